This is an optimization exercise on Yosys and OpenROAD, whose aim is small area, a short achievable clock period and few clock cycles, not a production implementation. Where RTL was checked, it was by simulation tests only, not by an equivalence proof against the original. Runs are listed by start time; runs that overlapped did not see each other's results, and the first one shown may already differ from the original design. The series may have gaps, and a smaller design here may also do less where the tests do not look. The RTL of run 2 was laid out without a check of its function. Power and IR drop assume default switching activity.

<file path="flow/constraint.sdc">
create_clock -name core_clock -period 12.0 [get_ports {clk}]
set_input_delay 2.4000 -clock core_clock [delete_from_list [all_inputs] [get_ports {clk}]]
set_output_delay 2.4000 -clock core_clock [all_outputs]
set_load 0.01 [all_outputs]
</file>
<file path="flow/config.mk">
export PLATFORM = sky130hd
export DESIGN_NAME = crc18_unit
export DESIGN_NICKNAME = crc18_unit
export VERILOG_FILES = /design/flow/design.v
export SDC_FILE = /design/flow/constraint.sdc
export NUM_CORES = 4
export LEC_CHECK = 0
export CAP_MARGIN = 20
export CORE_MARGIN = 2
export CORE_UTILIZATION = 40
export PLACE_DENSITY = 0.6
export SLEW_MARGIN = 20
</file>
<file path="flow/design.v">
module crc18_unit (
    input  wire        clk,
    input  wire        rst,           
    input  wire        wr_en,
    input  wire [4:0]  wr_group,
    input  wire [39:0] wr_data,
    input  wire        cmd_valid,
    output wire        cmd_ready,
    input  wire [1:0]  cmd_op,
    input  wire [31:0] ia0,           
    input  wire [31:0] ia1,           
    input  wire [31:0] ia2,           
    input  wire [31:0] ia3,           
    output reg         done,
    output reg  [7:0]  status,
    output reg  [17:0] crc_rem,
    output reg  [9:0]  crc0,
    output reg  [9:0]  crc1,
    output reg  [31:0] ir0,
    output reg  [31:0] ir1
);
    localparam [1:0] OP_COMP  = 2'd0;
    localparam [1:0] OP_WORDS = 2'd1;
    localparam [1:0] OP_CHECK = 2'd2;
    localparam [7:0] ST_OK       = 8'h00;
    localparam [7:0] ST_ILLEGAL  = 8'h01;
    localparam [7:0] ST_BADARG   = 8'h02;
    localparam [7:0] ST_CRC_PASS = 8'h30;
    localparam [7:0] ST_CRC_FAIL = 8'h31;
    localparam NWORDS = 128;
    localparam [1:0] S_IDLE  = 2'd0;
    localparam [1:0] S_BOUND = 2'd1;
    localparam [1:0] S_RUN   = 2'd2;
    localparam [1:0] S_FIN   = 2'd3;
    reg [39:0] buffer [0:31];
    always @(posedge clk) begin
        if (wr_en)
            buffer[wr_group] <= wr_data;
    end
    function [9:0] get_word;
        input [6:0] idx;
        reg [39:0] grp;
        begin
            grp = buffer[idx[6:2]];
            case (idx[1:0])
                2'd0: get_word = grp[39:30];
                2'd1: get_word = grp[29:20];
                2'd2: get_word = grp[19:10];
                default: get_word = grp[9:0];
            endcase
        end
    endfunction
    function [17:0] crc_fold;
        input [17:0] c_in;
        input [9:0]  w;
        integer b;
        reg [17:0] c;
        reg fb;
        begin
            c = c_in;
            for (b = 0; b < 10; b = b + 1) begin
                fb = c[0] ^ w[b];
                c = c >> 1;
                if (fb)
                    c = c ^ 18'h23000;
            end
            crc_fold = c;
        end
    endfunction
    reg [1:0]  state;
    reg [1:0]  op;
    reg [31:0] a_start, a_count, a_step, a_i0;
    reg [31:0] idx;
    reg [31:0] remaining;
    reg [17:0] c;
    assign cmd_ready = (state == S_IDLE);
    wire [63:0] span    = (a_count - 32'd1) * a_step;
    wire [64:0] last    = {1'b0, span} + {33'b0, a_start};
    wire        last_ok = (a_count == 32'd0) || (last < NWORDS);
    wire [32:0] i1      = {1'b0, a_i0} + {1'b0, (a_step != 32'd0) ? a_step : 32'd1};
    wire        i0_ok   = (a_i0 < NWORDS);
    wire        i1_ok   = (i1 < NWORDS);
    wire [9:0]  w_cur   = get_word(idx[6:0]);
    wire [9:0]  c0_new  = {~c[8],  c[8:0]};
    wire [9:0]  c1_new  = {~c[17], c[17:9]};
    wire [9:0]  w0      = get_word(a_i0[6:0]);
    wire [9:0]  w1      = get_word(i1[6:0]);
    always @(posedge clk) begin
        if (rst) begin
            state     <= S_IDLE;
            op        <= 2'd0;
            a_start   <= 32'd0;
            a_count   <= 32'd0;
            a_step    <= 32'd0;
            a_i0      <= 32'd0;
            idx       <= 32'd0;
            remaining <= 32'd0;
            c         <= 18'd0;
            done      <= 1'b0;
            status    <= 8'd0;
            crc_rem   <= 18'd0;
            crc0      <= 10'd0;
            crc1      <= 10'd0;
            ir0       <= 32'd0;
            ir1       <= 32'd0;
        end else begin
            done <= 1'b0;
            case (state)
                S_IDLE: begin
                    if (cmd_valid) begin
                        op      <= cmd_op;
                        a_start <= ia0;
                        a_count <= ia1;
                        a_step  <= ia2;
                        a_i0    <= ia3;
                        state   <= S_BOUND;
                    end
                end
                S_BOUND: begin
                    idx       <= a_start;
                    remaining <= a_count;
                    c         <= 18'd0;
                    case (op)
                        OP_WORDS: begin
                            crc0   <= {~crc_rem[8],  crc_rem[8:0]};
                            crc1   <= {~crc_rem[17], crc_rem[17:9]};
                            ir0    <= {22'd0, ~crc_rem[8],  crc_rem[8:0]};
                            ir1    <= {22'd0, ~crc_rem[17], crc_rem[17:9]};
                            status <= ST_OK;
                            done   <= 1'b1;
                            state  <= S_IDLE;
                        end
                        OP_COMP, OP_CHECK: begin
                            if (!last_ok || (op == OP_CHECK && (!i0_ok || !i1_ok))) begin
                                status <= ST_BADARG;
                                done   <= 1'b1;
                                state  <= S_IDLE;
                            end else if (a_count == 32'd0) begin
                                state <= S_FIN;
                            end else begin
                                state <= S_RUN;
                            end
                        end
                        default: begin
                            status <= ST_ILLEGAL;
                            done   <= 1'b1;
                            state  <= S_IDLE;
                        end
                    endcase
                end
                S_RUN: begin
                    c         <= crc_fold(c, w_cur);
                    idx       <= idx + a_step;
                    remaining <= remaining - 32'd1;
                    if (remaining == 32'd1)
                        state <= S_FIN;
                end
                S_FIN: begin
                    crc_rem <= c;
                    if (op == OP_COMP) begin
                        ir0    <= {14'd0, c};
                        status <= ST_OK;
                    end else begin
                        crc0   <= c0_new;
                        crc1   <= c1_new;
                        ir0    <= {6'd0, w1, 6'd0, w0};
                        ir1    <= {14'd0, c};
                        status <= (w0 == c0_new && w1 == c1_new) ? ST_CRC_PASS : ST_CRC_FAIL;
                    end
                    done  <= 1'b1;
                    state <= S_IDLE;
                end
            endcase
        end
    end
endmodule
</file>
<file path="flow/run.sh">
#!/bin/bash
# synth_recipe.tcl (not shown) runs the flow's synth.tcl, then flattens the netlist and writes it again
# the make line also repeats each setting of config.mk as NAME=value (left out here)
make -C /OpenROAD-flow-scripts/flow DESIGN_CONFIG=/design/flow/config.mk WORK_HOME=/design/flow/orfs CLKGATE_MAP_FILE= SYNTH_SCRIPT=/design/flow/synth_recipe.tcl finish
</file>
==> metrics.md, run 1 <==
| Metric | Value |
|---|---|
| Status | `finished clean` |
| Syn avg cell area | `12.8 sq um` |
| TritonCTS buffer count | `180` |
| CP required | `between 10 and 15 ns` |
| H-tree level count | `4` |
| Hold Path Origin | `idx[4]$_SDFFE_PP0N_` |
| Initial antenna violation count | `33` |
| Via-per-instance ratio | `between 6 and 7` |
| Final hold vios | `0` |
| Hold WS | `about 0.46 ns` |
| CTS tree | `done` |
| Dpl hpwl | `between 300000 and 400000 um` |
| Later-pin clock latency in the skew report | `slightly below 0.9 ns` |
| Rows | `204` |
| VDD IR max | `around 360 uV` |
| Reg2reg path depth | `39` |
| Vias in the first global route | `~90000` |
| Number of remaining DRC errors | `0` |
| Die area | `314000 sq um` |
| First-pass GRT wire length | `roughly 630000 um` |
| Largest stage delay, worst path | `roughly 0.63 ns` |
| Max-slew headroom | `about 14%` |
| Total Routing Usage GR | `around 27%` |
| RePlAce Congestion | `0.943` |
| Max-cap violations | `0` |
| Worst setup EP type | `flop` |
| Root Buffer | `clkbuf_16` |
| Commonest non-fill, non-tap cell in the layout | `edfxtp_1` |
| Reg2Reg Setup Slack | `around 0.5 ns` |
| # hold bufs at CTS | `0` |
| Wirelength, routed | `~430000 um` |
| Clock Path Buffers | `4` |
| Initial Util | `approximately 40%` |
| CP max stage cell | `fa_1` |
| Final Non-Filler Cells | `approximately 14000` |
| Fin crit share | `a little over nine tenths` |
| Dpl cells | `roughly 14000` |
| Synth Cell Area | `around 120000 sq um` |
| Routed WL per cell | `between 30 and 40 um` |
| Port-buffer cells | `~270` |
| Seq/Total Area, Yosys | `a little over a third` |
| Minimum clock period | `roughly 11 ns` |
| Syn Inst Count | `9692` |
| I/O Pins | `~290` |
| Hold crit path type | `reg2reg` |
| Via count | `87000` |
| Crit path launch type | `flop` |
| Count of different cell masters after synthesis | `111` |
| Cell depth of the worst min-delay path | `2` |
| Total core area | `between 300000 and 400000 sq um` |
| Crit-path max FO | `27` |
| Post-synth EDFFs | `~1300` |
| Fraction of layout cells with a size suffix above 1 | `between 10% and 20%` |
| Top FF cell, synth | `edfxtp_1` |
| Critical path class | `reg2reg` |
| Max-slew violations | `0` |
| Slew of the pin with the lowest slew margin | `approximately 1.3 ns` |
| Grt ovf | `0` |
| Most frequent cells in the layout | `edfxtp_1 (1280), fa_1 (1104), mux4_2 (1084), inv_1 (1011), nand2_1 (981)` |
| Final setup viols | `0` |
| Initial DRC Count | `10300` |
| Reg clk slew, reported paths | `0.06 ns` |
| Die X | `between 500 and 600 um` |
| Final setup skew | `about 0.1 ns` |
| Reg-to-reg endpoint | `status[0]$_SDFFE_PP0P_` |
| Asr flop ratio synth | `0%` |
| Crit path arrival time | `between 10 and 15 ns` |
| Final nets | `approximately 11000` |
| # fillers | `27600` |
| CP dominant cell by count | `fa_1` |
| Reg2reg start | `a_count[2]$_SDFFE_PP0P_` |
| Pwr dens | `between 200 and 250 nW/um^2` |
| Leakage Power | `0.0512 uW` |
| Largest net degree at the start of global routing | `roughly 190` |
| Clock Sinks | `approximately 1600` |
| Remaining antenna violation count | `0` |
| Die height | `560 um` |
| Flops & latches, synth | `between 1500 and 2000` |
| Fmax | `0.0870 GHz` |
| Ys Warns | `1` |
| Drt first pass iters | `5` |
| Area grow syn2layout | `12.1%` |
## cell families after synthesis
kind of cell | after synthesis | synth area share (%)
other cells | 1 | 0.00303
simple gates | 2457 | 9.77
flops | 1565 | 35.7
mux | 1277 | 21.3
fa+ha+maj | 1335 | 20.2
compound gates | 1137 | 6.10
buf+inv | 1755 | 5.73
xor+xnor | 165 | 1.17
## cells in the mapped netlist, types with 65 or more instances
cell	count	area, sq um
mux4_2	1084	24400
a211oi_1	96	721
buf_2	91	455
clkbuf_1	486	1820
a22oi_1	69	518
xnor2_1	116	1020
mux2i_1	159	1590
nor3_1	71	355
nand2_1	983	3690
nor2b_1	94	588
edfxtp_1	1280	38400
buf_1	79	297
buf_4	65	488
nor2_1	347	1300
and2_1	594	3720
o21ai_0	140	701
a21oi_1	377	1890
dfxtp_1	285	5710
fa_1	1104	22100
inv_1	1011	3790
nand3_1	83	415
ha_1	231	2890
## through the flow
stage	area, sq um	worst slack (ns)	TNS, ns	util, %	total power [uW]
final	139000	0.512	0	45.0	28000
after global routing	139000	-0.0328	-0.0535	45.0	29700
after CTS	138000	0.00803	0	44.8	27700
after detailed placement	132000	-0.00306	-0.00306	42.9	21900
after global placement	132000	0.119	0	42.8	21800
after floorplan	124000	0.265	0	-	16700
## power by group
| group | switching [uW] | leakage, uW | internal [uW] |
|---|---|---|---|
| logic | 9640 | 0.0345 | 6500 |
| registers | 203 | 0.0139 | 6000 |
| clock network | 2420 | 0.00291 | 3280 |
## state kept, by name, summed over array words and instances (netlist names), named ones only
register   cells
a_i0          32
ir1           18
idx            7
op             2
crc_rem       18
buffer      1280
done           1
crc1          10
c             18
a_start       32
crc0          10
ir0           26
a_count       32
status         3
remaining     32
a_step        32
state          1
## repair_timing
action                     CTS  global route
setup endpoints to repair    4             5
pin swaps                    0            14
setup buffers                0            11
resized for setup            6            64
## per-layer routing
metal / routed length, um / global-route usage [%] / share of wire [%]
met5: 138 / 0 / 0.032
met4: 25800 / 14.0 / 6.0
met3: 46300 / 6.17 / 11
met2: 204000 / 44.0 / 47
met1: 155000 / 34.7 / 36
## critical path, delay by kind of cell (launching register included)
family | cells | cell delay (ns)
adder cells (fa/ha/maj) | 10 | 4.91
AO/OA/AOI/OAI | 13 | 2.65
AND/OR/NAND/NOR | 9 | 2.49
buffers and inverters | 5 | 0.64
XOR/XNOR | 2 | 0.36
flip-flops | 1 | 0.31
## cell type report
cell class	instances	area, sq um	share of cell area, %
multi-input combinational	6395	73500	53.0
antenna	13	32.5	0.0235
timing repair buffer	668	6090	4.39
tap	4120	5150	3.72
clock inverter	108	1200	0.865
sequential	1565	44200	31.8
clock buffer	216	4730	3.41
inverter	1015	3810	2.75
## worst max-delay path by stage
stage                                 start                endpoint  slack, ns  cells past startpoint
global route        a_count[2]$_SDFFE_PP0P_  status[0]$_SDFFE_PP0P_      -0.03                     43
global placement    a_count[2]$_SDFFE_PP0P_  status[4]$_SDFFE_PP0P_       0.12                     49
finish              a_count[2]$_SDFFE_PP0P_  status[0]$_SDFFE_PP0P_       0.51                     39
floorplan           a_count[2]$_SDFFE_PP0P_  status[4]$_SDFFE_PP0P_       0.27                     47
CTS                 a_count[2]$_SDFFE_PP0P_  status[0]$_SDFFE_PP0P_      0.008                     45
detailed placement  a_count[2]$_SDFFE_PP0P_  status[0]$_SDFFE_PP0P_     -0.003                     47
Testbench counts, summed over its fixed seeds: cycles 59,530.
==> run 2: changes to the inputs <==
==> flow/design.v (replaced) <==
module crc18_unit (
    input  wire        clk,
    input  wire        rst,           
    input  wire        wr_en,
    input  wire [4:0]  wr_group,
    input  wire [39:0] wr_data,
    input  wire        cmd_valid,
    output wire        cmd_ready,
    input  wire [1:0]  cmd_op,
    input  wire [31:0] ia0,           
    input  wire [31:0] ia1,           
    input  wire [31:0] ia2,           
    input  wire [31:0] ia3,           
    output reg         done,
    output reg  [7:0]  status,
    output reg  [17:0] crc_rem,
    output reg  [9:0]  crc0,
    output reg  [9:0]  crc1,
    output reg  [31:0] ir0,
    output reg  [31:0] ir1
);
    localparam [1:0] OP_COMP  = 2'd0;
    localparam [1:0] OP_WORDS = 2'd1;
    localparam [1:0] OP_CHECK = 2'd2;
    localparam [7:0] ST_OK       = 8'h00;
    localparam [7:0] ST_ILLEGAL  = 8'h01;
    localparam [7:0] ST_BADARG   = 8'h02;
    localparam [7:0] ST_CRC_PASS = 8'h30;
    localparam [7:0] ST_CRC_FAIL = 8'h31;
    localparam [2:0] S_IDLE  = 3'd0;
    localparam [2:0] S_FOLD  = 3'd1;
    localparam [2:0] S_GEN   = 3'd2;
    localparam [2:0] S_FETCH = 3'd3;
    localparam [2:0] S_FIN   = 3'd4;
    reg [39:0] buffer [0:31];
    always @(posedge clk) begin
        if (wr_en)
            buffer[wr_group] <= wr_data;
    end
    function [17:0] fold1;
        input [17:0] c_in;
        input [9:0]  w;
        integer b;
        reg [17:0] c;
        reg fb;
        begin
            c = c_in;
            for (b = 0; b < 10; b = b + 1) begin
                fb = c[0] ^ w[b];
                c = c >> 1;
                if (fb)
                    c = c ^ 18'h23000;
            end
            fold1 = c;
        end
    endfunction
    function [17:0] fold16;
        input [17:0]  c_in;
        input [159:0] ws;
        integer q;
        reg [17:0] c;
        begin
            c = c_in;
            for (q = 0; q < 16; q = q + 1)
                c = fold1(c, ws[10*q +: 10]);
            fold16 = c;
        end
    endfunction
    function [17:0] unstep;
        input [17:0] c_in;
        reg [17:0] t;
        begin
            t = c_in ^ (c_in[17] ? 18'h23000 : 18'h0);
            unstep = {t[16:0], c_in[17]};
        end
    endfunction
    function [17:0] unfold1;       
        input [17:0] c_in;
        integer b;
        reg [17:0] c;
        begin
            c = c_in;
            for (b = 0; b < 10; b = b + 1) c = unstep(c);
            unfold1 = c;
        end
    endfunction
    function [17:0] unfold2;       
        input [17:0] c_in;
        integer b;
        reg [17:0] c;
        begin
            c = c_in;
            for (b = 0; b < 20; b = b + 1) c = unstep(c);
            unfold2 = c;
        end
    endfunction
    function [17:0] unfold4;       
        input [17:0] c_in;
        integer b;
        reg [17:0] c;
        begin
            c = c_in;
            for (b = 0; b < 40; b = b + 1) c = unstep(c);
            unfold4 = c;
        end
    endfunction
    function [17:0] unfold8;       
        input [17:0] c_in;
        integer b;
        reg [17:0] c;
        begin
            c = c_in;
            for (b = 0; b < 80; b = b + 1) c = unstep(c);
            unfold8 = c;
        end
    endfunction
    reg [2:0]   state;
    reg [1:0]   op;
    reg         m1;           
    reg         par;          
    reg [2:0]   cp;           
    reg [2:0]   lcp;          
    reg [3:0]   pl;           
    reg [3:0]   z;            
    reg [159:0] dreg;         
    reg [15:0]  mask;         
    reg [17:0]  c;
    reg [6:0]   idx;          
    reg [6:0]   stp;          
    reg [31:0]  rem;          
    reg [6:0]   i0, i1;
    reg [9:0]   w0;
    assign cmd_ready = (state == S_IDLE);
    wire        in_s1     = (ia2 == 32'd1);
    wire        in_s2     = (ia2 == 32'd2);
    wire        in_fast   = in_s1 | in_s2;
    wire        cnt_nz    = (ia1 != 32'd0);
    wire        start_ok  = (ia0[31:7] == 25'd0);
    wire        cnt_le128 = (ia1[31:8] == 24'd0) && !(ia1[7] && (ia1[6:0] != 7'd0));
    wire        cnt_ge2   = (ia1[31:1] != 31'd0);
    wire        step_nz   = (ia2 != 32'd0);
    wire        step_lt128 = (ia2[31:7] == 25'd0);
    wire [7:0]  cm1       = ia1[7:0] - 8'd1;
    wire [8:0]  last_in   = {2'b0, ia0[6:0]} + (in_s2 ? {cm1, 1'b0} : {1'b0, cm1});
    wire        fast_ok   = cnt_le128 && !last_in[8] && !last_in[7];
    wire        gen_ok    = !(step_nz && !cnt_le128) && !(!step_lt128 && cnt_ge2);
    wire        run_ok    = !cnt_nz || (start_ok && (in_fast ? fast_ok : gen_ok));
    wire [6:0]  in_inc    = step_nz ? ia2[6:0] : 7'd1;
    wire [7:0]  i1_in     = {1'b0, ia3[6:0]} + {1'b0, in_inc};
    wire        chk_ok    = (ia3[31:7] == 25'd0) && step_lt128 && !i1_in[7];
    wire        in_bad    = !run_ok || (cmd_op == OP_CHECK && !chk_ok);
    wire [3:0]  in_p0     = in_s1 ? ia0[3:0] : ia0[4:1];
    wire [3:0]  in_pl     = in_s1 ? last_in[3:0] : last_in[4:1];
    wire [2:0]  in_cp     = in_s1 ? ia0[6:4] : {1'b0, ia0[6:5]};
    wire [2:0]  in_lcp    = in_s1 ? last_in[6:4] : {1'b0, last_in[6:5]};
    wire        fold_last = (cp == lcp);
    wire [2:0]  ncp       = cp + 3'd1;
    reg  [6:0]  ra;
    always @(*) begin
        case (state)
            S_IDLE:  ra = ia0[6:0];
            S_FOLD:  ra = fold_last ? i0 : (m1 ? {ncp, 4'b0} : {ncp[1:0], 5'b0});
            S_GEN:   ra = idx;
            S_FETCH: ra = i0;
            default: ra = i1;
        endcase
    end
    wire [9:0] blkw [0:31];
    genvar gk;
    generate
        for (gk = 0; gk < 32; gk = gk + 1) begin : g_blk
            localparam [2:0] GL = gk / 4;
            wire [39:0] grp = buffer[{ra[6:5], GL}];
            assign blkw[gk] = grp[39 - 10*(gk % 4) -: 10];
        end
    endgenerate
    wire [9:0] selw = blkw[ra[4:0]];
    wire        ch_s1  = (state == S_IDLE) ? in_s1 : m1;
    wire        ch_par = (state == S_IDLE) ? ia0[0] : par;
    wire [159:0] chunk;
    generate
        for (gk = 0; gk < 16; gk = gk + 1) begin : g_ch
            assign chunk[10*gk +: 10] = ch_s1 ? (ra[4] ? blkw[16 + gk] : blkw[gk])
                                              : (ch_par ? blkw[2*gk + 1] : blkw[2*gk]);
        end
    endgenerate
    reg [15:0] in_mask, nx_mask;
    integer q;
    always @(*) begin
        for (q = 0; q < 16; q = q + 1) begin
            in_mask[q] = (q >= in_p0) && ((in_cp != in_lcp) || (q <= in_pl));
            nx_mask[q] = (ncp != lcp) || (q <= pl);
        end
    end
    wire [159:0] mdata;
    generate
        for (gk = 0; gk < 16; gk = gk + 1) begin : g_md
            assign mdata[10*gk +: 10] = dreg[10*gk +: 10] & {10{mask[gk]}};
        end
    endgenerate
    wire [17:0] c_fold = fold16(c, mdata);
    wire [17:0] c_gen  = fold1(c, selw);
    wire [17:0] u0 = z[0] ? unfold1(c)  : c;
    wire [17:0] u1 = z[1] ? unfold2(u0) : u0;
    wire [17:0] u2 = z[2] ? unfold4(u1) : u1;
    wire [17:0] r  = z[3] ? unfold8(u2) : u2;
    wire [9:0]  c0_new = {~r[8],  r[8:0]};
    wire [9:0]  c1_new = {~r[17], r[17:9]};
    wire [9:0]  w1     = selw;
    wire [7:0]  gen_sum = {1'b0, idx} + {1'b0, stp};
    always @(posedge clk) begin
        if (rst) begin
            state   <= S_IDLE;
            done    <= 1'b0;
            status  <= 8'd0;
            crc_rem <= 18'd0;
            crc0    <= 10'd0;
            crc1    <= 10'd0;
            ir0     <= 32'd0;
            ir1     <= 32'd0;
        end else begin
            done <= 1'b0;
            case (state)
                S_IDLE: begin
                    if (cmd_valid) begin
                        op   <= cmd_op;
                        c    <= 18'd0;
                        z    <= 4'd0;
                        i0   <= ia3[6:0];
                        i1   <= i1_in[6:0];
                        m1   <= in_s1;
                        par  <= ia0[0];
                        cp   <= in_cp;
                        lcp  <= in_lcp;
                        pl   <= in_pl;
                        dreg <= chunk;
                        mask <= in_mask;
                        idx  <= ia0[6:0];
                        stp  <= ia2[6:0];
                        rem  <= ia1;
                        if (cmd_op == OP_WORDS) begin
                            crc0   <= {~crc_rem[8],  crc_rem[8:0]};
                            crc1   <= {~crc_rem[17], crc_rem[17:9]};
                            ir0    <= {22'd0, ~crc_rem[8],  crc_rem[8:0]};
                            ir1    <= {22'd0, ~crc_rem[17], crc_rem[17:9]};
                            status <= ST_OK;
                            done   <= 1'b1;
                        end else if (cmd_op == 2'd3) begin
                            status <= ST_ILLEGAL;
                            done   <= 1'b1;
                        end else if (in_bad) begin
                            status <= ST_BADARG;
                            done   <= 1'b1;
                        end else if (!cnt_nz) begin
                            state <= S_FETCH;
                        end else if (in_fast) begin
                            z     <= ~in_pl;
                            state <= S_FOLD;
                        end else begin
                            state <= S_GEN;
                        end
                    end
                end
                S_FOLD: begin
                    c <= c_fold;
                    if (fold_last) begin
                        w0    <= selw;
                        state <= S_FIN;
                    end else begin
                        cp   <= ncp;
                        dreg <= chunk;
                        mask <= nx_mask;
                    end
                end
                S_GEN: begin
                    if (rem == 32'd1) begin
                        c     <= c_gen;
                        state <= S_FETCH;
                    end else if (gen_sum[7]) begin
                        status <= ST_BADARG;
                        done   <= 1'b1;
                        state  <= S_IDLE;
                    end else begin
                        c   <= c_gen;
                        idx <= gen_sum[6:0];
                        rem <= rem - 32'd1;
                    end
                end
                S_FETCH: begin
                    w0    <= selw;
                    state <= S_FIN;
                end
                default: begin
                    crc_rem <= r;
                    if (op == OP_COMP) begin
                        ir0    <= {14'd0, r};
                        status <= ST_OK;
                    end else begin
                        crc0   <= c0_new;
                        crc1   <= c1_new;
                        ir0    <= {6'd0, w1, 6'd0, w0};
                        ir1    <= {14'd0, r};
                        status <= (w0 == c0_new && w1 == c1_new) ? ST_CRC_PASS : ST_CRC_FAIL;
                    end
                    done  <= 1'b1;
                    state <= S_IDLE;
                end
            endcase
        end
    end
endmodule
==> metrics.md, run 2 <==
| Metric | Value |
|---|---|
| Status | `finished clean (unchanged)` |
| Die X | `454 um (was 560 um)` |
| Via-per-instance ratio | `5.81 (was 6.17)` |
| Top-area cell type share of the netlist area | `57.8% (was 31.1%)` |
| Via count | `51400 (was 87000)` |
| Total core area | `202000 sq um (was 308000 sq um)` |
| Xor/xnor cell area share of the yosys netlist | `13.3% (was 1.17%)` |
| Hold WS | `0.455 ns (was 0.461 ns)` |
| Dpl hpwl | `181000 um (was 301000 um)` |
| Root Buffer | `clkbuf_16 (unchanged)` |
| Port-buffer cells | `266 (unchanged)` |
| Vias in the first global route | `49800 (was 90000)` |
| Largest registers | `buffer (1280), dreg (160), rem (32)` |
| Fraction of layout cells with a size suffix above 1 | `14.0% (was 19.9%)` |
| H-tree level count | `4 (unchanged)` |
| Cell depth of the worst min-delay path | `2 (unchanged)` |
| Core Util, Final | `46.0% (was 45.0%)` |
| Reg-to-reg endpoint | `status[0]$_SDFFE_PP0P_ (unchanged)` |
| CP required | `12.71 ns (was 12.74 ns)` |
| Fmax | `0.100 GHz (was 0.0870 GHz)` |
| # fillers | `17800 (was 27600)` |
| Final WS setup | `2.03 ns (was 0.512 ns)` |
| Main combinational cell family by area after synthesis | `XOR/XNOR gates (was multiplexers)` |
| Count of different cell masters after synthesis | `90 (was 111)` |
| First-pass GRT wire length | `374000 um (was 630000 um)` |
| Clock Path Buffers | `3 (was 4)` |
| Worst slack at placement | `2.03 ns (was -0.00306 ns)` |
| Leading area contributor after synthesis | `edfxtp_1 (unchanged)` |
| Hold crit path type | `reg2reg (unchanged)` |
| Syn avg cell area | `14.1 sq um (was 12.8 sq um)` |
| Reg clk slew, reported paths | `0.06 ns (about the same)` |
| Max-cap violations | `0 (unchanged)` |
| Clock Sinks | `1651 (was 1565)` |
| Final setup viols | `0 (unchanged)` |
| Grt ovf | `0 (unchanged)` |
| Crit-path max FO | `7 (was 27)` |
| Top FF cell, synth | `edfxtp_1 (unchanged)` |
| Wirelength, routed | `266000 um (was 431000 um)` |
| Reg2reg start | `c[14]$_DFFE_PP_ (was a_count[2]$_SDFFE_PP0P_)` |
| Max FFs per register | `1280 (unchanged)` |
| Rows | `165 (was 204)` |
| GRT busiest layer | `met2 (unchanged)` |
| Drt first pass iters | `8 (was 5)` |
| Later-pin clock latency in the skew report | `0.86 ns (was 0.88 ns)` |
| Syn Inst Count | `5771 (was 9692)` |
| Post-synth EDFFs | `1562 (was 1280)` |
| Routed WL per cell | `30.0 um (was 30.6 um)` |
| Minimum clock period | `9.97 ns (was 11.49 ns)` |
| Leading cell type by number of instances after synthesis | `edfxtp_1 (unchanged)` |
| Reg with most FFs | `buffer (unchanged)` |
| Area grow syn2layout | `14.4% (was 12.1%)` |
| Setup bufs post-CTS | `0 (unchanged)` |
| TritonCTS buffer count | `173 (was 180)` |
| Remaining antenna violation count | `0 (unchanged)` |
| Seq/Total Area, Yosys | `60.0% (was 35.7%)` |
| Flops & latches, synth | `1651 (was 1565)` |
| Slew of the pin with the lowest slew margin | `1.37 ns (was 1.28 ns)` |
| Post-synthesis mux area share | `10.1% (was 21.3%)` |
| Crit path launch type | `flop (unchanged)` |
| Die area | `207000 sq um (was 314000 sq um)` |
| Setup crit start | `c[14]$_DFFE_PP_ (was a_count[2]$_SDFFE_PP0P_)` |
| Die height | `454 um (was 560 um)` |
| # hold bufs at CTS | `0 (unchanged)` |
| CTS tree | `done (unchanged)` |
| RePlAce Congestion | `0.993 (was 0.943)` |
| Crit path arrival time | `10.68 ns (was 12.23 ns)` |
| Largest net degree at the start of global routing | `176 (was 185)` |
| Synth Cell Area | `81200 sq um (was 124000 sq um)` |
| Initial Util | `40.2% (was 40.1%)` |
| Ys Warns | `1 (unchanged)` |
| Final setup skew | `0.0836 ns (was 0.0979 ns)` |
| I/O Pins | `291 (unchanged)` |
| Top cells by count, synth | `edfxtp_1 (1562), nand2_1 (832), xnor2_1 (586), nor2_1 (328), mux4_2 (292) (was edfxtp_1 (1280), fa_1 (1104), mux4_2 (1084), inv_1 (1011), nand2_1 (983))` |
| Setup TNS | `0 ns (unchanged)` |
| Initial antenna violation count | `11 (was 33)` |
| Synth area leaders | `edfxtp_1 (58%), mux4_2 (8.1%), xnor2_1 (6.3%) (was edfxtp_1 (31%), mux4_2 (20%), fa_1 (18%))` |
| Asr flop ratio synth | `0% (unchanged)` |
| Post-CTS Resized | `0 (was 6)` |
| Reg2Reg Setup Slack | `2.03 ns (was 0.51 ns)` |
| Final nets | `6234 (was 11300)` |
| Post-synthesis simple-gate area fraction | `8.14% (was 9.77%)` |
| Commonest non-fill, non-tap cell in the layout | `edfxtp_1 (unchanged)` |
| Adder-cell share of the synthesized area | `0.459% (was 20.2%)` |
| Reg2reg path depth | `27 (was 39)` |
| Met1 Use GR | `35.4% (was 34.7%)` |
| Post-synthesis compound-gate area fraction | `5.99% (was 6.10%)` |
| Crit path to | `status[0]$_SDFFE_PP0P_ (unchanged)` |
| Critical path class | `reg2reg (unchanged)` |
| RSZ-0062 raised after global routing | `false` |
| Max-slew headroom | `8.91% (was 14.5%)` |
| Number of remaining DRC errors | `0 (unchanged)` |
| Met3 Usage GRT | `5.36% (was 6.17%)` |
| Met2 Use GR | `39.9% (was 44.0%)` |
| Worst setup EP type | `flop (unchanged)` |
| Final hold vios | `0 (unchanged)` |
| Fin crit share | `83.1% (was 95.7%)` |
| Initial DRC Count | `6074 (was 10300)` |
| Total Routing Usage GR | `25.4% (was 27.4%)` |
| Max-slew violations | `0 (unchanged)` |
| Most frequent cells in the layout | `edfxtp_1 (1562), nand2_1 (830), xnor2_1 (586), mux4_2 (292), nor2_1 (283) (was edfxtp_1 (1280), fa_1 (1104), mux4_2 (1084), inv_1 (1011), nand2_1 (981))` |
-- run 2: cell types whose count changed in the layout (fill, tap and decap cells not counted), moves of 172 or more --
| cell | change |
|---|---|
| xnor2_1 | +487 |
| buf_4 | -245 |
| xor2_1 | +197 |
| dfxtp_1 | -186 |
| fa_1 | -1101 |
| inv_1 | -967 |
| ha_1 | -198 |
| edfxtp_1 | +282 |
| mux4_2 | -792 |
| and2_1 | -579 |
| a21oi_1 | -172 |
-- run 2: worst max-delay path, cell delays in order, from the launching register on --
cell and delay [ns]:
edfxtp_1 0.64, xnor2_4 0.35, xor3_1 0.55, mux2i_4 0.28
xnor3_2 0.49, xnor2_1 0.19, xnor3_1 0.47, nand2_2 0.19
xor3_2 0.53, xnor2_2 0.27, xor2_2 0.42, xnor2_2 0.21
xnor2_4 0.31, xnor3_1 0.50, mux2i_4 0.39, xor3_2 0.38
xor3_2 0.46, xnor2_2 0.26, xnor2_2 0.18, xor2_1 0.30
xnor3_2 0.49, xnor3_2 0.46, xnor3_1 0.39, xnor2_1 0.14
mux2i_1 0.38, or3b_1 0.19, a2bb2oi_1 0.08, a2111oi_2 0.34
-- run 2: through the flow --
| step | cell area (sq um) | cells |
|---|---|---|
| after floorplan | 81300 | 5794 |
| after global placement | 87300 | 8524 |
| after detailed placement | 87300 | 8524 |
| after CTS | 93000 | 8839 |
| after global routing | 92900 | 8839 |
| final | 92900 | 8843 |
-- run 2: layout make-up --
cell class	count	area, sq um	share of cell area [%]
tap	2672	3340	3.60
timing repair buffer	394	3630	3.91
multi-input combinational	3761	31400	33.8
clock inverter	108	1140	1.23
antenna	4	10.0	0.0108
sequential	1651	48700	52.4
inverter	46	173	0.186
clock buffer	207	4490	4.83
-- run 2: worst min path at each step --
stage	to	start	slack [ns]
floorplan	ir1[9]$_SDFFE_PP0P_	ir1[9]$_SDFFE_PP0P_	0.48
global placement	status[1]$_SDFFE_PP0P_	status[1]$_SDFFE_PP0P_	0.44
detailed placement	crc0[3]$_SDFFE_PP0P_	crc0[3]$_SDFFE_PP0P_	0.45
CTS	crc1[4]$_SDFFE_PP0P_	crc1[4]$_SDFFE_PP0P_	0.46
global route	ir1[3]$_SDFFE_PP0P_	ir1[3]$_SDFFE_PP0P_	0.47
finish	crc0[3]$_SDFFE_PP0P_	crc0[3]$_SDFFE_PP0P_	0.46
-- run 2: cells by family (layout without fill, tap and decap cells) --
group,after synthesis,count (layout)
flip-flops,1651,1651
AND/OR/NAND/NOR,1525,1525
XOR/XNOR,984,984
AO/OA/AOI/OAI,749,749
multiplexers,451,451
buffers and inverters,382,755
adder cells (fa/ha/maj),28,28
other,1,28
-- run 2: routing by layer --
metal / part of all wire [%] / vias to the layer above / routed length, um
li1: - / 22100 / -
met1: 42 / 26400 / 112000
met2: 46 / 2520 / 123000
met3: 8.6 / 407 / 22800
met4: 3.1 / 12 / 8160
met5: 0.032 / - / 85
Power of run 2 is left out: the tool's default activity adds up to more than one toggle a clock period on the data nets, which glitch-free logic cannot reach.
==> run 3: changes to the inputs <==
==> flow/design.v (replaced) <==
module crc18_unit (
    input  wire        clk,
    input  wire        rst,           
    input  wire        wr_en,
    input  wire [4:0]  wr_group,
    input  wire [39:0] wr_data,
    input  wire        cmd_valid,
    output wire        cmd_ready,
    input  wire [1:0]  cmd_op,
    input  wire [31:0] ia0,           
    input  wire [31:0] ia1,           
    input  wire [31:0] ia2,           
    input  wire [31:0] ia3,           
    output reg         done,
    output reg  [7:0]  status,
    output reg  [17:0] crc_rem,
    output reg  [9:0]  crc0,
    output reg  [9:0]  crc1,
    output reg  [31:0] ir0,
    output reg  [31:0] ir1
);
    localparam [1:0] OP_COMP  = 2'd0;
    localparam [1:0] OP_WORDS = 2'd1;
    localparam [1:0] OP_CHECK = 2'd2;
    localparam [7:0] ST_OK       = 8'h00;
    localparam [7:0] ST_ILLEGAL  = 8'h01;
    localparam [7:0] ST_BADARG   = 8'h02;
    localparam [7:0] ST_CRC_PASS = 8'h30;
    localparam [7:0] ST_CRC_FAIL = 8'h31;
    localparam [2:0] S_IDLE  = 3'd0;
    localparam [2:0] S_FOLD  = 3'd1;
    localparam [2:0] S_GEN   = 3'd2;
    localparam [2:0] S_FETCH = 3'd3;
    localparam [2:0] S_FIN   = 3'd4;
    genvar gk;
    reg [39:0] buffer [0:31];
    always @(posedge clk) begin
        if (wr_en)
            buffer[wr_group] <= wr_data;
    end
    reg [2:0]   state;
    reg         rdy;          
    reg [1:0]   op;
    reg         first;        
    reg         bad;          
    reg         gen;          
    reg         m1;           
    reg         par;          
    reg [2:0]   lc;           
    reg [2:0]   lcp;          
    reg [3:0]   pl;           
    reg [3:0]   z;            
    reg [159:0] dreg;         
    reg [15:0]  mask;         
    reg [4:0]   mz;           
    reg         dlast;        
    reg [17:0]  c;
    reg [6:0]   ra_q;         
    reg         qovf;         
    reg [6:0]   stp;          
    reg [31:0]  rem;          
    reg [6:0]   i0, i1;
    reg [9:0]   w0, w1;
    reg         w0v, w1v;
    assign cmd_ready = rdy;
    wire        in_s1     = ia2[0];
    wire        in_fast   = (ia2[31:2] == 30'd0) && (ia2[1] != ia2[0]);
    wire        cnt_nz    = (ia1 != 32'd0);
    wire        start_ok  = (ia0[31:7] == 25'd0);
    wire        cnt_le128 = (ia1[31:8] == 24'd0) && !(ia1[7] && (ia1[6:0] != 7'd0));
    wire        cnt_ge2   = (ia1[31:1] != 31'd0);
    wire        step_nz   = (ia2 != 32'd0);
    wire        step_lt128 = (ia2[31:7] == 25'd0);
    wire [7:0]  cm1       = ia1[7:0] - 8'd1;
    wire [8:0]  last_in   = {2'b0, ia0[6:0]} + (in_s1 ? {1'b0, cm1} : {cm1, 1'b0});
    wire        fast_ok   = cnt_le128 && !last_in[8] && !last_in[7];
    wire        gen_ok    = !(step_nz && !cnt_le128) && !(!step_lt128 && cnt_ge2);
    wire        run_ok    = !cnt_nz || (start_ok && (in_fast ? fast_ok : gen_ok));
    wire [6:0]  in_inc    = step_nz ? ia2[6:0] : 7'd1;
    wire [7:0]  i1_in     = {1'b0, ia3[6:0]} + {1'b0, in_inc};
    wire        chk_ok    = (ia3[31:7] == 25'd0) && step_lt128 && !i1_in[7];
    wire        in_bad    = !run_ok || (cmd_op == OP_CHECK && !chk_ok);
    wire        in_chunk  = in_fast && cnt_nz;
    wire [3:0]  in_p0     = in_s1 ? ia0[3:0] : ia0[4:1];
    wire [3:0]  in_pl     = in_s1 ? last_in[3:0] : last_in[4:1];
    wire [2:0]  in_cp     = in_s1 ? ia0[6:4] : {1'b0, ia0[6:5]};
    wire [2:0]  in_lcp    = in_s1 ? last_in[6:4] : {1'b0, last_in[6:5]};
    wire [2:0]  in_ncp    = in_cp + 3'd1;
    wire        in_single = (in_cp == in_lcp);
    wire [6:0]  in_next   = in_s1 ? {in_ncp, 4'b0} : {in_ncp[1:0], 5'b0};
    wire [2:0]  nlc       = lc + 3'd1;
    wire [6:0]  ra        = rdy ? ia0[6:0] : ra_q;
    wire [9:0] blkw [0:31];
    generate
        for (gk = 0; gk < 32; gk = gk + 1) begin : g_blk
            localparam [2:0] GL = gk / 4;
            wire [39:0] grp = buffer[{ra[6:5], GL}];
            assign blkw[gk] = grp[39 - 10*(gk % 4) -: 10];
        end
    endgenerate
    wire        gen_rd = gen && (state == S_GEN || state == S_FOLD);
    wire [4:0]  keya   = gen_rd ? ra_q[4:0] : i0[4:0];
    wire [9:0]  sela   = blkw[keya];
    wire [9:0]  selb   = blkw[i1[4:0]];
    wire        cap0   = !rdy && !gen_rd && !w0v && (ra_q[6:5] == i0[6:5]);
    wire        cap1   = !rdy && !gen_rd && !w1v && (ra_q[6:5] == i1[6:5]);
    wire        have0  = w0v || cap0;
    wire        have1  = w1v || cap1;
    wire        ch_s1  = rdy ? in_s1 : m1;
    wire        ch_par = rdy ? ia0[0] : par;
    wire        ch_gen = !rdy && gen;
    wire [159:0] chunk;
    generate
        for (gk = 0; gk < 16; gk = gk + 1) begin : g_ch
            wire [9:0] cw = ch_s1 ? (ra[4] ? blkw[16 + gk] : blkw[gk])
                                  : (ch_par ? blkw[2*gk + 1] : blkw[2*gk]);
            if (gk == 0) begin : g_w0
                assign chunk[9:0] = ch_gen ? sela : cw;
            end else begin : g_wn
                assign chunk[10*gk +: 10] = cw;
            end
        end
    endgenerate
    reg [15:0] in_mask, tr_mask;
    integer q;
    always @(*) begin
        for (q = 0; q < 16; q = q + 1) begin
            in_mask[q] = in_chunk && (q >= in_p0) && (!in_single || (q <= in_pl));
            tr_mask[q] = (q <= pl);
        end
    end
    always @(posedge clk) begin
        dreg <= chunk;
    end
    wire [159:0] md;
    generate
        for (gk = 0; gk < 16; gk = gk + 1) begin : g_md
            assign md[10*gk +: 10] = dreg[10*gk +: 10] & {10{mask[gk]}};
        end
    endgenerate
    wire [17:0] c16;
    assign c16[0] = c[0] ^ c[2] ^ c[3] ^ c[8] ^ c[9] ^ c[10] ^ c[14] ^ c[15] ^ c[17] ^ md[0] ^ md[2] ^ md[3] ^ md[8] ^ md[9] ^ md[10] ^ md[14] ^ md[15] ^ md[17] ^ md[22] ^ md[28] ^ md[35] ^ md[39] ^ md[43] ^ md[44] ^ md[46] ^ md[47] ^ md[49] ^ md[50] ^ md[52] ^ md[55] ^ md[56] ^ md[59] ^ md[62] ^ md[63] ^ md[65] ^ md[66] ^ md[67] ^ md[69] ^ md[70] ^ md[72] ^ md[74] ^ md[75] ^ md[76] ^ md[78] ^ md[80] ^ md[82] ^ md[86] ^ md[88] ^ md[91] ^ md[94] ^ md[95] ^ md[104] ^ md[106] ^ md[108] ^ md[110] ^ md[111] ^ md[114] ^ md[116] ^ md[118] ^ md[119] ^ md[120] ^ md[121] ^ md[124] ^ md[132] ^ md[134] ^ md[142] ^ md[146] ^ md[147];
    assign c16[1] = c[0] ^ c[1] ^ c[3] ^ c[4] ^ c[9] ^ c[10] ^ c[11] ^ c[15] ^ c[16] ^ md[0] ^ md[1] ^ md[3] ^ md[4] ^ md[9] ^ md[10] ^ md[11] ^ md[15] ^ md[16] ^ md[18] ^ md[23] ^ md[29] ^ md[36] ^ md[40] ^ md[44] ^ md[45] ^ md[47] ^ md[48] ^ md[50] ^ md[51] ^ md[53] ^ md[56] ^ md[57] ^ md[60] ^ md[63] ^ md[64] ^ md[66] ^ md[67] ^ md[68] ^ md[70] ^ md[71] ^ md[73] ^ md[75] ^ md[76] ^ md[77] ^ md[79] ^ md[81] ^ md[83] ^ md[87] ^ md[89] ^ md[92] ^ md[95] ^ md[96] ^ md[105] ^ md[107] ^ md[109] ^ md[111] ^ md[112] ^ md[115] ^ md[117] ^ md[119] ^ md[120] ^ md[121] ^ md[122] ^ md[125] ^ md[133] ^ md[135] ^ md[143] ^ md[147] ^ md[148];
    assign c16[2] = c[1] ^ c[2] ^ c[4] ^ c[5] ^ c[10] ^ c[11] ^ c[12] ^ c[16] ^ c[17] ^ md[1] ^ md[2] ^ md[4] ^ md[5] ^ md[10] ^ md[11] ^ md[12] ^ md[16] ^ md[17] ^ md[19] ^ md[24] ^ md[30] ^ md[37] ^ md[41] ^ md[45] ^ md[46] ^ md[48] ^ md[49] ^ md[51] ^ md[52] ^ md[54] ^ md[57] ^ md[58] ^ md[61] ^ md[64] ^ md[65] ^ md[67] ^ md[68] ^ md[69] ^ md[71] ^ md[72] ^ md[74] ^ md[76] ^ md[77] ^ md[78] ^ md[80] ^ md[82] ^ md[84] ^ md[88] ^ md[90] ^ md[93] ^ md[96] ^ md[97] ^ md[106] ^ md[108] ^ md[110] ^ md[112] ^ md[113] ^ md[116] ^ md[118] ^ md[120] ^ md[121] ^ md[122] ^ md[123] ^ md[126] ^ md[134] ^ md[136] ^ md[144] ^ md[148] ^ md[149];
    assign c16[3] = c[2] ^ c[3] ^ c[5] ^ c[6] ^ c[11] ^ c[12] ^ c[13] ^ c[17] ^ md[2] ^ md[3] ^ md[5] ^ md[6] ^ md[11] ^ md[12] ^ md[13] ^ md[17] ^ md[18] ^ md[20] ^ md[25] ^ md[31] ^ md[38] ^ md[42] ^ md[46] ^ md[47] ^ md[49] ^ md[50] ^ md[52] ^ md[53] ^ md[55] ^ md[58] ^ md[59] ^ md[62] ^ md[65] ^ md[66] ^ md[68] ^ md[69] ^ md[70] ^ md[72] ^ md[73] ^ md[75] ^ md[77] ^ md[78] ^ md[79] ^ md[81] ^ md[83] ^ md[85] ^ md[89] ^ md[91] ^ md[94] ^ md[97] ^ md[98] ^ md[107] ^ md[109] ^ md[111] ^ md[113] ^ md[114] ^ md[117] ^ md[119] ^ md[121] ^ md[122] ^ md[123] ^ md[124] ^ md[127] ^ md[135] ^ md[137] ^ md[145] ^ md[149] ^ md[150];
    assign c16[4] = c[0] ^ c[3] ^ c[4] ^ c[6] ^ c[7] ^ c[12] ^ c[13] ^ c[14] ^ md[0] ^ md[3] ^ md[4] ^ md[6] ^ md[7] ^ md[12] ^ md[13] ^ md[14] ^ md[18] ^ md[19] ^ md[21] ^ md[26] ^ md[32] ^ md[39] ^ md[43] ^ md[47] ^ md[48] ^ md[50] ^ md[51] ^ md[53] ^ md[54] ^ md[56] ^ md[59] ^ md[60] ^ md[63] ^ md[66] ^ md[67] ^ md[69] ^ md[70] ^ md[71] ^ md[73] ^ md[74] ^ md[76] ^ md[78] ^ md[79] ^ md[80] ^ md[82] ^ md[84] ^ md[86] ^ md[90] ^ md[92] ^ md[95] ^ md[98] ^ md[99] ^ md[108] ^ md[110] ^ md[112] ^ md[114] ^ md[115] ^ md[118] ^ md[120] ^ md[122] ^ md[123] ^ md[124] ^ md[125] ^ md[128] ^ md[136] ^ md[138] ^ md[146] ^ md[150] ^ md[151];
    assign c16[5] = c[1] ^ c[4] ^ c[5] ^ c[7] ^ c[8] ^ c[13] ^ c[14] ^ c[15] ^ md[1] ^ md[4] ^ md[5] ^ md[7] ^ md[8] ^ md[13] ^ md[14] ^ md[15] ^ md[19] ^ md[20] ^ md[22] ^ md[27] ^ md[33] ^ md[40] ^ md[44] ^ md[48] ^ md[49] ^ md[51] ^ md[52] ^ md[54] ^ md[55] ^ md[57] ^ md[60] ^ md[61] ^ md[64] ^ md[67] ^ md[68] ^ md[70] ^ md[71] ^ md[72] ^ md[74] ^ md[75] ^ md[77] ^ md[79] ^ md[80] ^ md[81] ^ md[83] ^ md[85] ^ md[87] ^ md[91] ^ md[93] ^ md[96] ^ md[99] ^ md[100] ^ md[109] ^ md[111] ^ md[113] ^ md[115] ^ md[116] ^ md[119] ^ md[121] ^ md[123] ^ md[124] ^ md[125] ^ md[126] ^ md[129] ^ md[137] ^ md[139] ^ md[147] ^ md[151] ^ md[152];
    assign c16[6] = c[0] ^ c[2] ^ c[5] ^ c[6] ^ c[8] ^ c[9] ^ c[14] ^ c[15] ^ c[16] ^ md[0] ^ md[2] ^ md[5] ^ md[6] ^ md[8] ^ md[9] ^ md[14] ^ md[15] ^ md[16] ^ md[20] ^ md[21] ^ md[23] ^ md[28] ^ md[34] ^ md[41] ^ md[45] ^ md[49] ^ md[50] ^ md[52] ^ md[53] ^ md[55] ^ md[56] ^ md[58] ^ md[61] ^ md[62] ^ md[65] ^ md[68] ^ md[69] ^ md[71] ^ md[72] ^ md[73] ^ md[75] ^ md[76] ^ md[78] ^ md[80] ^ md[81] ^ md[82] ^ md[84] ^ md[86] ^ md[88] ^ md[92] ^ md[94] ^ md[97] ^ md[100] ^ md[101] ^ md[110] ^ md[112] ^ md[114] ^ md[116] ^ md[117] ^ md[120] ^ md[122] ^ md[124] ^ md[125] ^ md[126] ^ md[127] ^ md[130] ^ md[138] ^ md[140] ^ md[148] ^ md[152] ^ md[153];
    assign c16[7] = c[1] ^ c[3] ^ c[6] ^ c[7] ^ c[9] ^ c[10] ^ c[15] ^ c[16] ^ c[17] ^ md[1] ^ md[3] ^ md[6] ^ md[7] ^ md[9] ^ md[10] ^ md[15] ^ md[16] ^ md[17] ^ md[21] ^ md[22] ^ md[24] ^ md[29] ^ md[35] ^ md[42] ^ md[46] ^ md[50] ^ md[51] ^ md[53] ^ md[54] ^ md[56] ^ md[57] ^ md[59] ^ md[62] ^ md[63] ^ md[66] ^ md[69] ^ md[70] ^ md[72] ^ md[73] ^ md[74] ^ md[76] ^ md[77] ^ md[79] ^ md[81] ^ md[82] ^ md[83] ^ md[85] ^ md[87] ^ md[89] ^ md[93] ^ md[95] ^ md[98] ^ md[101] ^ md[102] ^ md[111] ^ md[113] ^ md[115] ^ md[117] ^ md[118] ^ md[121] ^ md[123] ^ md[125] ^ md[126] ^ md[127] ^ md[128] ^ md[131] ^ md[139] ^ md[141] ^ md[149] ^ md[153] ^ md[154];
    assign c16[8] = c[0] ^ c[2] ^ c[4] ^ c[7] ^ c[8] ^ c[10] ^ c[11] ^ c[16] ^ c[17] ^ md[0] ^ md[2] ^ md[4] ^ md[7] ^ md[8] ^ md[10] ^ md[11] ^ md[16] ^ md[17] ^ md[18] ^ md[22] ^ md[23] ^ md[25] ^ md[30] ^ md[36] ^ md[43] ^ md[47] ^ md[51] ^ md[52] ^ md[54] ^ md[55] ^ md[57] ^ md[58] ^ md[60] ^ md[63] ^ md[64] ^ md[67] ^ md[70] ^ md[71] ^ md[73] ^ md[74] ^ md[75] ^ md[77] ^ md[78] ^ md[80] ^ md[82] ^ md[83] ^ md[84] ^ md[86] ^ md[88] ^ md[90] ^ md[94] ^ md[96] ^ md[99] ^ md[102] ^ md[103] ^ md[112] ^ md[114] ^ md[116] ^ md[118] ^ md[119] ^ md[122] ^ md[124] ^ md[126] ^ md[127] ^ md[128] ^ md[129] ^ md[132] ^ md[140] ^ md[142] ^ md[150] ^ md[154] ^ md[155];
    assign c16[9] = c[0] ^ c[1] ^ c[3] ^ c[5] ^ c[8] ^ c[9] ^ c[11] ^ c[12] ^ c[17] ^ md[0] ^ md[1] ^ md[3] ^ md[5] ^ md[8] ^ md[9] ^ md[11] ^ md[12] ^ md[17] ^ md[18] ^ md[19] ^ md[23] ^ md[24] ^ md[26] ^ md[31] ^ md[37] ^ md[44] ^ md[48] ^ md[52] ^ md[53] ^ md[55] ^ md[56] ^ md[58] ^ md[59] ^ md[61] ^ md[64] ^ md[65] ^ md[68] ^ md[71] ^ md[72] ^ md[74] ^ md[75] ^ md[76] ^ md[78] ^ md[79] ^ md[81] ^ md[83] ^ md[84] ^ md[85] ^ md[87] ^ md[89] ^ md[91] ^ md[95] ^ md[97] ^ md[100] ^ md[103] ^ md[104] ^ md[113] ^ md[115] ^ md[117] ^ md[119] ^ md[120] ^ md[123] ^ md[125] ^ md[127] ^ md[128] ^ md[129] ^ md[130] ^ md[133] ^ md[141] ^ md[143] ^ md[151] ^ md[155] ^ md[156];
    assign c16[10] = c[1] ^ c[2] ^ c[4] ^ c[6] ^ c[9] ^ c[10] ^ c[12] ^ c[13] ^ md[1] ^ md[2] ^ md[4] ^ md[6] ^ md[9] ^ md[10] ^ md[12] ^ md[13] ^ md[18] ^ md[19] ^ md[20] ^ md[24] ^ md[25] ^ md[27] ^ md[32] ^ md[38] ^ md[45] ^ md[49] ^ md[53] ^ md[54] ^ md[56] ^ md[57] ^ md[59] ^ md[60] ^ md[62] ^ md[65] ^ md[66] ^ md[69] ^ md[72] ^ md[73] ^ md[75] ^ md[76] ^ md[77] ^ md[79] ^ md[80] ^ md[82] ^ md[84] ^ md[85] ^ md[86] ^ md[88] ^ md[90] ^ md[92] ^ md[96] ^ md[98] ^ md[101] ^ md[104] ^ md[105] ^ md[114] ^ md[116] ^ md[118] ^ md[120] ^ md[121] ^ md[124] ^ md[126] ^ md[128] ^ md[129] ^ md[130] ^ md[131] ^ md[134] ^ md[142] ^ md[144] ^ md[152] ^ md[156] ^ md[157];
    assign c16[11] = c[2] ^ c[3] ^ c[5] ^ c[7] ^ c[10] ^ c[11] ^ c[13] ^ c[14] ^ md[2] ^ md[3] ^ md[5] ^ md[7] ^ md[10] ^ md[11] ^ md[13] ^ md[14] ^ md[19] ^ md[20] ^ md[21] ^ md[25] ^ md[26] ^ md[28] ^ md[33] ^ md[39] ^ md[46] ^ md[50] ^ md[54] ^ md[55] ^ md[57] ^ md[58] ^ md[60] ^ md[61] ^ md[63] ^ md[66] ^ md[67] ^ md[70] ^ md[73] ^ md[74] ^ md[76] ^ md[77] ^ md[78] ^ md[80] ^ md[81] ^ md[83] ^ md[85] ^ md[86] ^ md[87] ^ md[89] ^ md[91] ^ md[93] ^ md[97] ^ md[99] ^ md[102] ^ md[105] ^ md[106] ^ md[115] ^ md[117] ^ md[119] ^ md[121] ^ md[122] ^ md[125] ^ md[127] ^ md[129] ^ md[130] ^ md[131] ^ md[132] ^ md[135] ^ md[143] ^ md[145] ^ md[153] ^ md[157] ^ md[158];
    assign c16[12] = c[0] ^ c[3] ^ c[4] ^ c[6] ^ c[8] ^ c[11] ^ c[12] ^ c[14] ^ c[15] ^ md[0] ^ md[3] ^ md[4] ^ md[6] ^ md[8] ^ md[11] ^ md[12] ^ md[14] ^ md[15] ^ md[20] ^ md[21] ^ md[22] ^ md[26] ^ md[27] ^ md[29] ^ md[34] ^ md[40] ^ md[47] ^ md[51] ^ md[55] ^ md[56] ^ md[58] ^ md[59] ^ md[61] ^ md[62] ^ md[64] ^ md[67] ^ md[68] ^ md[71] ^ md[74] ^ md[75] ^ md[77] ^ md[78] ^ md[79] ^ md[81] ^ md[82] ^ md[84] ^ md[86] ^ md[87] ^ md[88] ^ md[90] ^ md[92] ^ md[94] ^ md[98] ^ md[100] ^ md[103] ^ md[106] ^ md[107] ^ md[116] ^ md[118] ^ md[120] ^ md[122] ^ md[123] ^ md[126] ^ md[128] ^ md[130] ^ md[131] ^ md[132] ^ md[133] ^ md[136] ^ md[144] ^ md[146] ^ md[154] ^ md[158] ^ md[159];
    assign c16[13] = c[1] ^ c[2] ^ c[3] ^ c[4] ^ c[5] ^ c[7] ^ c[8] ^ c[10] ^ c[12] ^ c[13] ^ c[14] ^ c[16] ^ c[17] ^ md[1] ^ md[2] ^ md[3] ^ md[4] ^ md[5] ^ md[7] ^ md[8] ^ md[10] ^ md[12] ^ md[13] ^ md[14] ^ md[16] ^ md[17] ^ md[21] ^ md[23] ^ md[27] ^ md[30] ^ md[39] ^ md[41] ^ md[43] ^ md[44] ^ md[46] ^ md[47] ^ md[48] ^ md[49] ^ md[50] ^ md[55] ^ md[57] ^ md[60] ^ md[66] ^ md[67] ^ md[68] ^ md[70] ^ md[74] ^ md[79] ^ md[83] ^ md[85] ^ md[86] ^ md[87] ^ md[89] ^ md[93] ^ md[94] ^ md[99] ^ md[101] ^ md[106] ^ md[107] ^ md[110] ^ md[111] ^ md[114] ^ md[116] ^ md[117] ^ md[118] ^ md[120] ^ md[123] ^ md[127] ^ md[129] ^ md[131] ^ md[133] ^ md[137] ^ md[142] ^ md[145] ^ md[146] ^ md[155] ^ md[159];
    assign c16[14] = c[4] ^ c[5] ^ c[6] ^ c[10] ^ c[11] ^ c[13] ^ md[4] ^ md[5] ^ md[6] ^ md[10] ^ md[11] ^ md[13] ^ md[18] ^ md[24] ^ md[31] ^ md[35] ^ md[39] ^ md[40] ^ md[42] ^ md[43] ^ md[45] ^ md[46] ^ md[48] ^ md[51] ^ md[52] ^ md[55] ^ md[58] ^ md[59] ^ md[61] ^ md[62] ^ md[63] ^ md[65] ^ md[66] ^ md[68] ^ md[70] ^ md[71] ^ md[72] ^ md[74] ^ md[76] ^ md[78] ^ md[82] ^ md[84] ^ md[87] ^ md[90] ^ md[91] ^ md[100] ^ md[102] ^ md[104] ^ md[106] ^ md[107] ^ md[110] ^ md[112] ^ md[114] ^ md[115] ^ md[116] ^ md[117] ^ md[120] ^ md[128] ^ md[130] ^ md[138] ^ md[142] ^ md[143] ^ md[156];
    assign c16[15] = c[0] ^ c[5] ^ c[6] ^ c[7] ^ c[11] ^ c[12] ^ c[14] ^ md[0] ^ md[5] ^ md[6] ^ md[7] ^ md[11] ^ md[12] ^ md[14] ^ md[19] ^ md[25] ^ md[32] ^ md[36] ^ md[40] ^ md[41] ^ md[43] ^ md[44] ^ md[46] ^ md[47] ^ md[49] ^ md[52] ^ md[53] ^ md[56] ^ md[59] ^ md[60] ^ md[62] ^ md[63] ^ md[64] ^ md[66] ^ md[67] ^ md[69] ^ md[71] ^ md[72] ^ md[73] ^ md[75] ^ md[77] ^ md[79] ^ md[83] ^ md[85] ^ md[88] ^ md[91] ^ md[92] ^ md[101] ^ md[103] ^ md[105] ^ md[107] ^ md[108] ^ md[111] ^ md[113] ^ md[115] ^ md[116] ^ md[117] ^ md[118] ^ md[121] ^ md[129] ^ md[131] ^ md[139] ^ md[143] ^ md[144] ^ md[157];
    assign c16[16] = c[0] ^ c[1] ^ c[6] ^ c[7] ^ c[8] ^ c[12] ^ c[13] ^ c[15] ^ md[0] ^ md[1] ^ md[6] ^ md[7] ^ md[8] ^ md[12] ^ md[13] ^ md[15] ^ md[20] ^ md[26] ^ md[33] ^ md[37] ^ md[41] ^ md[42] ^ md[44] ^ md[45] ^ md[47] ^ md[48] ^ md[50] ^ md[53] ^ md[54] ^ md[57] ^ md[60] ^ md[61] ^ md[63] ^ md[64] ^ md[65] ^ md[67] ^ md[68] ^ md[70] ^ md[72] ^ md[73] ^ md[74] ^ md[76] ^ md[78] ^ md[80] ^ md[84] ^ md[86] ^ md[89] ^ md[92] ^ md[93] ^ md[102] ^ md[104] ^ md[106] ^ md[108] ^ md[109] ^ md[112] ^ md[114] ^ md[116] ^ md[117] ^ md[118] ^ md[119] ^ md[122] ^ md[130] ^ md[132] ^ md[140] ^ md[144] ^ md[145] ^ md[158];
    assign c16[17] = c[1] ^ c[2] ^ c[7] ^ c[8] ^ c[9] ^ c[13] ^ c[14] ^ c[16] ^ md[1] ^ md[2] ^ md[7] ^ md[8] ^ md[9] ^ md[13] ^ md[14] ^ md[16] ^ md[21] ^ md[27] ^ md[34] ^ md[38] ^ md[42] ^ md[43] ^ md[45] ^ md[46] ^ md[48] ^ md[49] ^ md[51] ^ md[54] ^ md[55] ^ md[58] ^ md[61] ^ md[62] ^ md[64] ^ md[65] ^ md[66] ^ md[68] ^ md[69] ^ md[71] ^ md[73] ^ md[74] ^ md[75] ^ md[77] ^ md[79] ^ md[81] ^ md[85] ^ md[87] ^ md[90] ^ md[93] ^ md[94] ^ md[103] ^ md[105] ^ md[107] ^ md[109] ^ md[110] ^ md[113] ^ md[115] ^ md[117] ^ md[118] ^ md[119] ^ md[120] ^ md[123] ^ md[131] ^ md[133] ^ md[141] ^ md[145] ^ md[146] ^ md[159];
    function tt_bit;
        input [31:0] tt;
        input [4:0]  zz;
        tt_bit = tt[zz];
    endfunction
    wire [323:0] corr_m;
    assign corr_m[0] = tt_bit(32'h00014409, mz);
    assign corr_m[1] = tt_bit(32'h00000928, mz);
    assign corr_m[2] = tt_bit(32'h0001024c, mz);
    assign corr_m[3] = tt_bit(32'h000026bc, mz);
    assign corr_m[4] = tt_bit(32'h00019c88, mz);
    assign corr_m[5] = tt_bit(32'h00016560, mz);
    assign corr_m[6] = tt_bit(32'h0001c3fc, mz);
    assign corr_m[7] = tt_bit(32'h00008a10, mz);
    assign corr_m[8] = tt_bit(32'h00013226, mz);
    assign corr_m[9] = tt_bit(32'h0000ebb8, mz);
    assign corr_m[10] = tt_bit(32'h0000a204, mz);
    assign corr_m[11] = tt_bit(32'h00010494, mz);
    assign corr_m[12] = tt_bit(32'h00008126, mz);
    assign corr_m[13] = tt_bit(32'h0001135e, mz);
    assign corr_m[14] = tt_bit(32'h0001ce44, mz);
    assign corr_m[15] = tt_bit(32'h0000b2b0, mz);
    assign corr_m[16] = tt_bit(32'h0001e1fe, mz);
    assign corr_m[17] = tt_bit(32'h00004508, mz);
    assign corr_m[18] = tt_bit(32'h0001d770, mz);
    assign corr_m[19] = tt_bit(32'h00014409, mz);
    assign corr_m[20] = tt_bit(32'h00000928, mz);
    assign corr_m[21] = tt_bit(32'h0001024c, mz);
    assign corr_m[22] = tt_bit(32'h000026bc, mz);
    assign corr_m[23] = tt_bit(32'h00019c88, mz);
    assign corr_m[24] = tt_bit(32'h00016560, mz);
    assign corr_m[25] = tt_bit(32'h0001c3fc, mz);
    assign corr_m[26] = tt_bit(32'h00008a10, mz);
    assign corr_m[27] = tt_bit(32'h00013226, mz);
    assign corr_m[28] = tt_bit(32'h0000ebb8, mz);
    assign corr_m[29] = tt_bit(32'h0000a204, mz);
    assign corr_m[30] = tt_bit(32'h00010494, mz);
    assign corr_m[31] = tt_bit(32'h00008126, mz);
    assign corr_m[32] = tt_bit(32'h0001135e, mz);
    assign corr_m[33] = tt_bit(32'h0001ce44, mz);
    assign corr_m[34] = tt_bit(32'h0000b2b0, mz);
    assign corr_m[35] = tt_bit(32'h0001e1fe, mz);
    assign corr_m[36] = tt_bit(32'h0000644c, mz);
    assign corr_m[37] = tt_bit(32'h0001d770, mz);
    assign corr_m[38] = tt_bit(32'h00014409, mz);
    assign corr_m[39] = tt_bit(32'h00000928, mz);
    assign corr_m[40] = tt_bit(32'h0001024c, mz);
    assign corr_m[41] = tt_bit(32'h000026bc, mz);
    assign corr_m[42] = tt_bit(32'h00019c88, mz);
    assign corr_m[43] = tt_bit(32'h00016560, mz);
    assign corr_m[44] = tt_bit(32'h0001c3fc, mz);
    assign corr_m[45] = tt_bit(32'h00008a10, mz);
    assign corr_m[46] = tt_bit(32'h00013226, mz);
    assign corr_m[47] = tt_bit(32'h0000ebb8, mz);
    assign corr_m[48] = tt_bit(32'h0000a204, mz);
    assign corr_m[49] = tt_bit(32'h00010494, mz);
    assign corr_m[50] = tt_bit(32'h00008126, mz);
    assign corr_m[51] = tt_bit(32'h0001135e, mz);
    assign corr_m[52] = tt_bit(32'h0001ce44, mz);
    assign corr_m[53] = tt_bit(32'h0000b2b0, mz);
    assign corr_m[54] = tt_bit(32'h00011420, mz);
    assign corr_m[55] = tt_bit(32'h0000644c, mz);
    assign corr_m[56] = tt_bit(32'h0001d770, mz);
    assign corr_m[57] = tt_bit(32'h00014409, mz);
    assign corr_m[58] = tt_bit(32'h00000928, mz);
    assign corr_m[59] = tt_bit(32'h0001024c, mz);
    assign corr_m[60] = tt_bit(32'h000026bc, mz);
    assign corr_m[61] = tt_bit(32'h00019c88, mz);
    assign corr_m[62] = tt_bit(32'h00016560, mz);
    assign corr_m[63] = tt_bit(32'h0001c3fc, mz);
    assign corr_m[64] = tt_bit(32'h00008a10, mz);
    assign corr_m[65] = tt_bit(32'h00013226, mz);
    assign corr_m[66] = tt_bit(32'h0000ebb8, mz);
    assign corr_m[67] = tt_bit(32'h0000a204, mz);
    assign corr_m[68] = tt_bit(32'h00010494, mz);
    assign corr_m[69] = tt_bit(32'h00008126, mz);
    assign corr_m[70] = tt_bit(32'h0001135e, mz);
    assign corr_m[71] = tt_bit(32'h0001ce44, mz);
    assign corr_m[72] = tt_bit(32'h000187f8, mz);
    assign corr_m[73] = tt_bit(32'h00011420, mz);
    assign corr_m[74] = tt_bit(32'h0000644c, mz);
    assign corr_m[75] = tt_bit(32'h0001d770, mz);
    assign corr_m[76] = tt_bit(32'h00014409, mz);
    assign corr_m[77] = tt_bit(32'h00000928, mz);
    assign corr_m[78] = tt_bit(32'h0001024c, mz);
    assign corr_m[79] = tt_bit(32'h000026bc, mz);
    assign corr_m[80] = tt_bit(32'h00019c88, mz);
    assign corr_m[81] = tt_bit(32'h00016560, mz);
    assign corr_m[82] = tt_bit(32'h0001c3fc, mz);
    assign corr_m[83] = tt_bit(32'h00008a10, mz);
    assign corr_m[84] = tt_bit(32'h00013226, mz);
    assign corr_m[85] = tt_bit(32'h0000ebb8, mz);
    assign corr_m[86] = tt_bit(32'h0000a204, mz);
    assign corr_m[87] = tt_bit(32'h00010494, mz);
    assign corr_m[88] = tt_bit(32'h00008126, mz);
    assign corr_m[89] = tt_bit(32'h0001135e, mz);
    assign corr_m[90] = tt_bit(32'h0000cac0, mz);
    assign corr_m[91] = tt_bit(32'h000187f8, mz);
    assign corr_m[92] = tt_bit(32'h00011420, mz);
    assign corr_m[93] = tt_bit(32'h0000644c, mz);
    assign corr_m[94] = tt_bit(32'h0001d770, mz);
    assign corr_m[95] = tt_bit(32'h00014409, mz);
    assign corr_m[96] = tt_bit(32'h00000928, mz);
    assign corr_m[97] = tt_bit(32'h0001024c, mz);
    assign corr_m[98] = tt_bit(32'h000026bc, mz);
    assign corr_m[99] = tt_bit(32'h00019c88, mz);
    assign corr_m[100] = tt_bit(32'h00016560, mz);
    assign corr_m[101] = tt_bit(32'h0001c3fc, mz);
    assign corr_m[102] = tt_bit(32'h00008a10, mz);
    assign corr_m[103] = tt_bit(32'h00013226, mz);
    assign corr_m[104] = tt_bit(32'h0000ebb8, mz);
    assign corr_m[105] = tt_bit(32'h0000a204, mz);
    assign corr_m[106] = tt_bit(32'h00010494, mz);
    assign corr_m[107] = tt_bit(32'h00008126, mz);
    assign corr_m[108] = tt_bit(32'h00013910, mz);
    assign corr_m[109] = tt_bit(32'h0000cac0, mz);
    assign corr_m[110] = tt_bit(32'h000187f8, mz);
    assign corr_m[111] = tt_bit(32'h00011420, mz);
    assign corr_m[112] = tt_bit(32'h0000644c, mz);
    assign corr_m[113] = tt_bit(32'h0001d770, mz);
    assign corr_m[114] = tt_bit(32'h00014409, mz);
    assign corr_m[115] = tt_bit(32'h00000928, mz);
    assign corr_m[116] = tt_bit(32'h0001024c, mz);
    assign corr_m[117] = tt_bit(32'h000026bc, mz);
    assign corr_m[118] = tt_bit(32'h00019c88, mz);
    assign corr_m[119] = tt_bit(32'h00016560, mz);
    assign corr_m[120] = tt_bit(32'h0001c3fc, mz);
    assign corr_m[121] = tt_bit(32'h00008a10, mz);
    assign corr_m[122] = tt_bit(32'h00013226, mz);
    assign corr_m[123] = tt_bit(32'h0000ebb8, mz);
    assign corr_m[124] = tt_bit(32'h0000a204, mz);
    assign corr_m[125] = tt_bit(32'h00010494, mz);
    assign corr_m[126] = tt_bit(32'h00004d78, mz);
    assign corr_m[127] = tt_bit(32'h00013910, mz);
    assign corr_m[128] = tt_bit(32'h0000cac0, mz);
    assign corr_m[129] = tt_bit(32'h000187f8, mz);
    assign corr_m[130] = tt_bit(32'h00011420, mz);
    assign corr_m[131] = tt_bit(32'h0000644c, mz);
    assign corr_m[132] = tt_bit(32'h0001d770, mz);
    assign corr_m[133] = tt_bit(32'h00014409, mz);
    assign corr_m[134] = tt_bit(32'h00000928, mz);
    assign corr_m[135] = tt_bit(32'h0001024c, mz);
    assign corr_m[136] = tt_bit(32'h000026bc, mz);
    assign corr_m[137] = tt_bit(32'h00019c88, mz);
    assign corr_m[138] = tt_bit(32'h00016560, mz);
    assign corr_m[139] = tt_bit(32'h0001c3fc, mz);
    assign corr_m[140] = tt_bit(32'h00008a10, mz);
    assign corr_m[141] = tt_bit(32'h00013226, mz);
    assign corr_m[142] = tt_bit(32'h0000ebb8, mz);
    assign corr_m[143] = tt_bit(32'h0000a204, mz);
    assign corr_m[144] = tt_bit(32'h00000498, mz);
    assign corr_m[145] = tt_bit(32'h00004d78, mz);
    assign corr_m[146] = tt_bit(32'h00013910, mz);
    assign corr_m[147] = tt_bit(32'h0000cac0, mz);
    assign corr_m[148] = tt_bit(32'h000187f8, mz);
    assign corr_m[149] = tt_bit(32'h00011420, mz);
    assign corr_m[150] = tt_bit(32'h0000644c, mz);
    assign corr_m[151] = tt_bit(32'h0001d770, mz);
    assign corr_m[152] = tt_bit(32'h00014409, mz);
    assign corr_m[153] = tt_bit(32'h00000928, mz);
    assign corr_m[154] = tt_bit(32'h0001024c, mz);
    assign corr_m[155] = tt_bit(32'h000026bc, mz);
    assign corr_m[156] = tt_bit(32'h00019c88, mz);
    assign corr_m[157] = tt_bit(32'h00016560, mz);
    assign corr_m[158] = tt_bit(32'h0001c3fc, mz);
    assign corr_m[159] = tt_bit(32'h00008a10, mz);
    assign corr_m[160] = tt_bit(32'h00013226, mz);
    assign corr_m[161] = tt_bit(32'h0000ebb8, mz);
    assign corr_m[162] = tt_bit(32'h00001250, mz);
    assign corr_m[163] = tt_bit(32'h00000498, mz);
    assign corr_m[164] = tt_bit(32'h00004d78, mz);
    assign corr_m[165] = tt_bit(32'h00013910, mz);
    assign corr_m[166] = tt_bit(32'h0000cac0, mz);
    assign corr_m[167] = tt_bit(32'h000187f8, mz);
    assign corr_m[168] = tt_bit(32'h00011420, mz);
    assign corr_m[169] = tt_bit(32'h0000644c, mz);
    assign corr_m[170] = tt_bit(32'h0001d770, mz);
    assign corr_m[171] = tt_bit(32'h00014409, mz);
    assign corr_m[172] = tt_bit(32'h00000928, mz);
    assign corr_m[173] = tt_bit(32'h0001024c, mz);
    assign corr_m[174] = tt_bit(32'h000026bc, mz);
    assign corr_m[175] = tt_bit(32'h00019c88, mz);
    assign corr_m[176] = tt_bit(32'h00016560, mz);
    assign corr_m[177] = tt_bit(32'h0001c3fc, mz);
    assign corr_m[178] = tt_bit(32'h00008a10, mz);
    assign corr_m[179] = tt_bit(32'h00013226, mz);
    assign corr_m[180] = tt_bit(32'h00008812, mz);
    assign corr_m[181] = tt_bit(32'h00001250, mz);
    assign corr_m[182] = tt_bit(32'h00000498, mz);
    assign corr_m[183] = tt_bit(32'h00004d78, mz);
    assign corr_m[184] = tt_bit(32'h00013910, mz);
    assign corr_m[185] = tt_bit(32'h0000cac0, mz);
    assign corr_m[186] = tt_bit(32'h000187f8, mz);
    assign corr_m[187] = tt_bit(32'h00011420, mz);
    assign corr_m[188] = tt_bit(32'h0000644c, mz);
    assign corr_m[189] = tt_bit(32'h0001d770, mz);
    assign corr_m[190] = tt_bit(32'h00014409, mz);
    assign corr_m[191] = tt_bit(32'h00000928, mz);
    assign corr_m[192] = tt_bit(32'h0001024c, mz);
    assign corr_m[193] = tt_bit(32'h000026bc, mz);
    assign corr_m[194] = tt_bit(32'h00019c88, mz);
    assign corr_m[195] = tt_bit(32'h00016560, mz);
    assign corr_m[196] = tt_bit(32'h0001c3fc, mz);
    assign corr_m[197] = tt_bit(32'h00008a10, mz);
    assign corr_m[198] = tt_bit(32'h0001aee0, mz);
    assign corr_m[199] = tt_bit(32'h00008812, mz);
    assign corr_m[200] = tt_bit(32'h00001250, mz);
    assign corr_m[201] = tt_bit(32'h00000498, mz);
    assign corr_m[202] = tt_bit(32'h00004d78, mz);
    assign corr_m[203] = tt_bit(32'h00013910, mz);
    assign corr_m[204] = tt_bit(32'h0000cac0, mz);
    assign corr_m[205] = tt_bit(32'h000187f8, mz);
    assign corr_m[206] = tt_bit(32'h00011420, mz);
    assign corr_m[207] = tt_bit(32'h0000644c, mz);
    assign corr_m[208] = tt_bit(32'h0001d770, mz);
    assign corr_m[209] = tt_bit(32'h00014409, mz);
    assign corr_m[210] = tt_bit(32'h00000928, mz);
    assign corr_m[211] = tt_bit(32'h0001024c, mz);
    assign corr_m[212] = tt_bit(32'h000026bc, mz);
    assign corr_m[213] = tt_bit(32'h00019c88, mz);
    assign corr_m[214] = tt_bit(32'h00016560, mz);
    assign corr_m[215] = tt_bit(32'h0001c3fc, mz);
    assign corr_m[216] = tt_bit(32'h0000c898, mz);
    assign corr_m[217] = tt_bit(32'h0001aee0, mz);
    assign corr_m[218] = tt_bit(32'h00008812, mz);
    assign corr_m[219] = tt_bit(32'h00001250, mz);
    assign corr_m[220] = tt_bit(32'h00000498, mz);
    assign corr_m[221] = tt_bit(32'h00004d78, mz);
    assign corr_m[222] = tt_bit(32'h00013910, mz);
    assign corr_m[223] = tt_bit(32'h0000cac0, mz);
    assign corr_m[224] = tt_bit(32'h000187f8, mz);
    assign corr_m[225] = tt_bit(32'h00011420, mz);
    assign corr_m[226] = tt_bit(32'h0000644c, mz);
    assign corr_m[227] = tt_bit(32'h0001d770, mz);
    assign corr_m[228] = tt_bit(32'h00014409, mz);
    assign corr_m[229] = tt_bit(32'h00000928, mz);
    assign corr_m[230] = tt_bit(32'h0001024c, mz);
    assign corr_m[231] = tt_bit(32'h000026bc, mz);
    assign corr_m[232] = tt_bit(32'h00019c88, mz);
    assign corr_m[233] = tt_bit(32'h00016560, mz);
    assign corr_m[234] = tt_bit(32'h00016c48, mz);
    assign corr_m[235] = tt_bit(32'h0000c1b0, mz);
    assign corr_m[236] = tt_bit(32'h0000acac, mz);
    assign corr_m[237] = tt_bit(32'h0000aeae, mz);
    assign corr_m[238] = tt_bit(32'h00018ed8, mz);
    assign corr_m[239] = tt_bit(32'h000161f8, mz);
    assign corr_m[240] = tt_bit(32'h00018e84, mz);
    assign corr_m[241] = tt_bit(32'h0001b300, mz);
    assign corr_m[242] = tt_bit(32'h0001f8e6, mz);
    assign corr_m[243] = tt_bit(32'h00016c40, mz);
    assign corr_m[244] = tt_bit(32'h0001b624, mz);
    assign corr_m[245] = tt_bit(32'h000160d8, mz);
    assign corr_m[246] = tt_bit(32'h00015656, mz);
    assign corr_m[247] = tt_bit(32'h00005757, mz);
    assign corr_m[248] = tt_bit(32'h0001c76c, mz);
    assign corr_m[249] = tt_bit(32'h0001b0fc, mz);
    assign corr_m[250] = tt_bit(32'h0001c742, mz);
    assign corr_m[251] = tt_bit(32'h0001d980, mz);
    assign corr_m[252] = tt_bit(32'h00019c88, mz);
    assign corr_m[253] = tt_bit(32'h00016560, mz);
    assign corr_m[254] = tt_bit(32'h0001c3fc, mz);
    assign corr_m[255] = tt_bit(32'h00008a10, mz);
    assign corr_m[256] = tt_bit(32'h00013226, mz);
    assign corr_m[257] = tt_bit(32'h0000ebb8, mz);
    assign corr_m[258] = tt_bit(32'h0000a204, mz);
    assign corr_m[259] = tt_bit(32'h00010494, mz);
    assign corr_m[260] = tt_bit(32'h00008126, mz);
    assign corr_m[261] = tt_bit(32'h0001135e, mz);
    assign corr_m[262] = tt_bit(32'h0001ce44, mz);
    assign corr_m[263] = tt_bit(32'h0000b2b0, mz);
    assign corr_m[264] = tt_bit(32'h0001e1fe, mz);
    assign corr_m[265] = tt_bit(32'h00004508, mz);
    assign corr_m[266] = tt_bit(32'h00019913, mz);
    assign corr_m[267] = tt_bit(32'h000175dc, mz);
    assign corr_m[268] = tt_bit(32'h00005102, mz);
    assign corr_m[269] = tt_bit(32'h0001824a, mz);
    assign corr_m[270] = tt_bit(32'h000026bc, mz);
    assign corr_m[271] = tt_bit(32'h00019c88, mz);
    assign corr_m[272] = tt_bit(32'h00016560, mz);
    assign corr_m[273] = tt_bit(32'h0001c3fc, mz);
    assign corr_m[274] = tt_bit(32'h00008a10, mz);
    assign corr_m[275] = tt_bit(32'h00013226, mz);
    assign corr_m[276] = tt_bit(32'h0000ebb8, mz);
    assign corr_m[277] = tt_bit(32'h0000a204, mz);
    assign corr_m[278] = tt_bit(32'h00010494, mz);
    assign corr_m[279] = tt_bit(32'h00008126, mz);
    assign corr_m[280] = tt_bit(32'h0001135e, mz);
    assign corr_m[281] = tt_bit(32'h0001ce44, mz);
    assign corr_m[282] = tt_bit(32'h0000b2b0, mz);
    assign corr_m[283] = tt_bit(32'h0001e1fe, mz);
    assign corr_m[284] = tt_bit(32'h00004508, mz);
    assign corr_m[285] = tt_bit(32'h00019913, mz);
    assign corr_m[286] = tt_bit(32'h000175dc, mz);
    assign corr_m[287] = tt_bit(32'h00005102, mz);
    assign corr_m[288] = tt_bit(32'h0001024c, mz);
    assign corr_m[289] = tt_bit(32'h000026bc, mz);
    assign corr_m[290] = tt_bit(32'h00019c88, mz);
    assign corr_m[291] = tt_bit(32'h00016560, mz);
    assign corr_m[292] = tt_bit(32'h0001c3fc, mz);
    assign corr_m[293] = tt_bit(32'h00008a10, mz);
    assign corr_m[294] = tt_bit(32'h00013226, mz);
    assign corr_m[295] = tt_bit(32'h0000ebb8, mz);
    assign corr_m[296] = tt_bit(32'h0000a204, mz);
    assign corr_m[297] = tt_bit(32'h00010494, mz);
    assign corr_m[298] = tt_bit(32'h00008126, mz);
    assign corr_m[299] = tt_bit(32'h0001135e, mz);
    assign corr_m[300] = tt_bit(32'h0001ce44, mz);
    assign corr_m[301] = tt_bit(32'h0000b2b0, mz);
    assign corr_m[302] = tt_bit(32'h0001e1fe, mz);
    assign corr_m[303] = tt_bit(32'h00004508, mz);
    assign corr_m[304] = tt_bit(32'h00019913, mz);
    assign corr_m[305] = tt_bit(32'h000175dc, mz);
    assign corr_m[306] = tt_bit(32'h00000928, mz);
    assign corr_m[307] = tt_bit(32'h0001024c, mz);
    assign corr_m[308] = tt_bit(32'h000026bc, mz);
    assign corr_m[309] = tt_bit(32'h00019c88, mz);
    assign corr_m[310] = tt_bit(32'h00016560, mz);
    assign corr_m[311] = tt_bit(32'h0001c3fc, mz);
    assign corr_m[312] = tt_bit(32'h00008a10, mz);
    assign corr_m[313] = tt_bit(32'h00013226, mz);
    assign corr_m[314] = tt_bit(32'h0000ebb8, mz);
    assign corr_m[315] = tt_bit(32'h0000a204, mz);
    assign corr_m[316] = tt_bit(32'h00010494, mz);
    assign corr_m[317] = tt_bit(32'h00008126, mz);
    assign corr_m[318] = tt_bit(32'h0001135e, mz);
    assign corr_m[319] = tt_bit(32'h0001ce44, mz);
    assign corr_m[320] = tt_bit(32'h0000b2b0, mz);
    assign corr_m[321] = tt_bit(32'h0001e1fe, mz);
    assign corr_m[322] = tt_bit(32'h00004508, mz);
    assign corr_m[323] = tt_bit(32'h00019913, mz);
    wire [17:0] c_next;
    generate
        for (gk = 0; gk < 18; gk = gk + 1) begin : g_corr
            assign c_next[gk] = ^(corr_m[18*gk +: 18] & c16);
        end
    endgenerate
    wire [9:0]  c0_new = {~c_next[8],  c_next[8:0]};
    wire [9:0]  c1_new = {~c_next[17], c_next[17:9]};
    wire [7:0]  ra_nx  = {1'b0, ra_q} + {1'b0, stp};
    always @(posedge clk) begin
        if (rst) begin
            state   <= S_IDLE;
            rdy     <= 1'b1;
            done    <= 1'b0;
            status  <= 8'd0;
            crc_rem <= 18'd0;
            crc0    <= 10'd0;
            crc1    <= 10'd0;
            ir0     <= 32'd0;
            ir1     <= 32'd0;
        end else begin
            done <= 1'b0;
            if (cap0) begin
                w0  <= sela;
                w0v <= 1'b1;
            end
            if (cap1) begin
                w1  <= selb;
                w1v <= 1'b1;
            end
            case (state)
                S_IDLE: begin
                    if (cmd_valid) begin
                        op    <= cmd_op;
                        c     <= 18'd0;
                        first <= 1'b1;
                        bad   <= in_bad;
                        gen   <= !in_fast && cnt_nz;
                        z     <= ~in_pl;
                        pl    <= in_pl;
                        i0    <= ia3[6:0];
                        i1    <= i1_in[6:0];
                        w0v   <= 1'b0;
                        w1v   <= 1'b0;
                        m1    <= in_s1;
                        par   <= ia0[0];
                        lc    <= in_ncp;
                        lcp   <= in_lcp;
                        mask  <= in_mask;
                        mz    <= !cnt_nz ? 5'd16 : (in_chunk && in_single) ? {1'b0, ~in_pl} : 5'd0;
                        dlast <= !cnt_nz || (in_fast && in_single);
                        ra_q  <= (!cnt_nz || (in_fast && in_single)) ? ia3[6:0]
                                                                      : (in_fast ? in_next : ia0[6:0]);
                        qovf  <= 1'b0;
                        stp   <= ia2[6:0];
                        rem   <= ia1;
                        if (cmd_op == OP_WORDS) begin
                            crc0   <= {~crc_rem[8],  crc_rem[8:0]};
                            crc1   <= {~crc_rem[17], crc_rem[17:9]};
                            ir0    <= {22'd0, ~crc_rem[8],  crc_rem[8:0]};
                            ir1    <= {22'd0, ~crc_rem[17], crc_rem[17:9]};
                            status <= ST_OK;
                            done   <= 1'b1;
                        end else if (cmd_op == 2'd3) begin
                            status <= ST_ILLEGAL;
                            done   <= 1'b1;
                        end else begin
                            state <= S_FOLD;
                            rdy   <= 1'b0;
                        end
                    end
                end
                S_FOLD: begin
                    first <= 1'b0;
                    c     <= c_next;
                    if (first && bad) begin
                        status <= ST_BADARG;
                        done   <= 1'b1;
                        state  <= S_IDLE;
                        rdy    <= 1'b1;
                    end else if (first && gen) begin
                        mask  <= 16'h0001;
                        mz    <= 5'd15;
                        {qovf, ra_q} <= ra_nx;
                        state <= S_GEN;
                    end else if (!dlast) begin
                        if (lc == lcp) begin
                            mask  <= tr_mask;
                            mz    <= {1'b0, z};
                            dlast <= 1'b1;
                            ra_q  <= have0 ? i1 : i0;
                        end else begin
                            mask  <= 16'hffff;
                            mz    <= 5'd0;
                            lc    <= nlc;
                            ra_q  <= m1 ? {nlc, 4'b0} : {nlc[1:0], 5'b0};
                        end
                    end else if (op == OP_COMP || (w0v && w1v)) begin
                        crc_rem <= c_next;
                        if (op == OP_COMP) begin
                            ir0    <= {14'd0, c_next};
                            status <= ST_OK;
                        end else begin
                            crc0   <= c0_new;
                            crc1   <= c1_new;
                            ir0    <= {6'd0, w1, 6'd0, w0};
                            ir1    <= {14'd0, c_next};
                            status <= (w0 == c0_new && w1 == c1_new) ? ST_CRC_PASS : ST_CRC_FAIL;
                        end
                        done  <= 1'b1;
                        state <= S_IDLE;
                        rdy   <= 1'b1;
                    end else begin
                        mask  <= 16'h0000;
                        mz    <= 5'd16;
                        ra_q  <= i1;
                        state <= (have0 && have1) ? S_FIN : S_FETCH;
                    end
                end
                S_GEN: begin
                    c <= c_next;
                    if (rem == 32'd1) begin
                        mask  <= 16'h0000;
                        mz    <= 5'd16;
                        ra_q  <= i0;
                        state <= S_FETCH;
                    end else if (qovf) begin
                        status <= ST_BADARG;
                        done   <= 1'b1;
                        state  <= S_IDLE;
                        rdy    <= 1'b1;
                    end else begin
                        {qovf, ra_q} <= ra_nx;
                        rem <= rem - 32'd1;
                    end
                end
                S_FETCH: begin
                    ra_q  <= i1;
                    if (have0 && have1)
                        state <= S_FIN;
                end
                default: begin
                    crc_rem <= c_next;
                    if (op == OP_COMP) begin
                        ir0    <= {14'd0, c_next};
                        status <= ST_OK;
                    end else begin
                        crc0   <= c0_new;
                        crc1   <= c1_new;
                        ir0    <= {6'd0, w1, 6'd0, w0};
                        ir1    <= {14'd0, c_next};
                        status <= (w0 == c0_new && w1 == c1_new) ? ST_CRC_PASS : ST_CRC_FAIL;
                    end
                    done  <= 1'b1;
                    state <= S_IDLE;
                    rdy   <= 1'b1;
                end
            endcase
        end
    end
endmodule
--- a/flow/config.mk
+++ b/flow/config.mk
@@ -7,6 +7,7 @@
 export LEC_CHECK = 0
 export CAP_MARGIN = 20
 export CORE_MARGIN = 2
-export CORE_UTILIZATION = 40
-export PLACE_DENSITY = 0.6
+export CORE_UTILIZATION = 35
+export PLACE_DENSITY = 0.55
+export SETUP_SLACK_MARGIN = 5
 export SLEW_MARGIN = 20
==> metrics.md, run 3 <==
| Metric | Value |
|---|---|
| Initial antenna violation count | `37 (was 11)` |
| Setup bufs post-CTS | `0 (unchanged)` |
| Via-per-instance ratio | `6.09 (was 5.81)` |
| Crit path arrival time | `7.32 ns (was 10.68 ns)` |
| Post-CTS Resized | `0 (unchanged)` |
| Grt ovf | `0 (unchanged)` |
| Vias in the first global route | `58800 (was 49800)` |
| Final nets | `7144 (was 6234)` |
| Rows | `181 (was 165)` |
| Top FF cell, synth | `edfxtp_1 (unchanged)` |
| Critical path class | `reg2reg (unchanged)` |
| CP dominant cell by count | `xnor2_1 (was xnor2_2)` |
| Largest stage delay, worst path | `0.79 ns (was 0.64 ns)` |
| Max-slew headroom | `12.2% (was 8.91%)` |
| Top cells by count, synth | `edfxtp_1 (1423), nand2_1 (969), xnor2_1 (511), nor2_1 (454), xor2_1 (349) (was edfxtp_1 (1562), nand2_1 (832), xnor2_1 (586), nor2_1 (328), mux4_2 (292))` |
| # fillers | `22700 (was 17800)` |
| Reg clk slew, reported paths | `0.06 ns (about the same)` |
| Fin crit share | `55.1% (was 83.1%)` |
| Initial Util | `35.2% (was 40.2%)` |
| Syn avg cell area | `12.9 sq um (was 14.1 sq um)` |
| Max-slew violations | `0 (unchanged)` |
| Ys Warns | `1 (unchanged)` |
| H-tree level count | `4 (unchanged)` |
| Crit path launch type | `flop (unchanged)` |
| # hold bufs at CTS | `0 (unchanged)` |
| Worst setup EP type | `flop (unchanged)` |
| Die area | `249000 sq um (was 207000 sq um)` |
| Final setup skew | `0.0562 ns (was 0.0836 ns)` |
| Final setup viols | `0 (unchanged)` |
| Post-synth EDFFs | `1423 (was 1562)` |
| I/O Pins | `291 (unchanged)` |
| CP max stage cell | `xnor2_1 (was edfxtp_1)` |
| Top-area cell type share of the netlist area | `49.9% (was 57.8%)` |
| Cell Chain, Critical Path | `buf_4, and2_1, xor2_1, xor2_1, xnor2_1, xnor3_1, xnor3_2, a21boi_0, o22ai_1, xnor2_1, xnor3_1, xnor2_2, xnor2_1, nor3_1, a21oi_1, nor2_1` |
| Clock Path Buffers | `3 (unchanged)` |
| Status | `finished clean (unchanged)` |
| Flops & latches, synth | `1673 (was 1651)` |
| Leading cell type by number of instances after synthesis | `edfxtp_1 (unchanged)` |
| Setup TNS | `0 ns (unchanged)` |
| Die height | `499 um (was 454 um)` |
| Initial DRC Count | `8711 (was 6074)` |
| Wirelength, routed | `388000 um (was 266000 um)` |
| Fmax | `0.151 GHz (was 0.100 GHz)` |
| Count of different cell masters after synthesis | `83 (was 90)` |
| Dpl cells | `9938 (was 8524)` |
| Syn Inst Count | `6657 (was 5771)` |
| Final Non-Filler Cells | `10300 (was 8843)` |
| CTS tree | `done (unchanged)` |
| Fraction of layout cells with a size suffix above 1 | `13.5% (was 14.0%)` |
| First-pass GRT wire length | `519000 um (was 374000 um)` |
| Total Routing Usage GR | `30.5% (was 25.4%)` |
| Port-buffer cells | `266 (unchanged)` |
| Final hold vios | `0 (unchanged)` |
| Max-cap violations | `0 (unchanged)` |
| Final WS setup | `5.39 ns (was 2.03 ns)` |
| Clock Sinks | `1673 (was 1651)` |
| Area grow syn2layout | `15.5% (was 14.4%)` |
| Routed WL per cell | `37.7 um (was 30.0 um)` |
| Largest registers | `buffer (1280), dreg (160), rem (32) (unchanged)` |
| Die X | `499 um (was 454 um)` |
| Remaining antenna violation count | `0 (unchanged)` |
| Slew of the pin with the lowest slew margin | `1.31 ns (was 1.37 ns)` |
| TritonCTS buffer count | `183 (was 173)` |
| Reg with most FFs | `buffer (unchanged)` |
| Crit-path max FO | `25 (was 7)` |
| RePlAce Congestion | `1.03 (was 0.993)` |
| Worst slack at placement | `4.62 ns (was 2.03 ns)` |
| Dpl hpwl | `267000 um (was 181000 um)` |
| Leading area contributor after synthesis | `edfxtp_1 (unchanged)` |
| Synth Cell Area | `85700 sq um (was 81200 sq um)` |
| Minimum clock period | `6.61 ns (was 9.97 ns)` |
| Drt first pass iters | `7 (was 8)` |
| Largest net degree at the start of global routing | `145 (was 176)` |
| Root Buffer | `clkbuf_16 (unchanged)` |
| Later-pin clock latency in the skew report | `0.88 ns (was 0.86 ns)` |
| Seq/Total Area, Yosys | `55.7% (was 60.0%)` |
| CP required | `12.71 ns (about the same)` |
| Max FFs per register | `1280 (unchanged)` |
| Via count | `62800 (was 51400)` |
| RSZ-0062 raised after global routing | `false (unchanged)` |
| Commonest non-fill, non-tap cell in the layout | `edfxtp_1 (unchanged)` |
| Hold crit path type | `reg2reg (unchanged)` |
| Synth area leaders | `edfxtp_1 (50%), mux4_2 (8.4%), dfxtp_1 (5.8%) (was edfxtp_1 (58%), mux4_2 (8.1%), xnor2_1 (6.3%))` |
| Most frequent cells in the layout | `edfxtp_1 (1423), nand2_1 (967), xnor2_1 (511), nor2_1 (379), xor2_1 (349) (was edfxtp_1 (1562), nand2_1 (830), xnor2_1 (586), mux4_2 (292), nor2_1 (283))` |
| Number of remaining DRC errors | `0 (unchanged)` |
| Total core area | `243000 sq um (was 202000 sq um)` |
| Asr flop ratio synth | `0% (unchanged)` |
-- run 3: cell families (layout without fill, tap and decap cells) --
family,after synthesis,after routing,synth area share (%)
simple gates,2020,2020,10.5
flops,1673,1673,55.7
compound gates,1084,1084,8.68
xor+xnor,1045,1045,13.6
buf+inv,452,850,2.20
mux,341,341,8.66
fa+ha+maj,41,41,0.625
other cells,1,55,0.00438
-- run 3: final cells by class --
class                           count  area [sq um]  share of cell area [%]
Clock inverter                    111          1210                    1.23
Sequential cell                  1673         47700                    48.2
Tap cell                         3202          4010                    4.05
Inverter                           51           191                   0.193
Timing Repair Buffer              460          4140                    4.18
Multi-Input combinational cell   4555         36800                    37.2
Clock buffer                      228          4840                    4.89
Antenna cell                       31          77.6                  0.0783
-- run 3: per-layer routing --
layer | GRT usage (%) | wire length [um]
met5 | 0 | 230
met4 | 15.8 | 23300
met3 | 7.88 | 38400
met2 | 46.6 | 173000
met1 | 39.9 | 153000
-- run 3: final timing paths --
path,slack [ns],depth (start not counted),startpoint,endpoint
worst min-delay path,0.45,2,ir0[25]$_SDFFE_PP0P_,ir0[25]$_SDFFE_PP0P_
worst max-delay path,5.39,16,mask[12]$_DFFE_PP_,ir0[13]$_SDFFE_PP0P_
worst min register to register,0.45,2,ir0[25]$_SDFFE_PP0P_,ir0[25]$_SDFFE_PP0P_
worst max register to register,5.39,16,mask[12]$_DFFE_PP_,ir0[13]$_SDFFE_PP0P_
-- run 3: metrics by stage --
stage | cell area (sq um) | utilization [%] | hold WS (ns)
global placement | 92900 | 38.2 | 0.446
finish | 99000 | 40.7 | 0.453
global route | 99000 | 40.7 | 0.472
detailed placement | 92900 | 38.2 | 0.446
CTS | 99000 | 40.6 | 0.454
floorplan | 85800 | - | 0.476
-- run 3: worst max-delay path: cells and delay by family, from the launching register on --
| kind | cells | cell delay, ns |
|---|---|---|
| XOR/XNOR | 9 | 4.50 |
| flip-flops | 1 | 0.35 |
| buffers and inverters | 1 | 0.40 |
| AND/OR/NAND/NOR | 3 | 0.61 |
| AO/OA/AOI/OAI | 3 | 0.56 |
Testbench counts for the RTL of run 3, summed over its fixed seeds: cycles 6,545.
Power of run 3 is left out for the same reason.
==> run 4: changes to the inputs <==
==> flow/flow/run.sh (new file) <==
#!/bin/bash
set -euo pipefail
export SETUP_SLACK_MARGIN=7.5
bash standard.sh > standard.log 2>&1
==> flow/standard.sh (new file) <==
#!/bin/bash
# synth_recipe.tcl (not shown) runs the flow's synth.tcl, then flattens the netlist and writes it again
# the make line also repeats each setting of config.mk as NAME=value (left out here)
make -C /OpenROAD-flow-scripts/flow DESIGN_CONFIG=/design/flow/config.mk WORK_HOME=/design/flow/orfs CLKGATE_MAP_FILE= SYNTH_SCRIPT=/design/flow/synth_recipe.tcl "${@:-finish}"
--- a/flow/config.mk
+++ b/flow/config.mk
@@ -9,5 +9,4 @@
 export CORE_MARGIN = 2
 export CORE_UTILIZATION = 35
 export PLACE_DENSITY = 0.55
-export SETUP_SLACK_MARGIN = 5
 export SLEW_MARGIN = 20
removed: flow/run.sh
==> metrics.md, run 4 <==
| Metric | Value |
|---|---|
| Synth Cell Area | `85700 sq um (unchanged)` |
| Seq/Total Area, Yosys | `55.7% (unchanged)` |
| Largest stage delay, worst path | `0.41 ns (was 0.79 ns)` |
| Xor/xnor cell area share of the yosys netlist | `13.6% (unchanged)` |
| Leading area contributor after synthesis | `edfxtp_1 (unchanged)` |
| Reg clk slew, reported paths | `0.06 ns (about the same)` |
| Most frequent cells in the layout | `edfxtp_1 (1423), nand2_1 (876), buf_4 (400), xnor2_1 (370), nor2_1 (348) (was edfxtp_1 (1423), nand2_1 (967), xnor2_1 (511), nor2_1 (379), xor2_1 (349))` |
| Remaining antenna violation count | `0 (unchanged)` |
| Number of remaining DRC errors | `0 (unchanged)` |
| Leading cell type by number of instances after synthesis | `edfxtp_1 (unchanged)` |
| Grt ovf | `0 (unchanged)` |
| Commonest non-fill, non-tap cell in the layout | `edfxtp_1 (unchanged)` |
| TritonCTS buffer count | `179 (was 183)` |
| Crit-path max FO | `3 (was 25)` |
| Vias in the first global route | `62200 (was 58800)` |
| Worst Path Buf+Inv | `1 (unchanged)` |
| Max-slew headroom | `11.3% (was 12.2%)` |
| Wirelength, routed | `432000 um (was 388000 um)` |
| Final setup skew | `0.0959 ns (was 0.0562 ns)` |
| Critical path class | `in2reg (was reg2reg)` |
| Final setup viols | `0 (unchanged)` |
| Syn avg cell area | `12.9 sq um (unchanged)` |
| Routed WL per cell | `39.9 um (was 37.7 um)` |
| CTS tree | `done (unchanged)` |
| Die height | `499 um (unchanged)` |
| Area grow syn2layout | `28.9% (was 15.5%)` |
| Final hold vios | `0 (unchanged)` |
| Top FF cell, synth | `edfxtp_1 (unchanged)` |
| Post-synth EDFFs | `1423 (unchanged)` |
| Worst setup EP type | `flop (unchanged)` |
| Slew of the pin with the lowest slew margin | `1.33 ns (was 1.31 ns)` |
| Initial DRC Count | `11100 (was 8711)` |
| Count of different cell masters after synthesis | `83 (unchanged)` |
| First-pass GRT wire length | `561000 um (was 519000 um)` |
| Total Routing Usage GR | `33.2% (was 30.5%)` |
| Max-cap violations | `0 (unchanged)` |
| Clock Path Buffers | `3 (unchanged)` |
| Via-per-instance ratio | `6.32 (was 6.09)` |
| Cell Chain, Critical Path | `buf_8, or3_4, or2_4, and3_4, o21ai_4, ha_4, a21o_1, a21o_1, xor2_2, xnor2_1, a21oi_1, nand2_2, or3_4, nor3_4, nor3b_1, or3_1 (was buf_4, and2_1, xor2_1, xor2_1, xnor2_1, xnor3_1, xnor3_2, a21boi_0, o22ai_1, xnor2_1, xnor3_1, xnor2_2, xnor2_1, nor3_1, a21oi_1, nor2_1)` |
| Setup TNS | `0 ns (unchanged)` |
| # fillers | `21700 (was 22700)` |
| CP required | `12.58 ns (was 12.71 ns)` |
| Total core area | `243000 sq um (unchanged)` |
| Asr flop ratio synth | `0% (unchanged)` |
| Flops & latches, synth | `1673 (unchanged)` |
| Adder-cell share of the synthesized area | `0.625% (unchanged)` |
| Max-slew violations | `0 (unchanged)` |
| Top cells by count, synth | `edfxtp_1 (1423), nand2_1 (969), xnor2_1 (511), nor2_1 (454), xor2_1 (349) (unchanged)` |
| Root Buffer | `clkbuf_16 (unchanged)` |
| RePlAce Congestion | `1.07 (was 1.03)` |
| Main combinational cell family by area after synthesis | `XOR/XNOR gates (unchanged)` |
| RSZ-0062 raised after global routing | `true (was false)` |
| Hold crit path type | `reg2reg (unchanged)` |
| Largest registers | `buffer (1280), dreg (160), rem (32) (unchanged)` |
| Syn Inst Count | `6657 (unchanged)` |
| Initial Util | `35.2% (unchanged)` |
| # hold bufs at CTS | `0 (unchanged)` |
| Port-buffer cells | `266 (unchanged)` |
| CP max stage cell | `or3_4 (was xnor2_1)` |
| Dpl hpwl | `265000 um (was 267000 um)` |
| Drt first pass iters | `11 (was 7)` |
| Die X | `499 um (unchanged)` |
| Clock Sinks | `1673 (unchanged)` |
| I/O Pins | `291 (unchanged)` |
| Reg with most FFs | `buffer (unchanged)` |
| Rows | `181 (unchanged)` |
| Minimum clock period | `4.96 ns (was 6.61 ns)` |
| Initial antenna violation count | `45 (was 37)` |
| Crit-path leading delay family | `simple AND/OR/NAND/NOR gates (was XOR/XNOR gates)` |
| Post-synthesis compound-gate area fraction | `8.68% (unchanged)` |
| Fmax | `0.201 GHz (was 0.151 GHz)` |
| Ys Warns | `1 (unchanged)` |
| Later-pin clock latency in the skew report | `0.90 ns (was 0.88 ns)` |
| Fraction of layout cells with a size suffix above 1 | `28.7% (was 13.5%)` |
| Final nets | `7622 (was 7144)` |
| Die area | `249000 sq um (unchanged)` |
| Crit path launch type | `primary input (was flop)` |
| Post-synthesis mux area share | `8.66% (unchanged)` |
| Top-area cell type share of the netlist area | `49.9% (unchanged)` |
| Crit path arrival time | `5.54 ns (was 7.32 ns)` |
| Fin crit share | `41.4% (was 55.1%)` |
| Synth area leaders | `edfxtp_1 (50%), mux4_2 (8.4%), dfxtp_1 (5.8%) (unchanged)` |
| Status | `finished clean (unchanged)` |
| Post-synthesis simple-gate area fraction | `10.5% (unchanged)` |
| Largest net degree at the start of global routing | `113 (was 145)` |
| Max FFs per register | `1280 (unchanged)` |
| H-tree level count | `4 (unchanged)` |
| Via count | `68300 (was 62800)` |
[run 4: cell count changes in the layout (fill, tap and decap cells not counted), sizes merged, moves of 3 or more]
cell           previous run  this run
buf                     208       690
bufbuf                    0        16
bufinv                   15        18
clkbuf                  228       255
clkdlybuf4s15             0         8
clkdlybuf4s50           252       193
clkinv                   84        70
diode                    31        52
dlygate4sd2               0        10
[run 4: area by class of cell]
cell class / instances / area, sq um / area share, %
antenna: 52 / 130 / 0.118
clock buffer: 232 / 4870 / 4.41
clock inverter: 100 / 1280 / 1.16
multi-input combinational: 4556 / 41400 / 37.5
timing repair buffer: 941 / 10600 / 9.64
inverter: 51 / 211 / 0.191
sequential: 1673 / 47900 / 43.4
tap: 3202 / 4010 / 3.63
[run 4: worst paths after layout]
check / startpoint / endpoint / slack (ns) / cells after the start
worst max-delay path: ia1[3] / mask[1]$_DFFE_PP_ / 7.04 / 16
worst min-delay path: crc0[2]$_SDFFE_PP0P_ / crc0[2]$_SDFFE_PP0P_ / 0.45 / 2
worst max register to register: mask[1]$_DFFE_PP_ / status[0]$_SDFFE_PP0P_ / 7.12 / 20
worst min register to register: crc0[2]$_SDFFE_PP0P_ / crc0[2]$_SDFFE_PP0P_ / 0.45 / 2
[run 4: repair_timing]
action	CTS	global route
pin swaps	289	188
setup buffers	259	191
endpoints found under the setup margin	1050	189
gates resized for setup	905	357
gates cloned	40	15
[run 4: worst reg2reg max path, stage by stage, from the launching register on]
cell and delay [ns]:
edfxtp_1 0.45, buf_12 0.18, buf_12 0.13, nand2_8 0.07
buf_12 0.15, xnor2_4 0.12, xnor2_1 0.16, xnor2_2 0.32
xnor3_1 0.40, xnor3_2 0.46, buf_12 0.15, buf_4 0.21
buf_4 0.15, nand2_1 0.08, xnor2_2 0.46, xnor3_1 0.35
o32ai_2 0.10, a311oi_2 0.26, nand3_1 0.12, nor4_2 0.28
a311oi_1 0.12
[run 4: cells by family after synthesis]
logic type,Yosys count
other,1
and+or+nand+nor,2020
AOI/OAI and AO/OA,1084
buffers and inverters,452
DFF,1673
muxes,341
xor gates and xnor gates,1045
adders and majority gates,41
[run 4: routing by layer]
metal / up-vias / global-route usage [%] / part of all wire (%)
met4: 32 / 19.2 / 7.1
met1: 35000 / 42.6 / 38
met2: 5491 / 48.1 / 43
met3: 1411 / 11.8 / 12
li1: 26400 / - / -
met5: - / 0.752 / 0.12
[run 4: per-stage QoR]
stage	setup slack (ns)	cells	cell area, sq um	hold slack (ns)	util, %
5_1_grt	6.98	10800	110000	0.471	45.3
4_1_cts	6.98	10500	107000	0.451	43.8
3_5_place_dp	4.99	9916	93200	0.445	38.3
2_1_floorplan	6.42	6680	86800	0.476	-
6_report	7.04	10800	110000	0.455	45.4
3_3_place_gp	4.90	9915	93200	0.442	38.3
Power of run 4 is left out for the same reason.
==> run 5: changes to the inputs <==
--- a/flow/config.mk
+++ b/flow/config.mk
@@ -7,6 +7,6 @@
 export LEC_CHECK = 0
 export CAP_MARGIN = 20
 export CORE_MARGIN = 2
-export CORE_UTILIZATION = 35
-export PLACE_DENSITY = 0.55
+export CORE_UTILIZATION = 30
+export PLACE_DENSITY = 0.45
 export SLEW_MARGIN = 20
==> metrics.md, run 5 <==
| Metric | Value |
|---|---|
| Final setup viols | `0 (unchanged)` |
| Fmax | `0.197 GHz (was 0.201 GHz)` |
| Post-synth EDFFs | `1423 (unchanged)` |
| Reg clk slew, reported paths | `0.06 ns (about the same)` |
| Clock Path Buffers | `4 (was 3)` |
| Minimum clock period | `5.08 ns (was 4.96 ns)` |
| Flops & latches, synth | `1673 (unchanged)` |
| Number of remaining DRC errors | `0 (unchanged)` |
| Initial Util | `30.1% (was 35.2%)` |
| Top FF cell, synth | `edfxtp_1 (unchanged)` |
| Largest registers | `buffer (1280), dreg (160), rem (32) (unchanged)` |
| First-pass GRT wire length | `583000 um (was 561000 um)` |
| Remaining antenna violation count | `0 (unchanged)` |
| Total Routing Usage GR | `29.7% (was 33.2%)` |
| Via count | `67000 (was 68300)` |
| Status | `finished clean (unchanged)` |
| Ys Warns | `1 (unchanged)` |
| Worst slack at placement | `4.66 ns (was 4.99 ns)` |
| Rows | `196 (was 181)` |
| Via-per-instance ratio | `5.87 (was 6.32)` |
| Initial DRC Count | `9776 (was 11100)` |
| RePlAce Congestion | `0.982 (was 1.07)` |
| Total core area | `285000 sq um (was 243000 sq um)` |
| Area grow syn2layout | `29.5% (was 28.9%)` |
| Setup TNS | `0 ns (unchanged)` |
| Root Buffer | `clkbuf_16 (unchanged)` |
| Port-buffer cells | `266 (unchanged)` |
| Crit-path max FO | `12 (was 3)` |
| I/O Pins | `291 (unchanged)` |
| Grt ovf | `0 (unchanged)` |
| Final WS setup | `6.92 ns (was 7.04 ns)` |
| Die X | `538 um (was 499 um)` |
| Worst setup EP type | `flop (unchanged)` |
| Crit path arrival time | `5.76 ns (was 5.54 ns)` |
| Clock Sinks | `1673 (unchanged)` |
| Commonest non-fill, non-tap cell in the layout | `edfxtp_1 (unchanged)` |
| Asr flop ratio synth | `0% (unchanged)` |
| Final nets | `7675 (was 7622)` |
| Slew of the pin with the lowest slew margin | `1.25 ns (was 1.33 ns)` |
| Final setup skew | `0.132 ns (was 0.0959 ns)` |
| Max-cap violations | `0 (unchanged)` |
| Syn Inst Count | `6657 (unchanged)` |
| Synth area leaders | `edfxtp_1 (50%), mux4_2 (8.4%), dfxtp_1 (5.8%) (unchanged)` |
| Max-slew violations | `0 (unchanged)` |
| Leading area contributor after synthesis | `edfxtp_1 (unchanged)` |
| Max FFs per register | `1280 (unchanged)` |
| Max-slew headroom | `16.6% (was 11.3%)` |
| TritonCTS buffer count | `197 (was 179)` |
| RSZ-0062 raised after global routing | `true (unchanged)` |
| CP required | `12.68 ns (was 12.58 ns)` |
| Hold crit path type | `reg2reg (unchanged)` |
| Syn avg cell area | `12.9 sq um (unchanged)` |
| Seq/Total Area, Yosys | `55.7% (unchanged)` |
| Dpl hpwl | `279000 um (was 265000 um)` |
| Top cells by count, synth | `edfxtp_1 (1423), nand2_1 (969), xnor2_1 (511), nor2_1 (454), xor2_1 (349) (unchanged)` |
| Count of different cell masters after synthesis | `83 (unchanged)` |
| Final hold vios | `0 (unchanged)` |
| Die area | `290000 sq um (was 249000 sq um)` |
| Top-area cell type share of the netlist area | `49.9% (unchanged)` |
| Synth Cell Area | `85700 sq um (unchanged)` |
| H-tree level count | `4 (unchanged)` |
| Later-pin clock latency in the skew report | `0.95 ns (was 0.90 ns)` |
| Leading cell type by number of instances after synthesis | `edfxtp_1 (unchanged)` |
| Largest net degree at the start of global routing | `87 (was 113)` |
| Routed WL per cell | `38.9 um (was 39.9 um)` |
| Reg with most FFs | `buffer (unchanged)` |
| Most frequent cells in the layout | `edfxtp_1 (1423), nand2_1 (882), buf_4 (469), xnor2_1 (387), nor2_1 (363) (was edfxtp_1 (1423), nand2_1 (876), buf_4 (400), xnor2_1 (370), nor2_1 (348))` |
| Wirelength, routed | `444000 um (was 432000 um)` |
| Crit path launch type | `flop (was primary input)` |
| Initial antenna violation count | `54 (was 45)` |
| Vias in the first global route | `62400 (was 62200)` |
| Fin crit share | `42.3% (was 41.4%)` |
| CTS tree | `done (unchanged)` |
| Die height | `538 um (was 499 um)` |
| Drt first pass iters | `9 (was 11)` |
| Fraction of layout cells with a size suffix above 1 | `28.5% (was 28.7%)` |
| Critical path class | `reg2reg (was in2reg)` |
| # fillers | `27000 (was 21700)` |
## run 5: cell counts after synthesis
Identical to the previous run, type by type.
## run 5: final timing paths
| kind | start | to | slack [ns] | cells after the start |
|---|---|---|---|---|
| worst max register to register | mask[8]$_DFFE_PP_ | status[0]$_SDFFE_PP0P_ | 6.92 | 16 |
| worst max-delay path | mask[8]$_DFFE_PP_ | status[0]$_SDFFE_PP0P_ | 6.92 | 16 |
| worst min-delay path | ir0[25]$_SDFFE_PP0P_ | ir0[25]$_SDFFE_PP0P_ | 0.45 | 2 |
| worst min register to register | ir0[25]$_SDFFE_PP0P_ | ir0[25]$_SDFFE_PP0P_ | 0.45 | 2 |
## run 5: what timing repair did
item / 4_1_cts / 5_1_grt
gates resized for setup: 906 / 310
endpoints found under the setup margin: 907 / 163
endpoints found under the hold margin: 0 / 0
setup buffers: 292 / 149
pin swaps: 221 / 173
gates cloned: 43 / 9
hold buffers: 0 / 0
## run 5: logic make-up after synthesis
group,share of synthesized area (%)
flops,55.7
mux,8.66
other cells,0.00438
compound gates,8.68
xor+xnor,13.6
fa+ha+maj,0.625
buf+inv,2.20
simple gates,10.5
## run 5: final cells by class
class | instances | area, sq um | share of cell area (%)
flip-flops and latches | 1673 | 47900 | 43.2
clock buffers | 253 | 5340 | 4.81
clock inverters | 104 | 1210 | 1.09
multi-input cells | 4556 | 40900 | 36.8
inverters | 51 | 235 | 0.212
repair buffers | 976 | 10600 | 9.52
diodes | 41 | 103 | 0.0924
well taps | 3762 | 4710 | 4.24
## run 5: per-layer routing
| layer | global-route usage, % | up-vias | wire length, um |
|---|---|---|---|
| met5 | 0.279 | - | 418 |
| met4 | 14.7 | 40 | 26500 |
| met3 | 7.20 | 1153 | 43400 |
| met2 | 44.8 | 4376 | 195000 |
| met1 | 39.6 | 34900 | 180000 |
| li1 | - | 26500 | - |
## run 5: stage by stage
step           util [%]  instances  cell area, sq um  hold WS, ns
6_report           39.0      11400            111000        0.453
5_1_grt            38.9      11400            111000        0.473
4_1_cts            38.0      11200            108000        0.455
3_5_place_dp       33.1      10500             94200        0.447
3_3_place_gp       33.1      10500             94200        0.445
2_1_floorplan         -       6680             86800        0.476
## run 5: critical path, cell delays in order, from the launching register on
cell,delay (ns)
edfxtp_1,0.41
buf_4,0.18
bufbuf_16,0.33
nand2_1,0.08
xnor2_1,0.61
xnor3_2,0.56
buf_12,0.17
xnor3_2,0.53
nor2b_1,0.21
xnor2_1,0.20
xnor2_1,0.13
xnor2_2,0.47
o32ai_1,0.16
a311oi_1,0.28
nand3_1,0.14
nor4_2,0.32
a311oi_1,0.12
Power of run 5 is left out for the same reason.
==> run 6: changes to the inputs <==
--- a/flow/config.mk
+++ b/flow/config.mk
@@ -7,6 +7,6 @@
 export LEC_CHECK = 0
 export CAP_MARGIN = 20
 export CORE_MARGIN = 2
-export CORE_UTILIZATION = 30
+export CORE_UTILIZATION = 40
 export PLACE_DENSITY = 0.45
 export SLEW_MARGIN = 20
==> metrics.md, run 6 <==
| Metric | Value |
|---|---|
| CTS tree | `done (unchanged)` |
| Fin crit share | `41.0% (was 42.3%)` |
| Number of remaining DRC errors | `0 (unchanged)` |
| Top cells by count, synth | `edfxtp_1 (1423), nand2_1 (969), xnor2_1 (511), nor2_1 (454), xor2_1 (349) (unchanged)` |
| Final Non-Filler Cells | `10400 (was 11400)` |
| Final WS setup | `7.08 ns (was 6.92 ns)` |
| Fraction of layout cells with a size suffix above 1 | `27.3% (was 28.5%)` |
| Wirelength, routed | `433000 um (was 444000 um)` |
| DP Area | `92800 sq um (was 94200 sq um)` |
| Clock Sinks | `1673 (unchanged)` |
| Cell Chain, Critical Path | `buf_12, nand2_4, xnor3_2, buf_6, xor2_4, xnor3_1, xnor3_2, buf_12, a2111oi_4, xor2_2, xnor2_1, xnor3_2, and3_1, a311oi_1, nand3_1, nor4_1, a311oi_1 (was buf_4, bufbuf_16, nand2_1, xnor2_1, xnor3_2, buf_12, xnor3_2, nor2b_1, xnor2_1, xnor2_1, xnor2_2, o32ai_1, a311oi_1, nand3_1, nor4_2, a311oi_1)` |
| Critical path class | `reg2reg (unchanged)` |
| Port-buffer cells | `266 (unchanged)` |
| Final nets | `7607 (was 7675)` |
| Final hold vios | `0 (unchanged)` |
| Status | `finished clean (unchanged)` |
| Count of different cell masters after synthesis | `83 (unchanged)` |
| Flops & latches, synth | `1673 (unchanged)` |
| Area grow syn2layout | `26.9% (was 29.5%)` |
| Synth Cell Area | `85700 sq um (unchanged)` |
| # hold bufs at CTS | `0 (unchanged)` |
| Remaining antenna violation count | `0 (unchanged)` |
| Syn Inst Count | `6657 (unchanged)` |
| Via-per-instance ratio | `6.47 (was 5.87)` |
| Slew of the pin with the lowest slew margin | `1.27 ns (was 1.25 ns)` |
| Crit path arrival time | `5.62 ns (was 5.76 ns)` |
| Leading cell type by number of instances after synthesis | `edfxtp_1 (unchanged)` |
| Max FFs per register | `1280 (unchanged)` |
| Die height | `467 um (was 538 um)` |
| # fillers | `18400 (was 27000)` |
| Die X | `467 um (was 538 um)` |
| Setup TNS | `0 ns (unchanged)` |
| Commonest non-fill, non-tap cell in the layout | `edfxtp_1 (unchanged)` |
| Final instance area | `109000 sq um (was 111000 sq um)` |
| Initial Util | `40.3% (was 30.1%)` |
| Later-pin clock latency in the skew report | `0.88 ns (was 0.95 ns)` |
| Ys Warns | `1 (unchanged)` |
| CP required | `12.69 ns (was 12.68 ns)` |
| Top FF cell, synth | `edfxtp_1 (unchanged)` |
| RePlAce Congestion | `1.01 (was 0.982)` |
| H-tree level count | `4 (unchanged)` |
| Grt ovf | `0 (unchanged)` |
| Routed WL per cell | `41.6 um (was 38.9 um)` |
| Max-slew violations | `0 (unchanged)` |
| Crit-path max FO | `6 (was 12)` |
| Final setup skew | `0.0848 ns (was 0.132 ns)` |
| Asr flop ratio synth | `0% (unchanged)` |
| Fmax | `0.203 GHz (was 0.197 GHz)` |
| Largest registers | `buffer (1280), dreg (160), rem (32) (unchanged)` |
| Reg clk slew, reported paths | `0.06 ns (about the same)` |
| Final setup viols | `0 (unchanged)` |
| Seq/Total Area, Yosys | `55.7% (unchanged)` |
| Total Routing Usage GR | `38.2% (was 29.7%)` |
| First-pass GRT wire length | `560000 um (was 583000 um)` |
| Max-slew headroom | `15.2% (was 16.6%)` |
| Initial DRC Count | `11300 (was 9776)` |
| Syn avg cell area | `12.9 sq um (unchanged)` |
| Leading area contributor after synthesis | `edfxtp_1 (unchanged)` |
| Initial antenna violation count | `54 (unchanged)` |
| Minimum clock period | `4.92 ns (was 5.08 ns)` |
| Largest stage delay, worst path | `0.53 ns (was 0.61 ns)` |
| Rows | `169 (was 196)` |
| Root Buffer | `clkbuf_16 (unchanged)` |
| CP max stage cell | `xnor3_2 (was xnor2_1)` |
| Worst slack at placement | `4.94 ns (was 4.66 ns)` |
| CP dominant cell by count | `xnor3_2 (was xnor2_1)` |
| Reg with most FFs | `buffer (unchanged)` |
| I/O Pins | `291 (unchanged)` |
| Total core area | `213000 sq um (was 285000 sq um)` |
| Most frequent cells in the layout | `edfxtp_1 (1423), nand2_1 (881), buf_4 (400), xnor2_1 (395), nor2_1 (362) (was edfxtp_1 (1423), nand2_1 (882), buf_4 (469), xnor2_1 (387), nor2_1 (363))` |
| Vias in the first global route | `61600 (was 62400)` |
| RSZ-0062 raised after global routing | `true (unchanged)` |
| Drt first pass iters | `9 (unchanged)` |
| Largest net degree at the start of global routing | `127 (was 87)` |
| Clock Path Buffers | `3 (was 4)` |
| Worst setup EP type | `flop (unchanged)` |
| Hold crit path type | `reg2reg (unchanged)` |
| Top-area cell type share of the netlist area | `49.9% (unchanged)` |
| Max-cap violations | `0 (unchanged)` |
| Dpl cells | `9554 (was 10500)` |
| Crit path launch type | `flop (unchanged)` |
| Via count | `67400 (was 67000)` |
| Post-synth EDFFs | `1423 (unchanged)` |
| Synth area leaders | `edfxtp_1 (50%), mux4_2 (8.4%), dfxtp_1 (5.8%) (unchanged)` |
| TritonCTS buffer count | `186 (was 197)` |
| Die area | `218000 sq um (was 290000 sq um)` |
| Dpl hpwl | `272000 um (was 279000 um)` |
[run 6: cell count changes in the layout (fill, tap and decap cells not counted), moves of 11 or more]
cell,before,now
buf_4,469,400
xnor2_4,42,22
dfxtp_1,165,184
xor2_2,59,42
a31oi_2,4,18
clkinv_1,22,35
a31oi_1,147,135
buf_16,42,30
bufinv_16,23,11
xnor2_2,93,105
buf_12,72,83
dfxtp_4,35,24
[run 6: area by class of cell]
class	instances	area [sq um]	area share (%)
clock inverter	108	1150	1.06
sequential	1673	47900	44.0
tap	2821	3530	3.25
multi-input combinational	4559	40600	37.3
inverter	51	239	0.220
clock buffer	242	5110	4.70
antenna	42	105	0.0967
timing repair buffer	916	10100	9.29
[run 6: final timing paths]
path                            slack [ns]                endpoint  cells past startpoint                 start
worst min-delay path                  0.45    ir0[23]$_SDFFE_PP0P_                      2  ir0[23]$_SDFFE_PP0P_
worst min register to register        0.45    ir0[23]$_SDFFE_PP0P_                      2  ir0[23]$_SDFFE_PP0P_
worst max register to register        7.08  status[0]$_SDFFE_PP0P_                     17     mask[8]$_DFFE_PP_
worst max-delay path                  7.08  status[0]$_SDFFE_PP0P_                     17     mask[8]$_DFFE_PP_
[run 6: per-layer routing]
layer | up-vias | part of all wire (%) | global-route usage (%) | wire length [um]
met5 | - | 0.16 | 0.966 | 687
met4 | 38 | 6.2 | 17.3 | 26600
met3 | 1339 | 11 | 11.3 | 48800
met2 | 4818 | 44 | 57.3 | 188000
met1 | 34800 | 39 | 51.0 | 168000
li1 | 26400 | - | - | -
[run 6: cell families (layout without fill, tap and decap cells)]
| kind of cell | Yosys count | after routing | synth area share (%) |
|---|---|---|---|
| muxes | 341 | 341 | 8.66 |
| buffers and inverters | 452 | 1317 | 2.20 |
| xor gates and xnor gates | 1045 | 1048 | 13.6 |
| other | 1 | 66 | 0.00438 |
| and+or+nand+nor | 2020 | 2021 | 10.5 |
| DFF | 1673 | 1673 | 55.7 |
| AOI/OAI and AO/OA | 1084 | 1084 | 8.68 |
| adders and majority gates | 41 | 41 | 0.625 |
[run 6: timing repair]
action                                 4_1_cts  5_1_grt
gates resized for setup                    748      366
setup endpoints to repair                 1060      171
pin swaps                                  203      141
setup buffers                              249      157
gates cloned                                34       23
endpoints found under the hold margin        0        0
[run 6: per-stage QoR]
stage | utilization, % | hold WS [ns]
6_report | 51.2 | 0.452
2_1_floorplan | - | 0.476
4_1_cts | 49.5 | 0.455
3_3_place_gp | 43.7 | 0.442
5_1_grt | 51.1 | 0.469
3_5_place_dp | 43.7 | 0.447
[run 6: critical path, delay by kind of cell (launching register included)]
family                 cells  cell delay [ns]
AND/OR/NAND/NOR            4             0.66
AO/OA/AOI/OAI              3             0.82
flip-flops                 1             0.45
XOR/XNOR                   7             2.32
buffers and inverters      3             0.54
Power of run 6 is left out for the same reason.
==> run 7: changes to the inputs <==
--- a/flow/config.mk
+++ b/flow/config.mk
@@ -5,8 +5,8 @@
 export SDC_FILE = /design/flow/constraint.sdc
 export NUM_CORES = 4
 export LEC_CHECK = 0
-export CAP_MARGIN = 20
+export CAP_MARGIN = 10
 export CORE_MARGIN = 2
 export CORE_UTILIZATION = 40
 export PLACE_DENSITY = 0.45
-export SLEW_MARGIN = 20
+export SLEW_MARGIN = 10
==> metrics.md, run 7 <==
| Metric | Value |
|---|---|
| Status | `finished clean (unchanged)` |
| CP max stage cell | `xnor3_2 (unchanged)` |
| Routed WL per cell | `41.1 um (was 41.6 um)` |
| Max-slew headroom | `14.3% (was 15.2%)` |
| Flops & latches, synth | `1673 (unchanged)` |
| Final nets | `7658 (was 7607)` |
| Syn avg cell area | `12.9 sq um (unchanged)` |
| Ys Warns | `1 (unchanged)` |
| Leading cell type by number of instances after synthesis | `edfxtp_1 (unchanged)` |
| Minimum clock period | `4.92 ns (about the same)` |
| Final WS setup | `7.08 ns (about the same)` |
| Max-cap violations | `0 (unchanged)` |
| Reg2Reg Setup Slack | `7.08 ns (about the same)` |
| First-pass GRT wire length | `563000 um (was 560000 um)` |
| Commonest non-fill, non-tap cell in the layout | `edfxtp_1 (unchanged)` |
| I/O Pins | `291 (unchanged)` |
| Reg-to-reg endpoint | `status[0]$_SDFFE_PP0P_ (unchanged)` |
| Die height | `467 um (unchanged)` |
| Area grow syn2layout | `27.8% (was 26.9%)` |
| Rows | `169 (unchanged)` |
| Crit path arrival time | `5.62 ns (about the same)` |
| Synth area leaders | `edfxtp_1 (50%), mux4_2 (8.4%), dfxtp_1 (5.8%) (unchanged)` |
| Hold crit path type | `reg2reg (unchanged)` |
| Reg with most FFs | `buffer (unchanged)` |
| Fmax | `0.203 GHz (about the same)` |
| # fillers | `18400 (about the same)` |
| Fin crit share | `41.0% (about the same)` |
| Final setup viols | `0 (unchanged)` |
| Synth Cell Area | `85700 sq um (unchanged)` |
| Post-synth EDFFs | `1423 (unchanged)` |
| Total Routing Usage GR | `38.4% (was 38.2%)` |
| Leading area contributor after synthesis | `edfxtp_1 (unchanged)` |
| Final setup skew | `0.0978 ns (was 0.0848 ns)` |
| Hold WS | `0.453 ns (was 0.452 ns)` |
| Wirelength, routed | `430000 um (was 433000 um)` |
| Via-per-instance ratio | `6.42 (was 6.47)` |
| Max FFs per register | `1280 (unchanged)` |
| Count of different cell masters after synthesis | `83 (unchanged)` |
| Largest net degree at the start of global routing | `127 (unchanged)` |
| CTS tree | `done (unchanged)` |
| Grt ovf | `0 (unchanged)` |
| Reg2reg start | `mask[14]$_DFFE_PP_ (was mask[8]$_DFFE_PP_)` |
| Setup TNS | `0 ns (unchanged)` |
| Number of remaining DRC errors | `0 (unchanged)` |
| Total core area | `213000 sq um (unchanged)` |
| CP dominant cell by count | `buf_6 (was xnor3_2)` |
| Critical path class | `reg2reg (unchanged)` |
| Root Buffer | `clkbuf_16 (unchanged)` |
| Largest registers | `buffer (1280), dreg (160), rem (32) (unchanged)` |
| Die area | `218000 sq um (unchanged)` |
| Die X | `467 um (unchanged)` |
| Crit-path max FO | `7 (was 6)` |
| Reg2reg path depth | `22 (was 17)` |
| H-tree level count | `4 (unchanged)` |
| Initial antenna violation count | `49 (was 54)` |
| Core Util, Final | `51.5% (was 51.2%)` |
| Hold Path Origin | `ir0[23]$_SDFFE_PP0P_ (unchanged)` |
| Initial DRC Count | `10200 (was 11300)` |
| Syn Inst Count | `6657 (unchanged)` |
| Port-buffer cells | `266 (unchanged)` |
| Fraction of layout cells with a size suffix above 1 | `28.3% (was 27.3%)` |
| Later-pin clock latency in the skew report | `0.88 ns (about the same)` |
| Cell Chain, Critical Path | `buf_6, buf_12, buf_6, nand2_4, xnor3_2, xor2_2, xnor3_1, xnor3_2, buf_6, buf_6, buf_16, buf_4, buf_4, nor2_1, xnor2_1, xnor2_2, xnor2_4, buf_12, xor2_1, nand4_1, nor4_1, a311oi_1 (was buf_12, nand2_4, xnor3_2, buf_6, xor2_4, xnor3_1, xnor3_2, buf_12, a2111oi_4, xor2_2, xnor2_1, xnor3_2, and3_1, a311oi_1, nand3_1, nor4_1, a311oi_1)` |
| Top cells by count, synth | `edfxtp_1 (1423), nand2_1 (969), xnor2_1 (511), nor2_1 (454), xor2_1 (349) (unchanged)` |
| RSZ-0062 raised after global routing | `true (unchanged)` |
| Clock Path Buffers | `3 (unchanged)` |
| # hold bufs at CTS | `0 (unchanged)` |
| Final hold vios | `0 (unchanged)` |
| Max-slew violations | `0 (unchanged)` |
| Asr flop ratio synth | `0% (unchanged)` |
| Crit path launch type | `flop (unchanged)` |
| Cell depth of the worst min-delay path | `2 (unchanged)` |
| Most frequent cells in the layout | `edfxtp_1 (1423), nand2_1 (875), buf_4 (439), xnor2_1 (376), nor2_1 (349) (was edfxtp_1 (1423), nand2_1 (881), buf_4 (400), xnor2_1 (395), nor2_1 (362))` |
| Remaining antenna violation count | `0 (unchanged)` |
| Initial Util | `40.3% (unchanged)` |
| Vias in the first global route | `62100 (was 61600)` |
| Seq/Total Area, Yosys | `55.7% (unchanged)` |
| TritonCTS buffer count | `186 (unchanged)` |
| Drt first pass iters | `9 (unchanged)` |
| Top-area cell type share of the netlist area | `49.9% (unchanged)` |
| Worst setup EP type | `flop (unchanged)` |
| Hold EP | `ir0[23]$_SDFFE_PP0P_ (unchanged)` |
| Worst slack at placement | `4.94 ns (about the same)` |
| Clock Sinks | `1673 (unchanged)` |
| Via count | `67200 (was 67400)` |
| Largest stage delay, worst path | `0.54 ns (was 0.53 ns)` |
| Slew of the pin with the lowest slew margin | `1.28 ns (was 1.27 ns)` |
| CP required | `12.71 ns (was 12.69 ns)` |
| RePlAce Congestion | `1.01 (unchanged)` |
| Top FF cell, synth | `edfxtp_1 (unchanged)` |
| Reg clk slew, reported paths | `0.06 ns (about the same)` |
| Setup crit start | `mask[14]$_DFFE_PP_ (was mask[8]$_DFFE_PP_)` |
| Dpl hpwl | `272000 um (about the same)` |
run 7: cell counts after synthesis:
Identical to the previous run, type by type.
run 7: worst max path at each step:
stage	endpoint	slack, ns	cells after the start
CTS	mask[1]$_DFFE_PP_	7.10	16
global placement	ra_q[4]$_DFFE_PP_	4.82	20
finish	status[0]$_SDFFE_PP0P_	7.08	22
detailed placement	ra_q[4]$_DFFE_PP_	4.94	20
global route	status[0]$_SDFFE_PP0P_	6.98	20
floorplan	mask[1]$_DFFE_PP_	6.42	16
run 7: cell type report:
cell class,instances,area (sq um),area share (%)
Clock buffer,250,5030,4.60
Antenna cell,48,120,0.110
Inverter,51,240,0.219
Sequential cell,1673,47900,43.7
Clock inverter,99,1000,0.914
Tap cell,2821,3530,3.22
Multi-Input combinational cell,4558,41200,37.6
Timing Repair Buffer,968,10500,9.60
run 7: routing by layer:
metal	track usage, %	vias to the layer above	part of all wire (%)
li1	-	26500	-
met3	11.7	1275	11
met5	0.395	-	0.062
met4	18.0	24	6.2
met2	57.4	4676	44
met1	51.0	34700	39
run 7: worst max-delay path: cells and delay by family, from the launching register on:
kind | cells | cell delay (ns)
DFF | 1 | 0.40
buffers and inverters | 9 | 1.29
AOI/OAI and AO/OA | 1 | 0.12
and+or+nand+nor | 4 | 0.57
xor gates and xnor gates | 8 | 2.38
run 7: kinds of logic after synthesis:
| family | count (synthesis) | synth area share, % |
|---|---|---|
| AO/OA/AOI/OAI | 1084 | 8.68 |
| XOR/XNOR | 1045 | 13.6 |
| adder cells (fa/ha/maj) | 41 | 0.625 |
| buffers and inverters | 452 | 2.20 |
| flip-flops | 1673 | 55.7 |
| multiplexers | 341 | 8.66 |
| other | 1 | 0.00438 |
| AND/OR/NAND/NOR | 2020 | 10.5 |
run 7: per-stage QoR:
| stage | area, sq um | instances |
|---|---|---|
| global route | 109000 | 10400 |
| floorplan | 86800 | 6680 |
| detailed placement | 92800 | 9553 |
| CTS | 105000 | 10200 |
| global placement | 92800 | 9553 |
| finish | 109000 | 10500 |
run 7: repair_timing:
action,CTS,global route
endpoints found under the setup margin,1049,181
gates cloned,34,12
pin swaps,237,243
setup buffers,276,196
resized for setup,786,468
Power of run 7 is left out for the same reason.

==> what the ideal ports hide <==
The results above use ideal ports. As a check the final layouts listed here were re-extracted and re-timed, cells and wires unchanged.
Step 1: set_driving_cell puts a clkbuf_16 on clk and a buf_2 on each other input, an assumption about the parent block.
Step 2 moves the port delays by t, midway between the first and last clock arrival at a register: inputs arrive t later, outputs are due t later. That takes back most of the time a late clock gives input paths.
Slacks: no drivers / after step 1 / after step 2; pairs: no drivers / after step 1.
| run | t (ns) | setup slack, ns | worst setup path after step 2 | worst slew at a driven data input, ns |
|---|---|---|---|---|
| run 1 | 0.914 | 0.512 / 0.512 / 0.512 | register to register | 0.20 |
| run 2 | 0.914 | 2.029 / 2.029 / 2.029 | register to register | 0.12 |
| run 3 | 0.966 | 5.386 / 5.386 / 4.581 | input to register | 0.29 |
| run 4 | 0.948 | 7.036 / 7.092 / 6.144 | input to register | 0.35 |
| run 5 | 0.970 | 6.924 / 6.924 / 6.126 | input to register | 0.29 |
| run 6 | 0.947 | 7.076 / 7.076 / 6.187 | input to register | 0.37 |
| run 7 | 0.926 | 7.085 / 7.085 / 6.230 | input to register | 0.36 |
After both steps every run listed still meets setup and hold. For run 4, which loses most, drivers alone change the setup slack by +0.056 ns; drivers and shift together by -0.892 ns.
